What follows belongs to an exercise in optimizing a design on an open flow for small area; a production flow would make more cautious choices. In this exercise RTL edits were held to simulation tests only and were not proved equivalent to the original. Runs are listed by start time; runs that overlapped did not see each other's results, and the first one shown may already differ from the original design. The series may have gaps, and a smaller design here may also do less where the tests do not look. No activity file was given, so power comes from the tool's default toggle rates.

--- run.sh ---
#!/bin/bash
# synth_recipe.tcl (not shown) runs the flow's synth.tcl, then flattens the netlist and writes it again
# the make line also repeats each setting of config.mk as NAME=value (left out here)
make -C /OpenROAD-flow-scripts/flow DESIGN_CONFIG=/design/flow/config.mk WORK_HOME=/design/flow/orfs CLKGATE_MAP_FILE= SYNTH_SCRIPT=/design/flow/synth_recipe.tcl finish
--- config.mk ---
export PLATFORM = sky130hd
export DESIGN_NAME = sps30_link
export DESIGN_NICKNAME = sps30_link
export VERILOG_FILES = /design/flow/design.v
export SDC_FILE = /design/flow/constraint.sdc
export NUM_CORES = 4
export LEC_CHECK = 0
export ABC_AREA = 1
export CAP_MARGIN = 20
export CORE_MARGIN = 2
export CORE_UTILIZATION = 40
export SLEW_MARGIN = 20
--- design.v ---
module sps30_link (
    input  wire        clk,
    input  wire        rst,        
    input  wire        op_valid,
    input  wire [11:0] op,
    input  wire [7:0]  raddr,
    output reg  [7:0]  rdata
);
    localparam [2:0] FR_IDLE     = 3'd0,
                     FR_AWAIT    = 3'd1,
                     FR_READING  = 3'd2,
                     FR_COMPLETE = 3'd3,
                     FR_TIMEOUT  = 3'd4,
                     FR_PERR     = 3'd5;
    localparam [2:0] C_NONE      = 3'd0,
                     C_BAD_HDR   = 3'd1,
                     C_BAD_STUFF = 3'd2,
                     C_TOO_SHORT = 3'd3,
                     C_CHK       = 3'd4,
                     C_LEN       = 3'd5,
                     C_OVERFLOW  = 3'd6;
    localparam [2:0] WR_IDLE     = 3'd0,
                     WR_READING  = 3'd1,
                     WR_DONE     = 3'd2,
                     WR_ERR_CRC  = 3'd3,
                     WR_ERR_NONE = 3'd4,
                     WR_ERR_SHORT= 3'd5;
    function [7:0] crc8_step(input [7:0] c, input [7:0] b);
        integer k;
        reg [7:0] c1;
        begin
            c1 = c ^ b;
            for (k = 0; k < 8; k = k + 1)
                c1 = c1[7] ? ({c1[6:0], 1'b0} ^ 8'h31) : {c1[6:0], 1'b0};
            crc8_step = c1;
        end
    endfunction
    function is_reserved(input [7:0] b);
        is_reserved = (b == 8'h11) || (b == 8'h13) || (b == 8'h7D) || (b == 8'h7E);
    endfunction
    function is_replacement(input [7:0] b);
        is_replacement = (b == 8'h31) || (b == 8'h33) || (b == 8'h5D) || (b == 8'h5E);
    endfunction
    wire [3:0] opc = op[11:8];
    wire [7:0] arg = op[7:0];
    wire       go  = op_valid && !rst;
    wire op_chk_clr  = go && opc == 4'h1;
    wire op_chk_add  = go && opc == 4'h2;
    wire op_crc_init = go && opc == 4'h3;
    wire op_crc_upd  = go && opc == 4'h4;
    wire op_esc_put  = go && opc == 4'h5;
    wire op_desc_clr = go && opc == 4'h6;
    wire op_desc_put = go && opc == 4'h7;
    wire op_fr_start = go && opc == 4'h8;
    wire op_fr_byte  = go && opc == 4'h9;
    wire op_fr_tick  = go && opc == 4'hA;
    wire op_wr_start = go && opc == 4'hB;
    wire op_wr_byte  = go && opc == 4'hC;
    wire op_wr_end   = go && opc == 4'hD;
    wire op_ill      = go && opc[3:1] == 3'b111;
    reg [7:0]  chk_acc;
    reg [7:0]  crc8_reg;
    reg [7:0]  esc_a;
    reg [1:0]  esc_cnt;
    reg        desc_pend, desc_valid, desc_err;
    reg [7:0]  desc_out;
    reg        ill_op;
    reg [2:0]  fr_state;
    reg [2:0]  fr_cause;
    reg        fr_pend;
    reg [5:0]  fr_count;
    reg [7:0]  fr_timer;
    reg [7:0]  fr_sum;
    reg [7:0]  fr_buf [0:44];
    reg [2:0]  wr_state;
    reg [5:0]  wr_expect;
    reg [1:0]  wr_phase;
    reg [4:0]  wr_pairs;      
    reg [7:0]  wr_d0, wr_d1;
    reg [7:0]  wr_buf [0:39];
    wire wr_reading = (wr_state == WR_READING);
    always @(posedge clk) begin
        if (rst) begin
            chk_acc    <= 8'h00;
            crc8_reg   <= 8'hFF;
            esc_a      <= 8'h00;
            esc_cnt    <= 2'd0;
            desc_pend  <= 1'b0;
            desc_valid <= 1'b0;
            desc_err   <= 1'b0;
            desc_out   <= 8'h00;
            ill_op     <= 1'b0;
        end else begin
            if (op_chk_clr)  chk_acc  <= 8'h00;
            if (op_chk_add)  chk_acc  <= chk_acc + arg;
            if (op_crc_init) crc8_reg <= 8'hFF;
            if (op_crc_upd)  crc8_reg <= crc8_step(crc8_reg, arg);
            if (op_esc_put) begin
                esc_a   <= arg;
                esc_cnt <= is_reserved(arg) ? 2'd2 : 2'd1;
            end
            if (op_desc_clr) begin
                desc_pend  <= 1'b0;
                desc_valid <= 1'b0;
                desc_err   <= 1'b0;
                desc_out   <= 8'h00;
            end
            if (op_desc_put && !desc_err) begin
                if (desc_pend) begin
                    desc_pend <= 1'b0;
                    if (is_replacement(arg)) begin
                        desc_out   <= arg ^ 8'h20;
                        desc_valid <= 1'b1;
                    end else begin
                        desc_err   <= 1'b1;
                        desc_valid <= 1'b0;
                    end
                end else if (arg == 8'h7D) begin
                    desc_pend  <= 1'b1;
                    desc_valid <= 1'b0;
                end else begin
                    desc_out   <= arg;
                    desc_valid <= 1'b1;
                end
            end
            if (op_ill || (op_wr_start && !wr_reading && arg > 8'd40))
                ill_op <= 1'b1;
        end
    end
    wire       fr_reading    = (fr_state == FR_READING);
    wire       fr_want       = fr_pend ? is_replacement(arg) : (arg != 8'h7D && arg != 8'h7E);
    wire       fr_full       = (fr_count == 6'd45);
    wire       fr_store_en   = op_fr_byte && fr_reading && fr_want && !fr_full;
    wire [7:0] fr_store_data = fr_pend ? (arg ^ 8'h20) : arg;
    always @(posedge clk) begin
        if (rst) begin
            fr_state <= FR_IDLE;
            fr_cause <= C_NONE;
            fr_pend  <= 1'b0;
            fr_count <= 6'd0;
            fr_timer <= 8'd0;
            fr_sum   <= 8'd0;
        end else if (op_fr_start) begin
            if (fr_state != FR_AWAIT && !fr_reading) begin
                fr_state <= FR_AWAIT;
                fr_cause <= C_NONE;
                fr_pend  <= 1'b0;
                fr_count <= 6'd0;
                fr_timer <= 8'd0;
                fr_sum   <= 8'd0;
            end
        end else if (op_fr_tick) begin
            if (fr_state == FR_AWAIT || fr_reading) begin
                fr_timer <= fr_timer + 8'd1;
                if (fr_timer >= 8'd200)
                    fr_state <= FR_TIMEOUT;
            end
        end else if (op_fr_byte) begin
            if (fr_state == FR_AWAIT) begin
                if (arg == 8'h7E) begin
                    fr_state <= FR_READING;
                end else begin
                    fr_state <= FR_PERR;
                    fr_cause <= C_BAD_HDR;
                end
            end else if (fr_reading) begin
                if (fr_pend) begin
                    fr_pend <= 1'b0;
                    if (!fr_want) begin
                        fr_state <= FR_PERR;
                        fr_cause <= C_BAD_STUFF;
                    end
                end else if (arg == 8'h7D) begin
                    fr_pend <= 1'b1;
                end else if (arg == 8'h7E) begin
                    fr_state <= FR_PERR;
                    if (fr_count < 6'd3)
                        fr_cause <= C_TOO_SHORT;
                    else if (fr_count < 6'd5 || fr_buf[3] != {2'b00, fr_count - 6'd5})
                        fr_cause <= C_LEN;
                    else if (fr_sum != 8'hFF)
                        fr_cause <= C_CHK;
                    else
                        fr_state <= FR_COMPLETE;
                end
                if (fr_want) begin
                    if (fr_full) begin
                        fr_state <= FR_PERR;
                        fr_cause <= C_OVERFLOW;
                    end else begin
                        fr_count <= fr_count + 6'd1;
                        fr_sum   <= fr_sum + fr_store_data;
                    end
                end
            end
        end
    end
    integer fi;
    always @(posedge clk) begin
        for (fi = 0; fi < 45; fi = fi + 1)
            if (fr_store_en && fr_count == fi)
                fr_buf[fi] <= fr_store_data;
    end
    wire [7:0] wr_crc     = crc8_step(crc8_step(8'hFF, wr_d0), wr_d1);
    wire       wr_crc_ok  = (arg == wr_crc);
    wire [4:0] wr_pairs_1 = wr_pairs + 5'd1;
    wire       wr_append  = op_wr_byte && wr_reading && wr_phase == 2'd2 && wr_crc_ok;
    always @(posedge clk) begin
        if (rst) begin
            wr_state  <= WR_IDLE;
            wr_expect <= 6'd0;
            wr_phase  <= 2'd0;
            wr_pairs  <= 5'd0;
            wr_d0     <= 8'h00;
            wr_d1     <= 8'h00;
        end else if (op_wr_start) begin
            if (!wr_reading && arg <= 8'd40) begin
                wr_expect <= arg[5:0];
                wr_phase  <= 2'd0;
                wr_d0     <= 8'h00;
                wr_d1     <= 8'h00;
                wr_pairs  <= 5'd0;
                wr_state  <= (arg[5:1] == 5'd0) ? WR_ERR_NONE : WR_READING;
            end
        end else if (op_wr_byte) begin
            if (wr_reading) begin
                case (wr_phase)
                    2'd0: begin
                        wr_d0    <= arg;
                        wr_phase <= 2'd1;
                    end
                    2'd1: begin
                        wr_d1    <= arg;
                        wr_phase <= 2'd2;
                    end
                    default: begin
                        wr_phase <= 2'd0;
                        if (wr_crc_ok) begin
                            wr_pairs <= wr_pairs_1;
                            if ({wr_pairs_1, 1'b0} >= wr_expect)
                                wr_state <= WR_DONE;
                            else if (wr_pairs_1 == wr_expect[5:1])
                                wr_state <= WR_ERR_SHORT;
                        end else begin
                            wr_state <= WR_ERR_CRC;
                        end
                    end
                endcase
            end
        end else if (op_wr_end) begin
            if (wr_reading)
                wr_state <= (wr_pairs == 5'd0) ? WR_ERR_NONE : WR_ERR_SHORT;
        end
    end
    integer wi;
    always @(posedge clk) begin
        for (wi = 0; wi < 20; wi = wi + 1)
            if (wr_append && wr_pairs == wi) begin
                wr_buf[2*wi]     <= wr_d0;
                wr_buf[2*wi + 1] <= wr_d1;
            end
    end
    wire       rd_req  = ~raddr[0];
    wire [4:0] m3_in   = rd_req ? wr_expect[5:1]
                                : (wr_pairs + {4'd0, wr_state == WR_ERR_CRC});
    wire [7:0] m3_out  = {2'b00, m3_in, 1'b0} + {3'b000, m3_in} +
                         {6'd0, rd_req ? 2'd0 : wr_phase};
    wire [5:0] fidx = raddr[6] ? raddr[5:0] :
                      raddr[3] ? (fr_count - 6'd1) : {4'd0, raddr[1:0]};
    reg  [7:0] fr_rd;
    integer ri;
    always @(*) begin
        fr_rd = 8'h00;
        for (ri = 0; ri < 45; ri = ri + 1)
            if (fidx == ri) fr_rd = fr_buf[ri];
    end
    reg  [7:0] wr_rd;
    always @(*) begin
        wr_rd = 8'h00;
        for (ri = 0; ri < 40; ri = ri + 1)
            if (raddr[5:0] == ri) wr_rd = wr_buf[ri];
    end
    always @(*) begin
        rdata = 8'h00;
        case (raddr[7:6])
            2'b01: rdata = fr_rd;
            2'b10: if (!raddr[5]) rdata = wr_rd; else if (raddr[5:3] == 3'b100) rdata = wr_rd;
            2'b00: case (raddr[5:0])
                6'h00: rdata = chk_acc;
                6'h01: rdata = ~chk_acc;
                6'h02: rdata = crc8_reg;
                6'h03: rdata = crc8_reg;
                6'h04: rdata = (esc_cnt == 2'd2) ? 8'h7D : esc_a;
                6'h05: rdata = (esc_cnt == 2'd2) ? (esc_a ^ 8'h20) : 8'h00;
                6'h06: rdata = {6'd0, esc_cnt};
                6'h07: rdata = {5'd0, desc_err, desc_valid, desc_pend};
                6'h08: rdata = desc_out;
                6'h09: rdata = {7'd0, ill_op};
                6'h10: rdata = {1'b0, fr_cause, fr_pend, fr_state};
                6'h11: rdata = {2'd0, fr_count};
                6'h12: rdata = fr_timer;
                6'h14, 6'h15, 6'h16, 6'h17, 6'h18: rdata = fr_rd;
                6'h20: rdata = {2'd0, wr_phase, 1'b0, wr_state};
                6'h21: rdata = {2'd0, wr_expect};
                6'h22, 6'h23: rdata = m3_out;
                6'h24: rdata = {2'd0, wr_pairs, 1'b0};
                6'h25: rdata = wr_d0;
                6'h26: rdata = wr_d1;
                default: rdata = 8'h00;
            endcase
            default: rdata = 8'h00;
        endcase
    end
endmodule
--- constraint.sdc ---
create_clock -name core_clock -period 55.0 [get_ports {clk}]
set_input_delay 11.0000 -clock core_clock [delete_from_list [all_inputs] [get_ports {clk}]]
set_output_delay 11.0000 -clock core_clock [all_outputs]
set_load 0.01 [all_outputs]
==> results of run 1 <==
[report_power, final]
group	internal, mW	switching (mW)
Sequential	0.638	0.000524
Combinational	0.0186	0.0448
Clock	0.298	0.230
Total	0.955	0.275
[final cells by class]
| type | count | share of cell area, % |
|---|---|---|
| well taps | 1144 | 3.652 |
| inverters | 408 | 3.907 |
| clock buffers | 96 | 5.395 |
| clock inverters | 51 | 1.015 |
| multi-input cells | 2123 | 26.94 |
| flip-flops and latches | 779 | 57.16 |
| repair buffers | 96 | 1.928 |
[cells in the final DEF (no fill, tap or decap), types with 13 or more instances in the layout]
cell type	count
clkbuf_1	13
or2_2	55
inv_2	26
xnor2_1	28
a21oi_1	218
ha_1	42
o21ai_1	20
nand2_1	831
nand4_1	84
clkbuf_16	82
edfxtp_1	680
o22ai_1	28
clkinv_2	16
o21ai_0	127
nor2_1	317
buf_4	66
nand3_1	139
inv_1	371
clkinv_1	30
a211oi_1	18
nor3_1	35
clkdlybuf4s50_1	22
xor2_1	40
dfxtp_1	97
a221oi_1	20
[final timing paths]
kind	from	to	slack [ns]	cells after the start
worst min-delay path	desc_out[6]	desc_out[6]	0.47	2
worst min register to register	desc_out[6]	desc_out[6]	0.47	2
worst max-delay path	raddr[0]	rdata[4]	27.37	31
worst max register to register	wr_d0[3]	wr_buf[17][4]	50.23	16
[metal layers]
layer	share of wire, %	track usage, %
met4	4.1	8.806
met2	47	35.63
met1	42	28.58
met5	0.013	0
met3	6.6	3.024
[metrics by stage]
step	power (mW)	hold slack [ns]	worst slack, ns	cell area, um^2	instances
after floorplan	0.6882	0.4390	30.32	34680	3363
after global placement	0.7148	0.4558	27.62	36660	4550
after detailed placement	0.7150	0.4619	27.48	36670	4550
after CTS	1.237	0.4707	27.46	39190	4697
after global routing	1.266	0.5020	26.97	39200	4697
final	1.230	0.4723	27.37	39200	4697
[worst max-delay path: cells and delay by family]
family	cells	cell delay (ns)
and+or+nand+nor	19	2.42
AOI/OAI and AO/OA	8	1.33
buffers and inverters	4	1.87
[kinds of logic (layout without fill, tap and decap cells)]
| logic type | Yosys count | count (layout) | synth area share, % |
|---|---|---|---|
| fa+ha+maj | 46 | 46 | 1.746 |
| flops | 779 | 779 | 64.60 |
| xor+xnor | 74 | 74 | 1.977 |
| mux | 1 | 1 | 0.02886 |
| simple gates | 1517 | 1517 | 18.52 |
| compound gates | 485 | 485 | 8.035 |
| buf+inv | 461 | 651 | 5.094 |
==> impl_metrics.py, run 1 <==
metrics = {
    "run_status": {
        "status": "no timing/DRC/antenna violations",
    },
    "synth": {
        "synth.largest_area_cell": "edfxtp_1",
        "synth_edf_count": 680,
        "synthArstFlopShare_pct": 0,
        "yosys_warnings": 3,
        "synth_fp_nets": 3432,
        "ys_seq_elements": 779,
        "synth_top_area_share_pct": 58.88,
        "netlist-cell-type-count": 54,
        "synth_seq_area_share_pct": 64.60,
        "synth_common_cells": "831 x nand2_1, 680 x edfxtp_1, 371 x inv_1",
        "synth_area_leaders": "edfxtp_1 59%, nand2_1 9.0%, dfxtp_1 5.7%, inv_1 4.0%, nor2_1 3.5%",
        "avgSynthCellArea_um2": 10.31,
        "synth_most_common_cell": "nand2_1",
        "synthCells": 3363,
        "synth-main-ff-cell": "edfxtp_1",
        "synth_area_um2": 34680,
    },
    "routing": {
        "dr.pass1.iters": 6,
        "viasPerCell": 5.264,
        "wl_per_cell_um": 20.56,
        "drtIter0Drc": 2374,
        "vias": 24723,
        "drtAntennaViolNets": 0,
        "drc": 0,
        "routed_wl_um": 96580,
    },
    "floorplan": {
        "start_util_pct": 40.54,
        "io_pins": 31,
        "die_height_um": 298.4,
        "dieArea_um2": 89070,
        "core_area_um2": 85550,
        "die_x_um": 298.4,
        "rows": 107,
    },
    "flow_run": {
        "drv_cap": 0,
    },
    "sta": {
        "skew_ns": 0.02957,
        "fin_tns_setup_ns": 0,
        "period_minus_slack_ns": 27.63,
        "hold_viol": 0,
        "setup_violations": 0,
        "tightest_slew_ns": 0.9646,
        "maxSlewViolCount": 0,
        "fin_crit_sh_pct": 50.24,
        "max_freq_mhz": 36.19,
        "relSlewSlack_pct": 34.03,
        "rsz0062_at_grt": "no",
    },
    "worst_setup_path": {
        "slowest_delay_ns": 0.83,
        "critPathLaunchType": "input pin",
        "end_kind": "primary output",
        "required_ns": 44.00,
        "cp_max_fo": 12,
        "crit_type": "in -> out",
        "cpMostUsedCell": "nand2_1",
        "crit_arrival_ns": 16.63,
        "crit_slowest_cell": "clkdlybuf4s50_1",
    },
    "global_routing": {
        "grt-ovfl-total": 0,
        "grt_pass1_vias": 24001,
        "grt_pass1_wl_um": 146000,
        "grt_max_degree": 57,
        "grt_use_total_pct": 21.54,
        "antenna_found_initial": 1,
    },
    "clock_tree": {
        "cts_resized": 0,
        "htree_levels": 3,
        "root_buffer": "clkbuf_16",
        "clkLatencyLatePin_ns": 0.64,
        "postCtsSetupBuffers": 0,
        "cts_tree": "done",
        "cts_hold_buf": 0,
        "cts_buffers": 81,
        "clockBufferDepth": 3,
        "cts.sinks": 779,
        "clk_pin_slew_ns": 0.05,
    },
    "final_layout": {
        "antenna-diode-count": 0,
        "final_nets": 3558,
        "multiInputGateArea_um2": 10560,
        "seq_area_um2": 22400,
        "regMostFlops": "fr_buf",
        "utilization_pct": 45.82,
        "area_growth_syn_to_layout_pct": 13.02,
        "largestRegisters": "fr_buf x360, wr_buf x320",
        "largest_register_ff_count": 360,
        "drive_gt1_share_pct": 8.894,
        "num-fill-cells": 7920,
    },
    "placement": {
        "gp_congestion": 0.9433,
        "io_buffers": 30,
        "dp_hpwl_um": 65810,
    },
    "power_and_ir_drop": {
        "power.leakage_nw": 14.31,
        "peakVddDrop_uv": 27.14,
        "power_density_nw_per_um2": 31.38,
    },
    "min_path": {
        "worstHoldPathType": "reg -> reg",
    },
}
==> run 2: changes to the inputs <==
--- a/design.v
+++ b/design.v
@@ -26,12 +26,12 @@
                      WR_ERR_NONE = 3'd4,
                      WR_ERR_SHORT= 3'd5;
-    function [7:0] crc8_step(input [7:0] c, input [7:0] b);
+    function [7:0] crc8_mix(input [7:0] c);
         integer k;
         reg [7:0] c1;
         begin
-            c1 = c ^ b;
+            c1 = c;
             for (k = 0; k < 8; k = k + 1)
                 c1 = c1[7] ? ({c1[6:0], 1'b0} ^ 8'h31) : {c1[6:0], 1'b0};
-            crc8_step = c1;
+            crc8_mix = c1;
         end
     endfunction
@@ -77,7 +77,11 @@
     reg [1:0]  wr_phase;
     reg [4:0]  wr_pairs;      
-    reg [7:0]  wr_d0, wr_d1;
+    reg        wr_d0z, wr_d1z;   
+    reg [7:0]  wr_crc_t;         
     reg [7:0]  wr_buf [0:39];
     wire wr_reading = (wr_state == WR_READING);
+    wire [7:0] crc_in  = (opc == 4'h4) ? crc8_reg :
+                         (wr_phase == 2'd0) ? 8'hFF : wr_crc_t;
+    wire [7:0] crc_out = crc8_mix(crc_in ^ arg);
     always @(posedge clk) begin
         if (rst) begin
@@ -95,5 +99,5 @@
             if (op_chk_add)  chk_acc  <= chk_acc + arg;
             if (op_crc_init) crc8_reg <= 8'hFF;
-            if (op_crc_upd)  crc8_reg <= crc8_step(crc8_reg, arg);
+            if (op_crc_upd)  crc8_reg <= crc_out;
             if (op_esc_put) begin
                 esc_a   <= arg;
@@ -202,6 +206,5 @@
                 fr_buf[fi] <= fr_store_data;
     end
-    wire [7:0] wr_crc     = crc8_step(crc8_step(8'hFF, wr_d0), wr_d1);
-    wire       wr_crc_ok  = (arg == wr_crc);
+    wire       wr_crc_ok  = (arg == wr_crc_t);
     wire [4:0] wr_pairs_1 = wr_pairs + 5'd1;
     wire       wr_append  = op_wr_byte && wr_reading && wr_phase == 2'd2 && wr_crc_ok;
@@ -212,12 +215,12 @@
             wr_phase  <= 2'd0;
             wr_pairs  <= 5'd0;
-            wr_d0     <= 8'h00;
-            wr_d1     <= 8'h00;
+            wr_d0z    <= 1'b1;
+            wr_d1z    <= 1'b1;
         end else if (op_wr_start) begin
             if (!wr_reading && arg <= 8'd40) begin
                 wr_expect <= arg[5:0];
                 wr_phase  <= 2'd0;
-                wr_d0     <= 8'h00;
-                wr_d1     <= 8'h00;
+                wr_d0z    <= 1'b1;
+                wr_d1z    <= 1'b1;
                 wr_pairs  <= 5'd0;
                 wr_state  <= (arg[5:1] == 5'd0) ? WR_ERR_NONE : WR_READING;
@@ -227,9 +230,9 @@
                 case (wr_phase)
                     2'd0: begin
-                        wr_d0    <= arg;
+                        wr_d0z   <= 1'b0;
                         wr_phase <= 2'd1;
                     end
                     2'd1: begin
-                        wr_d1    <= arg;
+                        wr_d1z   <= 1'b0;
                         wr_phase <= 2'd2;
                     end
@@ -253,12 +256,18 @@
         end
     end
+    wire wr_put = op_wr_byte && wr_reading && !wr_phase[1];
+    always @(posedge clk)
+        if (wr_put) wr_crc_t <= crc_out;
     integer wi;
     always @(posedge clk) begin
         for (wi = 0; wi < 20; wi = wi + 1)
-            if (wr_append && wr_pairs == wi) begin
-                wr_buf[2*wi]     <= wr_d0;
-                wr_buf[2*wi + 1] <= wr_d1;
+            if (wr_put && wr_pairs == wi) begin
+                if (!wr_phase[0]) wr_buf[2*wi]     <= arg;
+                else              wr_buf[2*wi + 1] <= arg;
             end
     end
+    wire       wr_dprev = (wr_state != WR_ERR_CRC) &&
+                          (raddr[0] ? (wr_phase == 2'd0 && !wr_d0z) : (wr_phase != 2'd2 && !wr_d1z));
+    wire [4:0] wr_dptr  = wr_pairs - {4'd0, wr_dprev};
     wire       rd_req  = ~raddr[0];
     wire [4:0] m3_in   = rd_req ? wr_expect[5:1]
@@ -266,49 +275,64 @@
     wire [7:0] m3_out  = {2'b00, m3_in, 1'b0} + {3'b000, m3_in} +
                          {6'd0, rd_req ? 2'd0 : wr_phase};
+    wire       fsel = (raddr[7:6] == 2'b01) || (raddr[7:2] == 6'b000101) ||
+                      (raddr == 8'h18);
     wire [5:0] fidx = raddr[6] ? raddr[5:0] :
                       raddr[3] ? (fr_count - 6'd1) : {4'd0, raddr[1:0]};
-    reg  [7:0] fr_rd;
-    integer ri;
+    wire       dsel = (raddr == 8'h25 && !wr_d0z) || (raddr == 8'h26 && !wr_d1z);
+    wire       wsel = (raddr[7:6] == 2'b10) || dsel;
+    wire [5:0] widx = raddr[7] ? raddr[5:0] : {wr_dptr, ~raddr[0]};
+    reg  [7:0] ctl;
     always @(*) begin
-        fr_rd = 8'h00;
-        for (ri = 0; ri < 45; ri = ri + 1)
-            if (fidx == ri) fr_rd = fr_buf[ri];
+        ctl = 8'h00;
+        case (raddr)
+            8'h00: ctl = chk_acc;
+            8'h01: ctl = ~chk_acc;
+            8'h02: ctl = crc8_reg;
+            8'h03: ctl = crc8_reg;
+            8'h04: ctl = (esc_cnt == 2'd2) ? 8'h7D : esc_a;
+            8'h05: ctl = (esc_cnt == 2'd2) ? (esc_a ^ 8'h20) : 8'h00;
+            8'h06: ctl = {6'd0, esc_cnt};
+            8'h07: ctl = {5'd0, desc_err, desc_valid, desc_pend};
+            8'h08: ctl = desc_out;
+            8'h09: ctl = {7'd0, ill_op};
+            8'h10: ctl = {1'b0, fr_cause, fr_pend, fr_state};
+            8'h11: ctl = {2'd0, fr_count};
+            8'h12: ctl = fr_timer;
+            8'h20: ctl = {2'd0, wr_phase, 1'b0, wr_state};
+            8'h21: ctl = {2'd0, wr_expect};
+            8'h22, 8'h23: ctl = m3_out;
+            8'h24: ctl = {2'd0, wr_pairs, 1'b0};
+            default: ctl = 8'h00;
+        endcase
     end
-    reg  [7:0] wr_rd;
+    reg  [44:0]  fsel_oh;
+    reg  [39:0]  wsel_oh;
+    reg  [359:0] fr_flat;
+    reg  [319:0] wr_flat;
+    integer ri;
     always @(*) begin
-        wr_rd = 8'h00;
-        for (ri = 0; ri < 40; ri = ri + 1)
-            if (raddr[5:0] == ri) wr_rd = wr_buf[ri];
+        for (ri = 0; ri < 45; ri = ri + 1) begin
+            fsel_oh[ri] = fsel && fidx == ri;
+            fr_flat[8*ri +: 8] = fr_buf[ri];
+        end
+        for (ri = 0; ri < 40; ri = ri + 1) begin
+            wsel_oh[ri] = wsel && widx == ri;
+            wr_flat[8*ri +: 8] = wr_buf[ri];
+        end
     end
+    wire [7:0] buf_rd;
+    sps30_link_rdplane #(.N(85)) u_rd (.sel({wsel_oh, fsel_oh}), .data({wr_flat, fr_flat}), .q(buf_rd));
+    always @(*) rdata = ctl | buf_rd;
+endmodule
+module sps30_link_rdplane #(parameter N = 85) (
+    input  wire [N-1:0]   sel,
+    input  wire [8*N-1:0] data,
+    output reg  [7:0]     q
+);
+    integer i;
     always @(*) begin
-        rdata = 8'h00;
-        case (raddr[7:6])
-            2'b01: rdata = fr_rd;
-            2'b10: if (!raddr[5]) rdata = wr_rd; else if (raddr[5:3] == 3'b100) rdata = wr_rd;
-            2'b00: case (raddr[5:0])
-                6'h00: rdata = chk_acc;
-                6'h01: rdata = ~chk_acc;
-                6'h02: rdata = crc8_reg;
-                6'h03: rdata = crc8_reg;
-                6'h04: rdata = (esc_cnt == 2'd2) ? 8'h7D : esc_a;
-                6'h05: rdata = (esc_cnt == 2'd2) ? (esc_a ^ 8'h20) : 8'h00;
-                6'h06: rdata = {6'd0, esc_cnt};
-                6'h07: rdata = {5'd0, desc_err, desc_valid, desc_pend};
-                6'h08: rdata = desc_out;
-                6'h09: rdata = {7'd0, ill_op};
-                6'h10: rdata = {1'b0, fr_cause, fr_pend, fr_state};
-                6'h11: rdata = {2'd0, fr_count};
-                6'h12: rdata = fr_timer;
-                6'h14, 6'h15, 6'h16, 6'h17, 6'h18: rdata = fr_rd;
-                6'h20: rdata = {2'd0, wr_phase, 1'b0, wr_state};
-                6'h21: rdata = {2'd0, wr_expect};
-                6'h22, 6'h23: rdata = m3_out;
-                6'h24: rdata = {2'd0, wr_pairs, 1'b0};
-                6'h25: rdata = wr_d0;
-                6'h26: rdata = wr_d1;
-                default: rdata = 8'h00;
-            endcase
-            default: rdata = 8'h00;
-        endcase
+        q = 8'h00;
+        for (i = 0; i < N; i = i + 1)
+            q = q | ({8{sel[i]}} & data[8*i +: 8]);
     end
 endmodule
--- a/config.mk
+++ b/config.mk
@@ -6,7 +6,7 @@
 export NUM_CORES = 4
 export LEC_CHECK = 0
-export ABC_AREA = 1
 export CAP_MARGIN = 20
 export CORE_MARGIN = 2
-export CORE_UTILIZATION = 40
+export CORE_UTILIZATION = 70
 export SLEW_MARGIN = 20
+export SYNTH_HIERARCHICAL = 1
==> impl_metrics.py, run 2 <==
metrics = {
    "run_status": {
        "status": "no timing/DRC/antenna violations",
    },
    "final_layout": {
        "final_nets": 2540,
        "layout_commonest_cell": "edfxtp_1",
        "utilization_pct": 78.26,
        "area_growth_syn_to_layout_pct": 10.85,
        "layout_common_cells": "688 x edfxtp_1, 239 x nor2_1, 200 x a22oi_1",
        "drive_gt1_share_pct": 10.72,
        "largest_register_ff_count": 360,
        "stdcell_area_um2": 36280,
        "regMostFlops": "fr_buf",
        "largestRegisters": "fr_buf x360, wr_buf x320",
        "instances_no_fill": 3142,
    },
    "min_path": {
        "whs_path_depth": 2,
        "worstHoldPathType": "reg -> reg",
    },
    "routing": {
        "drtIter0Drc": 5147,
        "routed_wl_um": 124500,
        "wl_per_cell_um": 39.63,
        "drtAntennaViolNets": 0,
        "drc": 0,
        "vias": 25011,
        "dr.pass1.iters": 9,
        "viasPerCell": 7.960,
    },
    "placement": {
        "gp_congestion": 1.130,
        "dp_hpwl_um": 84310,
        "dp_cells": 2997,
        "dpl_cell_area_um2": 33700,
        "io_buffers": 30,
        "dp_slack_ns": 27.35,
    },
    "sta": {
        "hold_viol": 0,
        "setup_violations": 0,
        "rsz0062_at_grt": "no",
        "relSlewSlack_pct": 9.515,
        "period_minus_slack_ns": 28.27,
        "timing.final.ws_setup_ns": 26.73,
        "fin_tns_setup_ns": 0,
        "whs_ns": 0.4567,
        "skew_ns": 0.03168,
        "tightest_slew_ns": 1.352,
        "fin_crit_sh_pct": 51.40,
        "max_freq_mhz": 35.37,
        "maxSlewViolCount": 0,
    },
    "synth": {
        "netlist-cell-type-count": 71,
        "synth_edf_count": 688,
        "synth_fp_nets": 2505,
        "ys_seq_elements": 773,
        "synthArstFlopShare_pct": 0,
        "synth_area_um2": 32730,
        "synth_area_leaders": "edfxtp_1 63%, dfxtp_1 5.2%, a22oi_1 4.6%, nor2_1 3.1%, a221oi_1 2.0%",
        "yosys_warnings": 10,
        "synth_top_area_share_pct": 63.12,
        "synth_seq_area_share_pct": 68.32,
        "synth_most_common_cell": "edfxtp_1",
        "synthCells": 2434,
        "synth-main-ff-cell": "edfxtp_1",
        "avgSynthCellArea_um2": 13.45,
        "synth.largest_area_cell": "edfxtp_1",
        "synth_common_cells": "688 x edfxtp_1, 267 x nor2_1, 200 x a22oi_1",
    },
    "global_routing": {
        "grt_use_total_pct": 51.99,
        "grt-ovfl-total": 0,
        "antenna_found_initial": 7,
        "grt_max_degree": 87,
        "grt_pass1_vias": 23281,
        "grt_pass1_wl_um": 171000,
    },
    "floorplan": {
        "die_x_um": 220.2,
        "io_pins": 31,
        "die_height_um": 220.2,
        "dieArea_um2": 48500,
        "rows": 79,
        "start_util_pct": 70.60,
        "core_area_um2": 46360,
    },
    "clock_tree": {
        "clockBufferDepth": 3,
        "clk_pin_slew_ns": 0.06,
        "postCtsSetupBuffers": 0,
        "cts_resized": 0,
        "htree_levels": 3,
        "clkLatencyLatePin_ns": 0.64,
        "cts.sinks": 773,
        "cts_hold_buf": 0,
        "root_buffer": "clkbuf_16",
        "cts_buffers": 76,
        "cts_tree": "done",
    },
    "worst_setup_path": {
        "slowest_delay_ns": 0.79,
        "crit_path_cell_trace": "buf_2 > buf_4 > a21oi_1 > nor3_1 > ha_1 > nor3b_1 > o21ai_1 > nor2_1 > a22o_1 > a221oi_1 > nand4_1 > nor4_1 > nand2_1 > a211o_1 > a211oi_1 > nand4_1 > clkdlybuf4s50_1",
        "crit_type": "in -> out",
        "required_ns": 44.00,
        "crit_arrival_ns": 17.27,
        "cp_max_fo": 59,
        "reg2reg_depth": 6,
        "cpMostUsedCell": "nand4_1",
        "critPathLaunchType": "input pin",
        "end_kind": "primary output",
        "crit_slowest_cell": "o21ai_1",
    },
    "power_and_ir_drop": {
        "peakVddDrop_uv": 36.86,
        "power_density_nw_per_um2": 33.75,
        "total_power_mw": 1.225,
        "power.leakage_nw": 11.82,
    },
    "flow_run": {
        "drv_cap": 0,
    },
}
run 2: cell types whose count changed after synthesis, moves of 27 or more:
cell / delta
inv_1: -344
clkbuf_1: +48
xnor2_1: +27
or2_2: -45
mux2i_1: +28
a21oi_1: -148
a22oi_1: +198
a221oi_1: +54
a22o_1: +74
o21ai_0: -83
nand3_1: -48
nor2_1: -52
nand2_1: -697
buf_2: +40
run 2: metal layers:
layer	share of wire (%)	up-vias	GRT usage, %
met1	31	11783	61.96
met2	41	2847	72.74
li1	-	9552	-
met4	11	10	41.72
met3	18	819	23.97
met5	0.071	-	0
run 2: kinds of logic after synthesis:
kind of cell    after synthesis  share of synthesized area, %
mux                          31                        0.9557
fa+ha+maj                    48                         1.927
simple gates                745                         10.86
buf+inv                     190                         2.752
flops                       773                         68.32
xor+xnor                     79                         2.137
compound gates              568                         13.05
run 2: final timing paths:
kind	startpoint	endpoint	slack (ns)
worst max-delay path	raddr[0]	rdata[4]	26.73
worst min-delay path	esc_a[2]	esc_a[2]	0.46
worst max register to register	fr_pend	fr_buf[8][7]	51.22
worst min register to register	esc_a[2]	esc_a[2]	0.46
run 2: area by class of cell:
class | count | area [um^2]
Clock buffer | 91 | 1981
Timing Repair Buffer | 119 | 934.6
Clock inverter | 46 | 545.5
Fill cell | 2624 | 10080
Multi-Input combinational cell | 1471 | 9577
Inverter | 28 | 105.1
Antenna cell | 7 | 17.52
Sequential cell | 773 | 22360
Tap cell | 607 | 759.5
run 2: power breakdown:
| part | leakage [nW] | switching [mW] | internal, mW | total (mW) |
|---|---|---|---|---|
| Clock | 1.23 | 0.225 | 0.314 | 0.539 |
| Combinational | 3.73 | 0.0348 | 0.0116 | 0.0463 |
| Sequential | 6.87 | 0.000393 | 0.639 | 0.639 |
| Total | 11.8 | 0.261 | 0.964 | 1.22 |
run 2: critical path, delay by kind of cell:
family	cells	cell delay (ns)
AOI/OAI and AO/OA	6	2.47
adders and majority gates	1	0.30
buffers and inverters	3	1.17
and+or+nand+nor	7	2.29
==> run 3: changes to the inputs <==
--- a/config.mk
+++ b/config.mk
@@ -8,5 +8,8 @@
 export CAP_MARGIN = 20
 export CORE_MARGIN = 2
-export CORE_UTILIZATION = 70
+export CORE_UTILIZATION = 40
+export CTS_BUF_LIST = sky130_fd_sc_hd__clkbuf_16
+export CTS_CLUSTER_DIAMETER = 80
+export CTS_CLUSTER_SIZE = 25
 export SLEW_MARGIN = 20
 export SYNTH_HIERARCHICAL = 1
==> impl_metrics.py, run 3 <==
metrics = {
    "worst_setup_path": {
        "crit_arrival_ns": 16.86,
        "critPathLaunchType": "input pin",
        "required_ns": 44.00,
        "crit_type": "in -> out",
        "cp_max_fo": 59,
        "end_kind": "primary output",
    },
    "synth": {
        "synth_most_common_cell": "edfxtp_1",
        "synth-main-ff-cell": "edfxtp_1",
        "synth.largest_area_cell": "edfxtp_1",
        "synth_fp_nets": 2505,
        "synthArstFlopShare_pct": 0,
        "synth_common_cells": "688 x edfxtp_1, 267 x nor2_1, 200 x a22oi_1",
        "synth_area_um2": 32730,
        "yosys_warnings": 10,
        "synthCells": 2434,
        "synth_top_area_share_pct": 63.12,
        "ys_seq_elements": 773,
        "netlist-cell-type-count": 71,
        "synth_seq_area_share_pct": 68.32,
        "avgSynthCellArea_um2": 13.45,
        "synth_area_leaders": "edfxtp_1 63%, dfxtp_1 5.2%, a22oi_1 4.6%, nor2_1 3.1%, a221oi_1 2.0%",
        "synth_edf_count": 688,
    },
    "final_layout": {
        "layout_common_cells": "688 x edfxtp_1, 237 x nor2_1, 200 x a22oi_1",
        "utilization_pct": 44.26,
        "drive_gt1_share_pct": 9.572,
        "area_growth_syn_to_layout_pct": 9.282,
        "seq_area_um2": 22360,
        "largest_register_ff_count": 360,
        "regMostFlops": "fr_buf",
        "largestRegisters": "fr_buf x360, wr_buf x320",
        "final_nets": 2523,
        "instances_no_fill": 3537,
        "layout_commonest_cell": "edfxtp_1",
        "multiInputGateArea_um2": 9568,
        "num-fill-cells": 7243,
    },
    "clock_tree": {
        "cts_resized": 0,
        "cts_hold_buf": 0,
        "clkLatencyLatePin_ns": 0.63,
        "postCtsSetupBuffers": 0,
        "clockBufferDepth": 3,
        "htree_levels": 2,
        "clk_pin_slew_ns": 0.09,
        "cts_buffers": 42,
        "root_buffer": "clkbuf_16",
        "cts_tree": "done",
        "cts.sinks": 773,
    },
    "placement": {
        "dp_hpwl_um": 94240,
        "gp_congestion": 1.085,
        "dp_cells": 3467,
        "io_buffers": 30,
    },
    "sta": {
        "tightest_slew_ns": 1.242,
        "fin_crit_sh_pct": 50.66,
        "relSlewSlack_pct": 17.09,
        "maxSlewViolCount": 0,
        "max_freq_mhz": 35.89,
        "period_minus_slack_ns": 27.86,
        "rsz0062_at_grt": "no",
        "skew_ns": 0.03747,
        "setup_violations": 0,
        "fin_tns_setup_ns": 0,
        "hold_viol": 0,
    },
    "routing": {
        "dr.pass1.iters": 6,
        "drtIter0Drc": 3792,
        "drtAntennaViolNets": 0,
        "drc": 0,
        "vias": 23273,
        "routed_wl_um": 131400,
        "wl_per_cell_um": 37.15,
        "viasPerCell": 6.580,
    },
    "min_path": {
        "worstHoldPathType": "reg -> reg",
    },
    "power_and_ir_drop": {
        "power_density_nw_per_um2": 29.22,
        "power.leakage_nw": 11.35,
        "peakVddDrop_uv": 25.61,
    },
    "flow_run": {
        "drv_cap": 0,
    },
    "floorplan": {
        "dieArea_um2": 84130,
        "core_area_um2": 80810,
        "die_height_um": 290.1,
        "die_x_um": 290.1,
        "io_pins": 31,
        "start_util_pct": 40.50,
        "rows": 104,
    },
    "run_status": {
        "status": "no timing/DRC/antenna violations",
    },
    "global_routing": {
        "grt_use_total_pct": 30.55,
        "antenna_found_initial": 3,
        "grt_max_degree": 77,
        "grt_pass1_vias": 21700,
        "grt-ovfl-total": 0,
        "grt_pass1_wl_um": 177900,
    },
}
[run 3: cell counts after synthesis]
No cell type changed its count.
[run 3: logic make-up after synthesis]
group | count (synthesis) | synth area share [%]
DFF | 773 | 68.32
and+or+nand+nor | 745 | 10.86
AOI/OAI and AO/OA | 568 | 13.05
buffers and inverters | 190 | 2.752
xor gates and xnor gates | 79 | 2.137
adders and majority gates | 48 | 1.927
muxes | 31 | 0.9557
[run 3: final timing paths]
check | start | endpoint | slack, ns | depth (start not counted)
max reg2reg | fr_pend | fr_buf[42][5] | 51.20 | 7
min | esc_a[4] | esc_a[4] | 0.47 | 2
min reg2reg | esc_a[4] | esc_a[4] | 0.47 | 2
max | raddr[0] | rdata[6] | 27.14 | 17
[run 3: metal layers]
layer	part of all wire [%]	track usage (%)	routed length, um
met1	38	40.58	49820
met2	45	47.68	58890
met3	11	5.714	14050
met4	6.6	16.44	8634
met5	0	0	0
[run 3: final cells by class]
cell class	instances	share of cell area [%]
Tap cell	1060	3.708
Inverter	28	0.2938
Timing Repair Buffer	136	2.959
Clock buffer	44	3.078
Sequential cell	773	62.52
Clock inverter	24	0.6856
Antenna cell	1	0.006996
Multi-Input combinational cell	1471	26.75
[run 3: critical path, cell delays in order]
cell             delay (ns)
buf_2                  0.08
buf_4                  0.52
a21oi_1                0.14
nor3_1                 0.21
ha_1                   0.30
nor3b_1                0.16
o21ai_1                0.70
nor2_1                 0.43
buf_4                  0.33
a22o_1                 0.31
a221oi_1               0.41
nand4_1                0.30
nor3_1                 0.48
nand3_1                0.45
a31oi_1                0.31
nand4_1                0.16
clkdlybuf4s50_1        0.52
[run 3: power breakdown]
part	internal (mW)	switching (mW)	leakage (nW)	total [mW]
Sequential	0.638	0.000398	6.87	0.638
Clock	0.157	0.203	0.668	0.360
Combinational	0.0116	0.0352	3.82	0.0468
[run 3: metrics by stage]
stage / area, um^2 / hold slack, ns / power (mW) / setup slack, ns
3_5_place_dp: 34400 / 0.4520 / 0.6970 / 27.42
6_report: 35770 / 0.4659 / 1.045 / 27.14
4_1_cts: 35750 / 0.4653 / 1.044 / 27.39
5_1_grt: 35770 / 0.4912 / 1.067 / 26.96
3_3_place_gp: 34380 / 0.4508 / 0.6966 / 27.32
2_1_floorplan: 32730 / 0.4363 / 0.6711 / 29.59
==> run 4: changes to the inputs <==
==> flow/run.sh (new file) <==
#!/bin/bash
# The standard ORFS layout (bash standard.sh), with these changes:
#  * synthesis maps logic with flow/abc_area_map.script (ORFS's speed-script
#    mapping passes with the delay target relaxed, then area-recovery
#    mapping rounds, and without abc's buffering and gate sizing) in place
#    of ORFS's abc_speed.script, and leaves adders to abc (no ADDER_MAP_FILE);
#  * clock tree synthesis uses clkbuf_16 clusters and no dummy loads.
# Registers, floorplan, power grid, tap cells, port buffers, placement and
# routing are the standard flow's. Each tool's output goes to a log file in
# this folder (and ORFS's own per-step logs under orfs/logs).
set -euo pipefail
work="$PWD"
rm -rf "$work/scripts_area"
cp -r "$FLOW_HOME/scripts" "$work/scripts_area"
cp "$work/flow/abc_area_map.script" "$work/scripts_area/abc_speed.script"
bash "$work/standard.sh" \
    "SCRIPTS_DIR=$work/scripts_area" \
    "ADDER_MAP_FILE=" \
    "CTS_ARGS=-sink_clustering_enable -repair_clock_nets -sink_clustering_size 25 -sink_clustering_max_diameter 80 -buf_list sky130_fd_sc_hd__clkbuf_16 -dont_use_dummy_load" \
    finish > "$work/standard_flow.log" 2>&1
==> flow/abc_area_map.script (new file) <==
strash
&get -n
&st
&dch
&nf -R 1000
&st
&syn2
&if -g -K 6
&synch2
&nf -R 1000
&st
&syn2
&if -g -K 6
&synch2
&nf -R 1000
&st
&syn2
&if -g -K 6
&synch2
&nf -R 1000
&st
&syn2
&if -g -K 6
&synch2
&nf -R 1000
&st
&syn2
&if -g -K 6
&synch2
&nf -R 1000
&put
&st
&dch -f
&nf -R 1000 -C 32 -F 8
&put
topo
==> standard.sh (new file) <==
#!/bin/bash
# synth_recipe.tcl (not shown) runs the flow's synth.tcl, then flattens the netlist and writes it again
# the make line also repeats each setting of config.mk as NAME=value (left out here)
make -C /OpenROAD-flow-scripts/flow DESIGN_CONFIG=/design/flow/config.mk WORK_HOME=/design/flow/orfs CLKGATE_MAP_FILE= SYNTH_SCRIPT=/design/flow/synth_recipe.tcl "${@:-finish}"
--- a/config.mk
+++ b/config.mk
@@ -9,7 +9,4 @@
 export CORE_MARGIN = 2
 export CORE_UTILIZATION = 40
-export CTS_BUF_LIST = sky130_fd_sc_hd__clkbuf_16
-export CTS_CLUSTER_DIAMETER = 80
-export CTS_CLUSTER_SIZE = 25
 export SLEW_MARGIN = 20
 export SYNTH_HIERARCHICAL = 1
removed: run.sh
==> impl_metrics.py, run 4 <==
metrics = {
    "run_status": {
        "status": "no timing/DRC/antenna violations",
    },
    "final_layout": {
        "area_growth_syn_to_layout_pct": 12.07,
        "antenna-diode-count": 0,
        "layout_commonest_cell": "edfxtp_1",
        "instances_no_fill": 3426,
        "largestRegisters": "fr_buf x360, wr_buf x320",
        "regMostFlops": "fr_buf",
        "drive_gt1_share_pct": 8.973,
        "largest_register_ff_count": 360,
        "layout_common_cells": "688 x edfxtp_1, 269 x nor2_1, 260 x a22oi_1",
        "final_nets": 2421,
    },
    "sta": {
        "tightest_slew_ns": 1.278,
        "max_freq_mhz": 35.04,
        "rsz0062_at_grt": "no",
        "fin_crit_sh_pct": 51.88,
        "maxSlewViolCount": 0,
        "fin_tns_setup_ns": 0,
        "skew_ns": 0.05334,
        "hold_viol": 0,
        "period_minus_slack_ns": 28.54,
        "setup_violations": 0,
        "relSlewSlack_pct": 14.49,
    },
    "synth": {
        "synth_area_leaders": "edfxtp_1 67%, a22oi_1 6.3%, dfxtp_1 5.5%, nor2_1 3.6%, a222oi_1 1.8%",
        "yosys_warnings": 10,
        "synth_most_common_cell": "edfxtp_1",
        "synth_edf_count": 688,
        "synthArstFlopShare_pct": 0,
        "synth_top_area_share_pct": 67.00,
        "synth_common_cells": "688 x edfxtp_1, 293 x nor2_1, 260 x a22oi_1",
        "synth.largest_area_cell": "edfxtp_1",
        "ys_seq_elements": 773,
        "synth-main-ff-cell": "edfxtp_1",
        "avgSynthCellArea_um2": 14.07,
        "synth_area_um2": 30840,
        "synth_seq_area_share_pct": 72.51,
        "synth_fp_nets": 2215,
        "synthCells": 2192,
        "netlist-cell-type-count": 57,
    },
    "floorplan": {
        "die_height_um": 281.7,
        "io_pins": 31,
        "core_area_um2": 76080,
        "rows": 101,
        "start_util_pct": 40.53,
        "dieArea_um2": 79330,
        "die_x_um": 281.7,
    },
    "clock_tree": {
        "root_buffer": "clkbuf_16",
        "postCtsSetupBuffers": 0,
        "htree_levels": 2,
        "cts_buffers": 42,
        "clockBufferDepth": 3,
        "clkLatencyLatePin_ns": 0.62,
        "cts_hold_buf": 0,
        "cts.sinks": 773,
        "cts_resized": 0,
        "cts_tree": "done",
        "clk_pin_slew_ns": 0.06,
    },
    "worst_setup_path": {
        "crit_path_cell_trace": "clkdlybuf4s50_1 > buf_4 > nand2_1 > o21ai_0 > nand2_1 > or2_0 > nor2_1 > xnor2_1 > o21ai_0 > or2_0 > nand2b_1 > nor2_1 > a22o_1 > a221oi_1 > nand4_1 > nor4_1 > nand2_1 > a31oi_1 > nand4_1 > or3_1 > clkdlybuf4s50_1",
        "worstPathBufferInverterCount": 3,
        "crit_slowest_cell": "nor4_1",
        "end_kind": "primary output",
        "crit_type": "in -> out",
        "cpMostUsedCell": "nand2_1",
        "rrSetupSlack_ns": 51.11,
        "cp_max_fo": 42,
        "r2r_end": "fr_buf[4][5]",
        "critPathLaunchType": "input pin",
        "reg2reg_depth": 6,
        "slowest_delay_ns": 1.06,
        "crit_cells": 21,
        "crit-reg2reg-launch": "fr_state[1]",
        "crit_arrival_ns": 17.54,
        "cp_top_family": "simple AND/OR/NAND/NOR gates",
        "required_ns": 44.00,
    },
    "routing": {
        "drtAntennaViolNets": 0,
        "dr.pass1.iters": 6,
        "wl_per_cell_um": 36.96,
        "drc": 0,
        "routed_wl_um": 126600,
        "drtIter0Drc": 4193,
        "viasPerCell": 6.703,
        "vias": 22964,
    },
    "min_path": {
        "min_from": "esc_a[0]",
        "hold_path_end": "esc_a[0]",
        "whs_path_depth": 2,
        "worstHoldPathType": "reg -> reg",
    },
    "global_routing": {
        "grt_use_total_pct": 31.69,
        "grt-ovfl-total": 0,
        "grt_max_degree": 89,
        "antenna_found_initial": 0,
        "grt_pass1_vias": 21201,
        "grt_pass1_wl_um": 172100,
    },
    "power_and_ir_drop": {
        "power_density_nw_per_um2": 29.32,
        "peakVddDrop_uv": 25.29,
        "total_power_mw": 1.013,
        "power.leakage_nw": 10.38,
    },
    "placement": {
        "dp_cells": 3382,
        "io_buffers": 30,
        "dp_hpwl_um": 89110,
        "gp_congestion": 1.046,
    },
    "flow_run": {
        "drv_cap": 0,
    },
}
[run 4: cell families after synthesis]
family	synth area share, %
fa+ha+maj	0.3571
mux	0.4585
xor+xnor	1.789
compound gates	13.55
buf+inv	0.2191
flops	72.51
simple gates	11.11
[run 4: tightest hold or removal path: stages (launching register included)]
cell and delay (ns):
dfxtp_1 0.31, nand2_1 0.05, a21oi_1 0.05
[run 4: layout make-up]
type / instances / area, um^2
Fill cell: 6840 / 41520
Sequential cell: 773 / 22360
Multi-Input combinational cell: 1401 / 8524
Tap cell: 1030 / 1289
Timing Repair Buffer: 162 / 1265
Clock buffer: 42 / 1051
Inverter: 18 / 67.56
[run 4: metal layers]
layer	track usage (%)	vias to the layer above	wire length (um)
met2	49.09	1773	56460
met3	7.126	335	15200
met4	16.13	0	7925
met5	0	-	0
met1	42.01	11578	47040
li1	-	9278	-
[run 4: worst max path at each step]
stage / startpoint / end / slack (ns)
after floorplan: raddr[0] / rdata[0] / 29.86
after global placement: raddr[0] / rdata[1] / 26.35
after detailed placement: raddr[0] / rdata[1] / 26.82
after CTS: raddr[0] / rdata[1] / 26.80
after global routing: raddr[0] / rdata[2] / 26.33
final: raddr[0] / rdata[5] / 26.46
[run 4: power by group]
group          leakage (nW)  total, mW  internal, mW  switching (mW)
sequential             6.87      0.639         0.638        0.000918
clock                 0.518      0.319         0.137           0.183
combinational          2.99     0.0545        0.0138          0.0406
[run 4: per-stage QoR]
stage               setup slack [ns]  hold WS, ns  cell area (um^2)  utilization, %
CTS                            26.80       0.4571             34540           45.41
finish                         26.46       0.4568             34560           45.43
floorplan                      29.86       0.4260             30840               -
global route                   26.33       0.4914             34560           45.43
global placement               26.35       0.4410             33460           43.98
detailed placement             26.82       0.4482             33490           44.02
==> run 5: changes to the inputs <==
--- a/flow/run.sh
+++ b/flow/run.sh
@@ -17,4 +17,5 @@
     "SCRIPTS_DIR=$work/scripts_area" \
     "ADDER_MAP_FILE=" \
+    "BUFFER_PORTS_ARGS=-buffer_cell sky130_fd_sc_hd__buf_1" \
     "CTS_ARGS=-sink_clustering_enable -repair_clock_nets -sink_clustering_size 25 -sink_clustering_max_diameter 80 -buf_list sky130_fd_sc_hd__clkbuf_16 -dont_use_dummy_load" \
     finish > "$work/standard_flow.log" 2>&1
--- a/config.mk
+++ b/config.mk
@@ -9,4 +9,5 @@
 export CORE_MARGIN = 2
 export CORE_UTILIZATION = 40
+export GPL_TIMING_DRIVEN = 0
 export SLEW_MARGIN = 20
 export SYNTH_HIERARCHICAL = 1
==> impl_metrics.py, run 5 <==
metrics = {
    "final_layout": {
        "layout_commonest_cell": "edfxtp_1",
        "layout_common_cells": "688 x edfxtp_1, 260 x a22oi_1, 217 x nor2_1",
        "final_nets": 2369,
        "utilization_pct": 45.78,
        "drive_gt1_share_pct": 10.92,
        "regMostFlops": "fr_buf",
        "num-fill-cells": 6804,
        "largest_register_ff_count": 360,
        "seq_area_um2": 22360,
        "multiInputGateArea_um2": 8859,
        "largestRegisters": "fr_buf x360, wr_buf x320",
        "area_growth_syn_to_layout_pct": 12.94,
    },
    "synth": {
        "synth_common_cells": "688 x edfxtp_1, 293 x nor2_1, 260 x a22oi_1",
        "synth_area_um2": 30840,
        "synth-main-ff-cell": "edfxtp_1",
        "synth_top_area_share_pct": 67.00,
        "synthCells": 2192,
        "ys_seq_elements": 773,
        "synth_seq_area_share_pct": 72.51,
        "avgSynthCellArea_um2": 14.07,
        "netlist-cell-type-count": 57,
        "synth.largest_area_cell": "edfxtp_1",
        "synthArstFlopShare_pct": 0,
        "synth_most_common_cell": "edfxtp_1",
        "yosys_warnings": 10,
        "synth_area_leaders": "edfxtp_1 67%, a22oi_1 6.3%, dfxtp_1 5.5%, nor2_1 3.6%, a222oi_1 1.8%",
        "synth_fp_nets": 2215,
        "synth_edf_count": 688,
    },
    "flow_run": {
        "drv_cap": 0,
    },
    "sta": {
        "period_minus_slack_ns": 28.39,
        "relSlewSlack_pct": 7.830,
        "maxSlewViolCount": 0,
        "fin_tns_setup_ns": 0,
        "rsz0062_at_grt": "no",
        "fin_crit_sh_pct": 51.62,
        "setup_violations": 0,
        "skew_ns": 0.08062,
        "hold_viol": 0,
        "tightest_slew_ns": 1.377,
        "max_freq_mhz": 35.23,
    },
    "clock_tree": {
        "htree_levels": 2,
        "cts_resized": 0,
        "cts_tree": "done",
        "cts_buffers": 40,
        "postCtsSetupBuffers": 0,
        "root_buffer": "clkbuf_16",
        "cts.sinks": 773,
        "cts_hold_buf": 0,
        "clockBufferDepth": 3,
        "clkLatencyLatePin_ns": 0.65,
        "clk_pin_slew_ns": 0.07,
    },
    "min_path": {
        "worstHoldPathType": "reg -> reg",
    },
    "floorplan": {
        "die_height_um": 281.7,
        "io_pins": 31,
        "rows": 101,
        "core_area_um2": 76080,
        "dieArea_um2": 79330,
        "die_x_um": 281.7,
        "start_util_pct": 40.53,
    },
    "routing": {
        "dr.pass1.iters": 8,
        "drc": 0,
        "routed_wl_um": 117500,
        "wl_met2_um": 52010,
        "m1WireLength_um": 44750,
        "drtIter0Drc": 3592,
        "viasPerCell": 6.649,
        "drtAntennaViolNets": 0,
        "dr_wl_met3_um": 14370,
        "top_layer": "met5",
        "vias": 22441,
        "wl_per_cell_um": 34.82,
    },
    "placement": {
        "gp_congestion": 1.008,
        "io_buffers": 30,
        "dp_hpwl_um": 84910,
    },
    "worst_setup_path": {
        "crit_arrival_ns": 17.39,
        "end_kind": "primary output",
        "critPathLaunchType": "input pin",
        "cp_max_fo": 17,
        "crit_type": "in -> out",
        "required_ns": 44.00,
    },
    "run_status": {
        "status": "no timing/DRC/antenna violations",
    },
    "power_and_ir_drop": {
        "total_power_mw": 1.006,
        "peakVddDrop_uv": 19.25,
        "power_density_nw_per_um2": 28.89,
        "power.leakage_nw": 10.18,
    },
    "global_routing": {
        "grt_use_total_pct": 29.27,
        "antenna_found_initial": 2,
        "grt-ovfl-total": 0,
        "grt_max_degree": 52,
        "grt_pass1_wl_um": 161200,
        "grt_pass1_vias": 20706,
    },
}
[run 5: stage by stage]
step           setup WS, ns  hold WS (ns)  instances  cell area, um^2
2_1_floorplan         29.86        0.4260       2192            30840
3_3_place_gp          25.74        0.4431       3252            32240
3_5_place_dp          26.99        0.4467       3331            33770
4_1_cts               26.99        0.4557       3371            34770
5_1_grt               26.49        0.4707       3374            34820
6_report              26.61        0.4568       3375            34830
[run 5: layer usage]
layer / vias to the layer above / global-route usage, %
li1: 9185 / -
met1: 11333 / 38.89
met2: 1602 / 45.18
met3: 319 / 8.038
met4: 2 / 12.59
met5: - / 0
[run 5: logic make-up (layout without fill, tap and decap cells)]
group / after synthesis / after routing / share of synthesized area (%)
AOI/OAI and AO/OA: 582 / 582 / 13.55
xor gates and xnor gates: 63 / 63 / 1.789
adders and majority gates: 11 / 11 / 0.3571
buffers and inverters: 18 / 170 / 0.2191
DFF: 773 / 773 / 72.51
muxes: 14 / 14 / 0.4585
other: 0 / 1 / 0
and+or+nand+nor: 731 / 731 / 11.11
[run 5: worst paths after layout]
path	from	end	slack (ns)	cells after the start
max reg2reg	fr_state[1]	fr_buf[10][4]	51.35	6
max	raddr[1]	rdata[1]	26.61	20
min reg2reg	esc_a[4]	esc_a[4]	0.46	2
min	esc_a[4]	esc_a[4]	0.46	2
[run 5: report_power, final]
group          internal (mW)  switching [mW]  total, mW  leakage, nW
registers              0.638        0.000888      0.639         6.87
logic                 0.0144          0.0403     0.0547         2.82
clock network          0.130           0.182      0.312        0.493
[run 5: layout make-up]
cell class                      count  area share (%)
Sequential cell                   773           64.21
Multi-Input combinational cell   1401           25.44
Tap cell                         1030           3.700
Timing Repair Buffer              112           3.582
Clock buffer                       40           2.874
Inverter                           18          0.1940
Antenna cell                        1        0.007185
[run 5: worst max-delay path, stage by stage]
cell,delay [ns]
buf_1,0.80
nor2_1,0.29
nand2_1,0.18
nor2_1,0.12
o21ai_0,0.34
a21oi_1,0.17
nor2b_1,0.22
nand2b_1,0.54
nor2_1,0.37
buf_6,0.24
a22oi_1,0.18
nand4_1,0.25
nor4_2,0.96
nand3_1,0.35
a221o_1,0.37
a221oi_1,0.31
o21ai_0,0.19
a31oi_1,0.17
o211ai_1,0.14
buf_1,0.17
==> run 6: changes to the inputs <==
--- a/flow/run.sh
+++ b/flow/run.sh
@@ -17,5 +17,4 @@
     "SCRIPTS_DIR=$work/scripts_area" \
     "ADDER_MAP_FILE=" \
-    "BUFFER_PORTS_ARGS=-buffer_cell sky130_fd_sc_hd__buf_1" \
-    "CTS_ARGS=-sink_clustering_enable -repair_clock_nets -sink_clustering_size 25 -sink_clustering_max_diameter 80 -buf_list sky130_fd_sc_hd__clkbuf_16 -dont_use_dummy_load" \
+    "CTS_ARGS=-sink_clustering_enable -repair_clock_nets -sink_clustering_size 30 -sink_clustering_max_diameter 80 -buf_list sky130_fd_sc_hd__clkbuf_16 -dont_use_dummy_load" \
     finish > "$work/standard_flow.log" 2>&1
--- a/config.mk
+++ b/config.mk
@@ -6,8 +6,8 @@
 export NUM_CORES = 4
 export LEC_CHECK = 0
-export CAP_MARGIN = 20
+export CAP_MARGIN = 5
 export CORE_MARGIN = 2
 export CORE_UTILIZATION = 40
 export GPL_TIMING_DRIVEN = 0
-export SLEW_MARGIN = 20
+export SLEW_MARGIN = 5
 export SYNTH_HIERARCHICAL = 1
==> impl_metrics.py, run 6 <==
metrics = {
    "clock_tree": {
        "root_buffer": "clkbuf_16",
        "clockBufferDepth": 3,
        "postCtsSetupBuffers": 0,
        "cts_resized": 0,
        "htree_levels": 2,
        "cts.sinks": 773,
        "cts_buffers": 38,
        "cts_hold_buf": 0,
        "clk_pin_slew_ns": 0.05,
        "clkLatencyLatePin_ns": 0.62,
        "cts_tree": "done",
    },
    "routing": {
        "dr.pass1.iters": 9,
        "vias": 22309,
        "drc": 0,
        "wl_per_cell_um": 34.76,
        "dr_wl_met3_um": 13940,
        "top_layer": "met5",
        "wl_met2_um": 52000,
        "drtIter0Drc": 3593,
        "drtAntennaViolNets": 0,
        "viasPerCell": 6.649,
        "m1WireLength_um": 44240,
        "routed_wl_um": 116600,
    },
    "floorplan": {
        "core_area_um2": 76080,
        "dieArea_um2": 79330,
        "die_height_um": 281.7,
        "die_x_um": 281.7,
        "io_pins": 31,
        "start_util_pct": 40.53,
        "rows": 101,
    },
    "synth": {
        "synth_area_leaders": "edfxtp_1 67%, a22oi_1 6.3%, dfxtp_1 5.5%, nor2_1 3.6%, a222oi_1 1.8%",
        "synth_most_common_cell": "edfxtp_1",
        "ys_seq_elements": 773,
        "yosys_warnings": 10,
        "synth_common_cells": "688 x edfxtp_1, 293 x nor2_1, 260 x a22oi_1",
        "synth_area_um2": 30840,
        "synthCells": 2192,
        "synth_top_area_share_pct": 67.00,
        "avgSynthCellArea_um2": 14.07,
        "synth_edf_count": 688,
        "netlist-cell-type-count": 57,
        "synth_fp_nets": 2215,
        "synth-main-ff-cell": "edfxtp_1",
        "synth.largest_area_cell": "edfxtp_1",
        "synth_seq_area_share_pct": 72.51,
        "synthArstFlopShare_pct": 0,
    },
    "final_layout": {
        "layout_common_cells": "688 x edfxtp_1, 260 x nor2_1, 260 x a22oi_1",
        "utilization_pct": 45.36,
        "final_nets": 2348,
        "drive_gt1_share_pct": 8.050,
        "layout_commonest_cell": "edfxtp_1",
        "largestRegisters": "fr_buf x360, wr_buf x320",
        "area_growth_syn_to_layout_pct": 11.90,
        "stdcell_area_um2": 34510,
        "instances_no_fill": 3355,
        "regMostFlops": "fr_buf",
        "largest_register_ff_count": 360,
    },
    "placement": {
        "dpl_cell_area_um2": 33490,
        "dp_hpwl_um": 82650,
        "dp_cells": 3312,
        "gp_congestion": 0.9764,
        "io_buffers": 30,
    },
    "worst_setup_path": {
        "required_ns": 44.00,
        "crit_path_cell_trace": "clkdlybuf4s50_1 > nor2_1 > nand2_1 > nor2_1 > o21ai_0 > a21oi_1 > nor2b_1 > nand2_1 > nor2_1 > a22oi_1 > nand4_1 > nor4_1 > nand3_1 > a221o_1 > a221oi_1 > o21ai_0 > a31oi_1 > o211ai_1 > clkdlybuf4s50_1",
        "cp_max_fo": 17,
        "end_kind": "primary output",
        "crit_path_start": "raddr[1]",
        "critPathLaunchType": "input pin",
        "crit_arrival_ns": 18.09,
        "crit_type": "in -> out",
        "crit_slowest_cell": "clkdlybuf4s50_1",
        "cpMostUsedCell": "nor2_1",
        "crit-reg2reg-launch": "wr_state[0]",
        "slowest_delay_ns": 1.06,
    },
    "sta": {
        "tightest_slew_ns": 1.510,
        "relSlewSlack_pct": -1.033,
        "hold_viol": 0,
        "period_minus_slack_ns": 29.09,
        "rsz0062_at_grt": "no",
        "setup_violations": 0,
        "maxSlewViolCount": 9,
        "fin_crit_sh_pct": 52.89,
        "max_freq_mhz": 34.38,
        "fin_tns_setup_ns": 0,
        "skew_ns": 0.08050,
    },
    "global_routing": {
        "grt_use_total_pct": 29.16,
        "grt_pass1_wl_um": 159800,
        "antenna_found_initial": 4,
        "grt-ovfl-total": 0,
        "grt_pass1_vias": 20562,
        "grt_max_degree": 85,
    },
    "run_status": {
        "status": "finished with violations",
        "failed_checks": "capacitance limit, slew limit",
    },
    "min_path": {
        "min_from": "esc_a[4]",
        "worstHoldPathType": "reg -> reg",
    },
    "power_and_ir_drop": {
        "power.leakage_nw": 10.07,
        "total_power_uw": 995.4,
        "power_density_nw_per_um2": 28.85,
        "peakVddDrop_uv": 19.45,
    },
    "flow_run": {
        "drv_cap": 1,
    },
}
[run 6: changes by cell type in the layout (fill, tap and decap cells not counted), sizes merged]
cell	previous run	this run
buf	112	73
clkbuf	40	38
clkdlybuf4s50	0	20
diode	1	2
[run 6: worst paths after layout]
kind                    to  cells past startpoint  slack, ns
max reg2reg  wr_buf[33][0]                      5      51.03
min               esc_a[4]                      2       0.45
max               rdata[1]                     19      25.91
min reg2reg       esc_a[4]                      2       0.45
[run 6: logic make-up (layout without fill, tap and decap cells)]
kind of cell             Yosys count  in the layout  share of synthesized area, %
other                              0              2                             0
multiplexers                      14             14                        0.4585
XOR/XNOR                          63             63                         1.789
flip-flops                       773            773                         72.51
adder cells (fa/ha/maj)           11             11                        0.3571
AND/OR/NAND/NOR                  731            731                         11.11
buffers and inverters             18            149                        0.2191
AO/OA/AOI/OAI                    582            582                         13.55
[run 6: routing by layer]
layer	vias to the layer above	track usage [%]
met2	1552	45.19
met4	8	13.23
li1	9146	-
met3	289	7.847
met5	-	0.7937
met1	11314	38.36
[run 6: power by group]
group | total, mW | internal, mW | switching [mW] | leakage (nW)
clock | 0.302 | 0.124 | 0.178 | 0.468
combinational | 0.0541 | 0.0146 | 0.0394 | 2.73
sequential | 0.639 | 0.638 | 0.000886 | 6.87
total | 0.995 | 0.777 | 0.218 | 10.1
[run 6: through the flow]
stage	hold slack [ns]	setup slack [ns]
global placement	0.4430	25.00
floorplan	0.4260	29.86
detailed placement	0.4466	26.27
global route	0.4821	25.84
finish	0.4542	25.91
CTS	0.4540	26.23
[run 6: cell type report]
type | count | area (um^2)
Antenna cell | 2 | 5.005
Clock buffer | 38 | 950.9
Fill cell | 6886 | 41570
Inverter | 18 | 67.56
Multi-Input combinational cell | 1401 | 8722
Sequential cell | 773 | 22360
Tap cell | 1030 | 1289
Timing Repair Buffer | 93 | 1110
[run 6: worst max-delay path: cells and delay by family]
kind	cells	cell delay [ns]
and+or+nand+nor	9	3.19
AOI/OAI and AO/OA	8	2.28
buffers and inverters	2	1.59
==> run 7: changes to the inputs <==
--- a/design.v
+++ b/design.v
@@ -79,5 +79,5 @@
     reg        wr_d0z, wr_d1z;   
     reg [7:0]  wr_crc_t;         
-    reg [7:0]  wr_buf [0:39];
+    reg [7:0]  wr_sr [0:39];     
     wire wr_reading = (wr_state == WR_READING);
     wire [7:0] crc_in  = (opc == 4'h4) ? crc8_reg :
@@ -260,17 +260,18 @@
         if (wr_put) wr_crc_t <= crc_out;
     integer wi;
-    always @(posedge clk) begin
-        for (wi = 0; wi < 20; wi = wi + 1)
-            if (wr_put && wr_pairs == wi) begin
-                if (!wr_phase[0]) wr_buf[2*wi]     <= arg;
-                else              wr_buf[2*wi + 1] <= arg;
-            end
-    end
-    wire       wr_dprev = (wr_state != WR_ERR_CRC) &&
-                          (raddr[0] ? (wr_phase == 2'd0 && !wr_d0z) : (wr_phase != 2'd2 && !wr_d1z));
-    wire [4:0] wr_dptr  = wr_pairs - {4'd0, wr_dprev};
+    always @(posedge clk)
+        if (wr_put) begin
+            wr_sr[0] <= arg;
+            for (wi = 1; wi < 40; wi = wi + 1)
+                wr_sr[wi] <= wr_sr[wi - 1];
+        end
+    wire       wr_crc_err = (wr_state == WR_ERR_CRC);
+    wire [5:0] wr_nbytes  = {wr_pairs, 1'b0} + (wr_crc_err ? 6'd2 : {4'd0, wr_phase});
+    wire [5:0] wr_pidx    = wr_nbytes - 6'd1 - raddr[5:0];
+    wire [7:0] wr_d0 = wr_d0z ? 8'h00 : (wr_phase == 2'd1) ? wr_sr[0] : wr_sr[1];
+    wire [7:0] wr_d1 = wr_d1z ? 8'h00 : (wr_phase == 2'd1) ? wr_sr[1] : wr_sr[0];
     wire       rd_req  = ~raddr[0];
     wire [4:0] m3_in   = rd_req ? wr_expect[5:1]
-                                : (wr_pairs + {4'd0, wr_state == WR_ERR_CRC});
+                                : (wr_pairs + {4'd0, wr_crc_err});
     wire [7:0] m3_out  = {2'b00, m3_in, 1'b0} + {3'b000, m3_in} +
                          {6'd0, rd_req ? 2'd0 : wr_phase};
@@ -279,7 +280,5 @@
     wire [5:0] fidx = raddr[6] ? raddr[5:0] :
                       raddr[3] ? (fr_count - 6'd1) : {4'd0, raddr[1:0]};
-    wire       dsel = (raddr == 8'h25 && !wr_d0z) || (raddr == 8'h26 && !wr_d1z);
-    wire       wsel = (raddr[7:6] == 2'b10) || dsel;
-    wire [5:0] widx = raddr[7] ? raddr[5:0] : {wr_dptr, ~raddr[0]};
+    wire       wsel = (raddr[7:6] == 2'b10) && (raddr[5:3] < 3'd5);    
     reg  [7:0] ctl;
     always @(*) begin
@@ -303,4 +302,6 @@
             8'h22, 8'h23: ctl = m3_out;
             8'h24: ctl = {2'd0, wr_pairs, 1'b0};
+            8'h25: ctl = wr_d0;
+            8'h26: ctl = wr_d1;
             default: ctl = 8'h00;
         endcase
@@ -317,6 +318,6 @@
         end
         for (ri = 0; ri < 40; ri = ri + 1) begin
-            wsel_oh[ri] = wsel && widx == ri;
-            wr_flat[8*ri +: 8] = wr_buf[ri];
+            wsel_oh[ri] = wsel && wr_pidx == ri;
+            wr_flat[8*ri +: 8] = wr_sr[ri];
         end
     end
--- a/flow/run.sh
+++ b/flow/run.sh
@@ -17,4 +17,4 @@
     "SCRIPTS_DIR=$work/scripts_area" \
     "ADDER_MAP_FILE=" \
-    "CTS_ARGS=-sink_clustering_enable -repair_clock_nets -sink_clustering_size 30 -sink_clustering_max_diameter 80 -buf_list sky130_fd_sc_hd__clkbuf_16 -dont_use_dummy_load" \
+    "CTS_ARGS=-sink_clustering_enable -repair_clock_nets -sink_clustering_size 25 -sink_clustering_max_diameter 80 -buf_list sky130_fd_sc_hd__clkbuf_16 -dont_use_dummy_load" \
     finish > "$work/standard_flow.log" 2>&1
--- a/config.mk
+++ b/config.mk
@@ -6,8 +6,7 @@
 export NUM_CORES = 4
 export LEC_CHECK = 0
-export CAP_MARGIN = 5
+export CAP_MARGIN = 20
 export CORE_MARGIN = 2
 export CORE_UTILIZATION = 40
-export GPL_TIMING_DRIVEN = 0
-export SLEW_MARGIN = 5
+export SLEW_MARGIN = 20
 export SYNTH_HIERARCHICAL = 1
==> impl_metrics.py, run 7 <==
metrics = {
    "min_path": {
        "min_from": "wr_sr[5][6]",
        "whs_path_depth": 0,
        "hold_path_end": "wr_sr[6][6]",
        "worstHoldPathType": "reg -> reg",
    },
    "final_layout": {
        "largestRegisters": "fr_buf x360, wr_sr x320",
        "instances_no_fill": 3432,
        "layout_commonest_cell": "edfxtp_1",
        "area_growth_syn_to_layout_pct": 11.94,
        "utilization_pct": 45.41,
        "num-fill-cells": 6769,
        "drive_gt1_share_pct": 8.462,
        "stdcell_area_um2": 34600,
        "final_nets": 2424,
        "regMostFlops": "fr_buf",
        "largest_register_ff_count": 360,
        "layout_common_cells": "688 x edfxtp_1, 261 x a22oi_1, 223 x nor2_1",
    },
    "worst_setup_path": {
        "rrSetupSlack_ns": 50.97,
        "cp_max_fo": 25,
        "crit_arrival_ns": 18.13,
        "required_ns": 44.00,
        "critPathLaunchType": "input pin",
        "end_kind": "primary output",
        "r2r_end": "fr_buf[40][1]",
        "crit_type": "in -> out",
        "reg2reg_depth": 6,
        "crit-reg2reg-launch": "fr_count[1]",
    },
    "placement": {
        "gp_congestion": 1.082,
        "dp_cells": 3387,
        "dpl_cell_area_um2": 33530,
        "io_buffers": 30,
        "dp_hpwl_um": 89480,
    },
    "synth": {
        "yosys_warnings": 10,
        "synth_fp_nets": 2227,
        "synth-main-ff-cell": "edfxtp_1",
        "ys_seq_elements": 773,
        "synthArstFlopShare_pct": 0,
        "synth_seq_area_share_pct": 72.34,
        "synth_top_area_share_pct": 66.83,
        "synth_area_um2": 30910,
        "netlist-cell-type-count": 52,
        "synth_area_leaders": "edfxtp_1 67%, a22oi_1 6.3%, dfxtp_1 5.5%, nor2_1 3.0%, a222oi_1 1.9%",
        "synth_edf_count": 688,
        "avgSynthCellArea_um2": 14.03,
        "synth_common_cells": "688 x edfxtp_1, 261 x a22oi_1, 243 x nor2_1",
        "synth_most_common_cell": "edfxtp_1",
        "synthCells": 2204,
        "synth.largest_area_cell": "edfxtp_1",
    },
    "power_and_ir_drop": {
        "power_density_nw_per_um2": 28.74,
        "power.leakage_nw": 10.44,
        "peakVddDrop_uv": 26.62,
    },
    "sta": {
        "skew_ns": 0.06000,
        "maxSlewViolCount": 0,
        "period_minus_slack_ns": 29.13,
        "fin_tns_setup_ns": 0,
        "relSlewSlack_pct": 12.64,
        "tightest_slew_ns": 1.309,
        "whs_ns": 0.4158,
        "rsz0062_at_grt": "no",
        "hold_viol": 0,
        "fin_crit_sh_pct": 52.96,
        "setup_violations": 0,
        "max_freq_mhz": 34.33,
    },
    "clock_tree": {
        "cts.sinks": 773,
        "root_buffer": "clkbuf_16",
        "cts_tree": "done",
        "cts_hold_buf": 0,
        "clockBufferDepth": 3,
        "htree_levels": 2,
        "clkLatencyLatePin_ns": 0.63,
        "clk_pin_slew_ns": 0.09,
        "postCtsSetupBuffers": 0,
        "cts_resized": 0,
        "cts_buffers": 41,
    },
    "global_routing": {
        "use_met1_pct": 42.45,
        "grt_max_degree": 189,
        "grt_pass1_wl_um": 172000,
        "grt-ovfl-total": 0,
        "grt.busiest_layer": "met2",
        "antenna_found_initial": 3,
        "grtUsageMet2_pct": 46.43,
        "grt_pass1_vias": 21403,
        "met3_usage_pct": 8.054,
        "grt_use_total_pct": 31.56,
    },
    "floorplan": {
        "start_util_pct": 40.57,
        "core_area_um2": 76200,
        "dieArea_um2": 79520,
        "die_height_um": 282.0,
        "rows": 101,
        "die_x_um": 282.0,
        "io_pins": 31,
    },
    "routing": {
        "wl_per_cell_um": 36.87,
        "drtIter0Drc": 4868,
        "dr.pass1.iters": 9,
        "drc": 0,
        "drtAntennaViolNets": 0,
        "viasPerCell": 6.816,
        "vias": 23392,
        "routed_wl_um": 126500,
    },
    "run_status": {
        "status": "no timing/DRC/antenna violations",
    },
    "flow_run": {
        "drv_cap": 0,
    },
}
==> run 7: changes by cell type after synthesis, sizes merged, moves of 7 or more <==
cell	before	now
and3	4	13
o21ai	58	76
nand3	48	57
xnor2	37	47
nand2	114	157
maj3	11	4
nor2	293	243
nor3	82	53
o22ai	7	16
==> run 7: final cells by class <==
type / instances / area [um^2] / share of cell area [%]
Timing Repair Buffer: 154 / 1227 / 3.547
Inverter: 22 / 82.58 / 0.2386
Multi-Input combinational cell: 1409 / 8611 / 24.88
Clock buffer: 41 / 1026 / 2.965
Sequential cell: 773 / 22360 / 64.62
Tap cell: 1030 / 1289 / 3.724
Antenna cell: 3 / 7.507 / 0.02169
==> run 7: worst max path at each step <==
stage               depth (start not counted)       end  startpoint
floorplan                                   8    wr_d1z    op_valid
global placement                           24  rdata[3]    raddr[0]
detailed placement                         24  rdata[3]    raddr[0]
CTS                                        24  rdata[3]    raddr[0]
global route                               24  rdata[3]    raddr[0]
finish                                     24  rdata[3]    raddr[0]
==> run 7: cells by family after synthesis <==
group                      count (synthesis)  share of synthesized area [%]
DFF                                      773                          72.34
and+or+nand+nor                          712                          10.86
AOI/OAI and AO/OA                        605                          13.86
xor gates and xnor gates                  74                          2.097
buffers and inverters                     22                         0.2671
muxes                                     14                         0.4533
adders and majority gates                  4                         0.1295
==> run 7: worst max-delay path, cell delays in order <==
cell and delay, ns:
clkdlybuf4s50_1 0.47, buf_4 0.27, clkinv_1 0.25, nand2_1 0.17, a21oi_1 0.09, nor2_1 0.13, a21oi_1 0.06, o21ai_0 0.46
clkinv_1 0.24, nand3_1 0.18, o22ai_1 0.11, o21ai_0 0.78, or2_0 0.30, nor2_1 0.06, buf_4 0.20, a22oi_1 0.27
nand4_1 0.24, nor4_1 1.05, nand3_1 0.33, a221oi_1 0.34, nand2_1 0.09, nor4_1 0.30, o21ai_0 0.19, clkdlybuf4s50_1 0.52
==> run 7: stage by stage <==
stage | setup slack, ns | total power, mW
floorplan | 28.35 | 0.6651
global placement | 26.39 | 0.6876
detailed placement | 26.37 | 0.6881
CTS | 26.35 | 0.9926
global route | 25.79 | 1.016
finish | 25.87 | 0.9946
==> run 7: report_power, final <==
group | switching, mW | internal [mW] | leakage, nW
Combinational | 0.0301 | 0.0119 | 3.07
Clock | 0.185 | 0.133 | 0.505
Sequential | 0.000351 | 0.634 | 6.87
==> run 7: per-layer routing <==
layer	vias to the layer above	routed length, um
li1	9344	-
met1	11663	46490
met2	2000	53610
met3	383	17330
met4	2	9084
met5	-	10
==> run 8: changes to the inputs <==
==> design.v: back to that of run 2 <==
--- a/flow/run.sh
+++ b/flow/run.sh
@@ -17,4 +17,4 @@
     "SCRIPTS_DIR=$work/scripts_area" \
     "ADDER_MAP_FILE=" \
-    "CTS_ARGS=-sink_clustering_enable -repair_clock_nets -sink_clustering_size 25 -sink_clustering_max_diameter 80 -buf_list sky130_fd_sc_hd__clkbuf_16 -dont_use_dummy_load" \
+    "CTS_ARGS=-sink_clustering_enable -repair_clock_nets -sink_clustering_size 30 -sink_clustering_max_diameter 80 -buf_list sky130_fd_sc_hd__clkbuf_16 -dont_use_dummy_load" \
     finish > "$work/standard_flow.log" 2>&1
==> impl_metrics.py, run 8 <==
metrics = {
    "synth": {
        "synthCells": 2192,
        "synth_edf_count": 688,
        "synth_top_area_share_pct": 67.00,
        "netlist-cell-type-count": 57,
        "synth_area_um2": 30840,
        "synth.largest_area_cell": "edfxtp_1",
        "synthArstFlopShare_pct": 0,
        "synth_area_leaders": "edfxtp_1 67%, a22oi_1 6.3%, dfxtp_1 5.5%, nor2_1 3.6%, a222oi_1 1.8%",
        "synth-main-ff-cell": "edfxtp_1",
        "yosys_warnings": 10,
        "synth_seq_area_share_pct": 72.51,
        "synth_common_cells": "688 x edfxtp_1, 293 x nor2_1, 260 x a22oi_1",
        "synth_most_common_cell": "edfxtp_1",
        "ys_seq_elements": 773,
        "avgSynthCellArea_um2": 14.07,
        "synth_fp_nets": 2215,
    },
    "worst_setup_path": {
        "crit_type": "in -> out",
        "reg2reg_depth": 6,
        "critPathLaunchType": "input pin",
        "end_kind": "primary output",
        "cp_max_fo": 42,
        "rrSetupSlack_ns": 51.11,
        "crit-reg2reg-launch": "fr_state[1]",
        "r2r_end": "fr_buf[4][4]",
        "crit_arrival_ns": 17.52,
        "required_ns": 44.00,
    },
    "global_routing": {
        "grt-ovfl-total": 0,
        "grt_max_degree": 89,
        "grt_pass1_wl_um": 171400,
        "grt_use_total_pct": 31.61,
        "grt_pass1_vias": 21057,
        "antenna_found_initial": 1,
    },
    "clock_tree": {
        "cts_buffers": 38,
        "postCtsSetupBuffers": 0,
        "root_buffer": "clkbuf_16",
        "htree_levels": 2,
        "cts_resized": 0,
        "clkLatencyLatePin_ns": 0.62,
        "clockBufferDepth": 3,
        "cts.sinks": 773,
        "cts_hold_buf": 0,
        "clk_pin_slew_ns": 0.06,
        "cts_tree": "done",
    },
    "min_path": {
        "min_from": "esc_a[0]",
        "worstHoldPathType": "reg -> reg",
        "hold_path_end": "esc_a[0]",
        "whs_path_depth": 2,
    },
    "sta": {
        "rsz0062_at_grt": "no",
        "whs_ns": 0.4587,
        "setup_violations": 0,
        "fin_crit_sh_pct": 51.85,
        "skew_ns": 0.07074,
        "relSlewSlack_pct": 15.04,
        "max_freq_mhz": 35.07,
        "tightest_slew_ns": 1.270,
        "fin_tns_setup_ns": 0,
        "maxSlewViolCount": 0,
        "period_minus_slack_ns": 28.52,
        "hold_viol": 0,
    },
    "routing": {
        "vias": 22783,
        "wl_per_cell_um": 36.89,
        "dr.pass1.iters": 7,
        "viasPerCell": 6.658,
        "routed_wl_um": 126200,
        "drtIter0Drc": 3964,
        "drtAntennaViolNets": 0,
        "drc": 0,
    },
    "run_status": {
        "status": "no timing/DRC/antenna violations",
    },
    "final_layout": {
        "area_growth_syn_to_layout_pct": 11.73,
        "layout_commonest_cell": "edfxtp_1",
        "regMostFlops": "fr_buf",
        "final_nets": 2416,
        "layout_common_cells": "688 x edfxtp_1, 269 x nor2_1, 260 x a22oi_1",
        "largestRegisters": "fr_buf x360, wr_buf x320",
        "largest_register_ff_count": 360,
        "drive_gt1_share_pct": 8.783,
    },
    "floorplan": {
        "io_pins": 31,
        "rows": 101,
        "dieArea_um2": 79330,
        "die_x_um": 281.7,
        "start_util_pct": 40.53,
        "core_area_um2": 76080,
        "die_height_um": 281.7,
    },
    "placement": {
        "gp_congestion": 1.046,
        "io_buffers": 30,
        "dp_hpwl_um": 89110,
    },
    "power_and_ir_drop": {
        "switching_share_pct": 22.08,
        "p_comb_share_pct": 5.4,
        "clockPowerShare_pct": 30.4,
        "p_sw_uw": 220.1,
        "power.leakage_nw": 10.32,
        "p_seq_share_pct": 64.1,
        "peakVddDrop_uv": 19.85,
        "p_int_uw": 776.6,
        "power_density_nw_per_um2": 28.93,
    },
    "flow_run": {
        "drv_cap": 0,
    },
}
[run 8: final cells by class]
cell class                 instances  area (um^2)
antenna                            1        2.502
clock buffer                      38        950.9
fill                            6848        41620
inverter                          18        67.56
multi-input combinational       1401         8524
sequential                       773        22360
tap                             1030         1289
timing repair buffer             161         1257
[run 8: through the flow]
stage | utilization, % | setup slack (ns) | instance area, um^2 | cells | total power [mW]
CTS | 45.27 | 26.80 | 34440 | 3420 | 0.9959
detailed placement | 44.02 | 26.82 | 33490 | 3382 | 0.7048
global placement | 43.98 | 26.35 | 33460 | 3381 | 0.7042
global route | 45.28 | 26.40 | 34450 | 3421 | 1.016
floorplan | - | 29.86 | 30840 | 2192 | 0.6726
finish | 45.29 | 26.48 | 34450 | 3422 | 0.9968
[run 8: worst max-delay path: stages]
cell and delay [ns]:
clkdlybuf4s50_1 0.46, buf_4 0.40, nor2_1 0.18, nand2_1 0.12
nor2_1 0.11, o21ai_0 0.24, a21oi_1 0.14, nor2b_1 0.21
nand2b_1 0.52, nor2_1 0.43, a22oi_1 0.50, nand4_1 0.31
nor4_1 1.01, nand4_1 0.17, or3_1 0.43, nor2_1 0.24
o21ai_0 0.14, a211oi_1 0.23, o21ai_0 0.13, clkdlybuf4s50_1 0.52
[run 8: worst max path at each step]
stage / startpoint / end / slack (ns) / depth (start not counted)
floorplan: raddr[0] / rdata[0] / 29.86 / 17
global placement: raddr[0] / rdata[1] / 26.35 / 22
detailed placement: raddr[0] / rdata[1] / 26.82 / 21
CTS: raddr[0] / rdata[1] / 26.80 / 21
global route: raddr[0] / rdata[5] / 26.40 / 21
finish: raddr[0] / rdata[0] / 26.48 / 20
[run 8: layer usage]
metal  up-vias  wire [um]  global-route usage (%)
li1       9276          -                       -
met4         0       7259                   15.78
met1     11533      47180                   42.06
met2      1694      56980                   49.22
met3       280      14820                   6.712
met5         -          0                       0
[run 8: kinds of logic after synthesis]
family                   count (synthesis)  synth area share [%]
AO/OA/AOI/OAI                          582                 13.55
XOR/XNOR                                63                 1.789
adder cells (fa/ha/maj)                 11                0.3571
buffers and inverters                   18                0.2191
flip-flops                             773                 72.51
multiplexers                            14                0.4585
AND/OR/NAND/NOR                        731                 11.11
[run 8: power by group through the flow]
stage | registers, mW | logic (mW) | clock network (mW)
global placement | 0.653 | 0.0515 | 0
floorplan | 0.652 | 0.0203 | 0
finish | 0.639 | 0.0542 | 0.303
global route | 0.639 | 0.0560 | 0.320
CTS | 0.639 | 0.0522 | 0.304
detailed placement | 0.653 | 0.0520 | 0
==> run 9: changes to the inputs <==
--- a/config.mk
+++ b/config.mk
@@ -9,4 +9,5 @@
 export CORE_MARGIN = 2
 export CORE_UTILIZATION = 40
+export PLACE_DENSITY = 0.85
 export SLEW_MARGIN = 20
 export SYNTH_HIERARCHICAL = 1
==> impl_metrics.py, run 9 <==
metrics = {
    "synth": {
        "synth_area_um2": 30840,
        "synth_edf_count": 688,
        "ys_seq_elements": 773,
        "synth.largest_area_cell": "edfxtp_1",
        "synth_most_common_cell": "edfxtp_1",
        "synthArstFlopShare_pct": 0,
        "synth_fp_nets": 2215,
        "yosys_warnings": 10,
        "synthCells": 2192,
        "synth_common_cells": "688 x edfxtp_1, 293 x nor2_1, 260 x a22oi_1",
        "synth-main-ff-cell": "edfxtp_1",
        "avgSynthCellArea_um2": 14.07,
        "synth_seq_area_share_pct": 72.51,
        "synth_area_leaders": "edfxtp_1 67%, a22oi_1 6.3%, dfxtp_1 5.5%, nor2_1 3.6%, a222oi_1 1.8%",
        "synth_top_area_share_pct": 67.00,
        "netlist-cell-type-count": 57,
    },
    "sta": {
        "whs_ns": 0.4520,
        "fin_tns_setup_ns": 0,
        "skew_ns": 0.1022,
        "rsz0062_at_grt": "no",
        "tightest_slew_ns": 1.247,
        "maxSlewViolCount": 0,
        "setup_violations": 0,
        "hold_viol": 0,
        "period_minus_slack_ns": 28.42,
        "relSlewSlack_pct": 16.89,
        "fin_crit_sh_pct": 51.68,
        "max_freq_mhz": 35.18,
    },
    "final_layout": {
        "largest_register_ff_count": 360,
        "area_growth_syn_to_layout_pct": 11.32,
        "utilization_pct": 45.12,
        "final_nets": 2407,
        "largestRegisters": "fr_buf x360, wr_buf x320",
        "drive_gt1_share_pct": 8.270,
        "layout_commonest_cell": "edfxtp_1",
        "layout_common_cells": "688 x edfxtp_1, 276 x nor2_1, 260 x a22oi_1",
        "regMostFlops": "fr_buf",
    },
    "placement": {
        "gp_congestion": 1.046,
        "io_buffers": 30,
        "dp_hpwl_um": 80430,
    },
    "routing": {
        "dr.pass1.iters": 9,
        "drc": 0,
        "drtIter0Drc": 4688,
        "routed_wl_um": 116000,
        "vias": 22864,
        "wl_per_cell_um": 33.99,
        "drtAntennaViolNets": 0,
        "viasPerCell": 6.699,
    },
    "global_routing": {
        "grt_pass1_vias": 21054,
        "grt_max_degree": 88,
        "antenna_found_initial": 6,
        "grt_pass1_wl_um": 159400,
        "grt_use_total_pct": 28.77,
        "grt-ovfl-total": 0,
    },
    "min_path": {
        "worstHoldPathType": "reg -> reg",
        "whs_path_depth": 2,
    },
    "clock_tree": {
        "clk_pin_slew_ns": 0.03,
        "htree_levels": 2,
        "cts_hold_buf": 0,
        "clockBufferDepth": 3,
        "cts_buffers": 35,
        "cts_resized": 0,
        "clkLatencyLatePin_ns": 0.64,
        "postCtsSetupBuffers": 0,
        "root_buffer": "clkbuf_16",
        "cts.sinks": 773,
        "cts_tree": "done",
    },
    "power_and_ir_drop": {
        "total_power_uw": 980.2,
        "power.leakage_nw": 10.25,
        "peakVddDrop_uv": 26.53,
        "power_density_nw_per_um2": 28.55,
    },
    "flow_run": {
        "drv_cap": 0,
    },
    "worst_setup_path": {
        "cp_top_family": "simple AND/OR/NAND/NOR gates",
        "cpMostUsedCell": "nor2_1",
        "crit_slowest_cell": "clkdlybuf4s50_1",
        "cp_max_fo": 17,
        "slowest_delay_ns": 0.99,
        "crit_type": "in -> out",
        "end_kind": "primary output",
        "required_ns": 44.00,
        "crit_path_cell_trace": "clkdlybuf4s50_1 > nor2_1 > nand2_1 > nor2_1 > o21ai_0 > a21oi_1 > nor2b_1 > nand2_1 > nor2_1 > a22oi_1 > nand4_1 > nor4_1 > nand3_1 > a221oi_1 > o211ai_1 > a211oi_1 > o21ai_0 > clkdlybuf4s50_1",
        "crit_cells": 18,
        "reg2reg_depth": 6,
        "crit_arrival_ns": 17.42,
        "worstPathBufferInverterCount": 2,
        "critPathLaunchType": "input pin",
    },
    "floorplan": {
        "rows": 101,
        "core_area_um2": 76080,
        "die_x_um": 281.7,
        "die_height_um": 281.7,
        "start_util_pct": 40.53,
        "dieArea_um2": 79330,
        "io_pins": 31,
    },
    "run_status": {
        "status": "no timing/DRC/antenna violations",
    },
}
## run 9: path summary, 6_finish.rpt
path               start            to  slack (ns)
max reg2reg  fr_state[1]  fr_buf[6][0]       51.19
min             esc_a[6]      esc_a[6]        0.45
min reg2reg     esc_a[6]      esc_a[6]        0.45
max             raddr[1]      rdata[4]       26.58
## run 9: worst reg2reg max path, stage by stage (launching register included)
cell and delay [ns]:
dfxtp_1 0.47, nor3b_1 0.43, nand3_1 0.34, nor3_1 0.39, nand2_1 0.55, nor3_1 1.06, buf_4 0.33
## run 9: final cells by class
| cell class | instances | area, um^2 |
|---|---|---|
| Sequential cell | 773 | 22360 |
| Fill cell | 6721 | 41750 |
| Antenna cell | 1 | 2.502 |
| Multi-Input combinational cell | 1401 | 8526 |
| Tap cell | 1030 | 1289 |
| Inverter | 18 | 67.56 |
| Clock buffer | 35 | 875.8 |
| Timing Repair Buffer | 155 | 1206 |
## run 9: cells by family (layout without fill, tap and decap cells)
family	count (synthesis)	in the layout	share of synthesized area, %
flip-flops	773	773	72.51
AND/OR/NAND/NOR	731	731	11.11
AO/OA/AOI/OAI	582	582	13.55
XOR/XNOR	63	63	1.789
buffers and inverters	18	208	0.2191
multiplexers	14	14	0.4585
adder cells (fa/ha/maj)	11	11	0.3571
other	0	1	0
## run 9: where the power goes
group	switching [mW]	internal, mW
combinational	0.0388	0.0137
sequential	0.000921	0.638
clock	0.173	0.115
## run 9: metrics by stage
step | instances | area [um^2] | setup WS [ns]
after floorplan | 2192 | 30840 | 29.86
after CTS | 3410 | 34290 | 26.96
final | 3413 | 34330 | 26.58
after detailed placement | 3375 | 33410 | 26.98
after global routing | 3412 | 34330 | 26.51
after global placement | 3375 | 33400 | 27.01
## run 9: layer usage
metal | part of all wire, % | track usage [%] | wire [um]
met5 | 0.0095 | 0 | 11
met4 | 7.7 | 17.38 | 8945
met3 | 16 | 9.090 | 18570
met2 | 43 | 42.83 | 49620
met1 | 34 | 36.80 | 38880
==> run 10: changes to the inputs <==
--- a/flow/run.sh
+++ b/flow/run.sh
@@ -17,4 +17,5 @@
     "SCRIPTS_DIR=$work/scripts_area" \
     "ADDER_MAP_FILE=" \
+    "BUFFER_PORTS_ARGS=-buffer_cell sky130_fd_sc_hd__buf_1" \
     "CTS_ARGS=-sink_clustering_enable -repair_clock_nets -sink_clustering_size 30 -sink_clustering_max_diameter 80 -buf_list sky130_fd_sc_hd__clkbuf_16 -dont_use_dummy_load" \
     finish > "$work/standard_flow.log" 2>&1
==> impl_metrics.py, run 10 <==
metrics = {
    "routing": {
        "m1WireLength_um": 39010,
        "drc": 0,
        "drtIter0Drc": 4109,
        "dr_wl_met3_um": 19050,
        "vias": 22972,
        "viasPerCell": 6.749,
        "top_layer": "met5",
        "dr.pass1.iters": 7,
        "drtAntennaViolNets": 0,
        "wl_per_cell_um": 34.20,
        "routed_wl_um": 116400,
        "wl_met2_um": 48730,
    },
    "worst_setup_path": {
        "crit_slowest_cell": "nor4_1",
        "crit_path_start": "raddr[0]",
        "rrSetupSlack_ns": 51.45,
        "crit_type": "in -> out",
        "crit_arrival_ns": 16.67,
        "r2r_end": "fr_buf[8][1]",
        "reg2reg_depth": 5,
        "slowest_delay_ns": 0.67,
        "worstPathBufferInverterCount": 2,
        "crit_cells": 21,
        "endpoint": "rdata[1]",
        "end_kind": "primary output",
        "cp_top_family": "simple AND/OR/NAND/NOR gates",
        "crit_path_cell_trace": "clkbuf_2 > nand2_1 > o21ai_0 > nand2_1 > or2_0 > nor2_1 > xnor2_1 > o21ai_0 > or2_0 > nand2b_1 > nor2_1 > a222oi_1 > nand3_1 > nor4_1 > nand3_1 > a221o_1 > a221oi_1 > o21ai_0 > a31oi_1 > o211ai_1 > buf_1",
        "critPathLaunchType": "input pin",
        "required_ns": 44.00,
        "cpMostUsedCell": "o21ai_0",
        "crit-reg2reg-launch": "fr_state[1]",
        "cp_max_fo": 42,
    },
    "power_and_ir_drop": {
        "peakVddDrop_uv": 19.81,
        "power.leakage_nw": 10.14,
        "power_density_nw_per_um2": 28.74,
    },
    "global_routing": {
        "grt_pass1_vias": 21092,
        "grt-ovfl-total": 0,
        "grt_max_degree": 88,
        "antenna_found_initial": 5,
        "grt_pass1_wl_um": 160100,
        "grt_use_total_pct": 28.95,
    },
    "clock_tree": {
        "htree_levels": 2,
        "cts.sinks": 773,
        "cts_tree": "done",
        "cts_buffers": 36,
        "postCtsSetupBuffers": 0,
        "clockBufferDepth": 3,
        "clk_pin_slew_ns": 0.07,
        "cts_hold_buf": 0,
        "clkLatencyLatePin_ns": 0.63,
        "cts_resized": 0,
        "root_buffer": "clkbuf_16",
    },
    "final_layout": {
        "area_growth_syn_to_layout_pct": 10.69,
        "largestRegisters": "fr_buf x360, wr_buf x320",
        "final_nets": 2395,
        "instances_no_fill": 3404,
        "drive_gt1_share_pct": 7.890,
        "layout_common_cells": "688 x edfxtp_1, 275 x nor2_1, 260 x a22oi_1",
        "layout_commonest_cell": "edfxtp_1",
        "regMostFlops": "fr_buf",
        "largest_register_ff_count": 360,
    },
    "placement": {
        "gp_congestion": 1.079,
        "dp_cells": 3361,
        "io_buffers": 30,
        "dp_hpwl_um": 80370,
    },
    "synth": {
        "synth_area_um2": 30840,
        "netlist-cell-type-count": 57,
        "synth_top_area_share_pct": 67.00,
        "synth_comb_area_leader": "compound AO/OA/AOI/OAI gates",
        "synth_seq_area_share_pct": 72.51,
        "muxShareOfSynthArea_pct": 0.4585,
        "synth_fp_nets": 2215,
        "synthAdderAreaFrac_pct": 0.3571,
        "synthArstFlopShare_pct": 0,
        "avgSynthCellArea_um2": 14.07,
        "synth_edf_count": 688,
        "synth-main-ff-cell": "edfxtp_1",
        "synth_most_common_cell": "edfxtp_1",
        "synthSimpleGateAreaFrac_pct": 11.11,
        "synth_common_cells": "688 x edfxtp_1, 293 x nor2_1, 260 x a22oi_1",
        "synthXorXnorAreaFrac_pct": 1.789,
        "synth.largest_area_cell": "edfxtp_1",
        "ys_seq_elements": 773,
        "yosys_warnings": 10,
        "synthCells": 2192,
        "synth_area_leaders": "edfxtp_1 67%, a22oi_1 6.3%, dfxtp_1 5.5%, nor2_1 3.6%, a222oi_1 1.8%",
        "synth-compound-area-share_pct": 13.55,
    },
    "floorplan": {
        "die_x_um": 281.7,
        "io_pins": 31,
        "core_area_um2": 76080,
        "start_util_pct": 40.53,
        "dieArea_um2": 79330,
        "rows": 101,
        "die_height_um": 281.7,
    },
    "sta": {
        "max_freq_mhz": 36.14,
        "maxSlewViolCount": 0,
        "hold_viol": 0,
        "skew_ns": 0.08194,
        "fin_tns_setup_ns": 0,
        "tightest_slew_ns": 1.249,
        "period_minus_slack_ns": 27.67,
        "setup_violations": 0,
        "rsz0062_at_grt": "no",
        "fin_crit_sh_pct": 50.31,
        "relSlewSlack_pct": 16.72,
    },
    "min_path": {
        "worstHoldPathType": "reg -> reg",
    },
    "flow_run": {
        "drv_cap": 0,
    },
    "run_status": {
        "status": "no timing/DRC/antenna violations",
    },
}
-- run 10: cell count changes in the layout (fill, tap and decap cells not counted), sizes merged --
cell and change:
clkdlybuf4s50 -21, clkbuf +11, diode +3, buf -2
-- run 10: final cells by class --
type	count	area, um^2
fill	6836	41940
sequential	773	22360
multi-input combinational	1401	8527
tap	1030	1289
timing repair buffer	142	978.4
clock buffer	36	900.9
inverter	18	67.56
antenna	4	10.01
-- run 10: kinds of logic after synthesis --
family                   count (synthesis)
multiplexers                            14
flip-flops                             773
XOR/XNOR                                63
adder cells (fa/ha/maj)                 11
buffers and inverters                   18
AND/OR/NAND/NOR                        731
AO/OA/AOI/OAI                          582
-- run 10: worst min-delay path by stage --
stage | startpoint | end | slack [ns] | cells past startpoint
floorplan | desc_out[5] | desc_out[5] | 0.43 | 2
global placement | esc_a[6] | esc_a[6] | 0.44 | 2
detailed placement | fr_sum[7] | fr_sum[7] | 0.45 | 1
CTS | fr_sum[7] | fr_sum[7] | 0.46 | 1
global route | fr_sum[7] | fr_sum[7] | 0.48 | 1
finish | fr_sum[7] | fr_sum[7] | 0.46 | 1
-- run 10: power by group --
group | leakage, nW | total, mW | internal (mW) | switching [mW]
registers | 6.87 | 0.639 | 0.638 | 0.000902
logic | 2.83 | 0.0505 | 0.0114 | 0.0391
clock network | 0.444 | 0.291 | 0.118 | 0.173
-- run 10: metal layers --
| metal | GRT usage [%] | vias to the layer above |
|---|---|---|
| li1 | - | 9218 |
| met1 | 36.58 | 11087 |
| met2 | 42.44 | 2214 |
| met3 | 10.06 | 449 |
| met4 | 18.54 | 4 |
| met5 | 0 | - |
-- run 10: worst register-to-register path, stage by stage (launching register included) --
cell and delay [ns]:
dfxtp_1 0.45, nor3b_1 0.39, nand3_1 0.34, nor3_1 0.39, nand2_1 0.55, nor2_2 1.01
-- run 10: stage by stage --
step | total power [mW] | util, % | setup WS (ns) | cell area (um^2) | hold WS (ns)
after floorplan | 0.6726 | - | 29.86 | 30840 | 0.4260
after global placement | 0.6997 | 43.60 | 27.71 | 33170 | 0.4387
after detailed placement | 0.7004 | 43.63 | 27.63 | 33190 | 0.4489
after CTS | 0.9763 | 44.82 | 27.61 | 34090 | 0.4589
after global routing | 0.9979 | 44.86 | 27.18 | 34120 | 0.4779
final | 0.9811 | 44.87 | 27.33 | 34130 | 0.4588
==> run 11: changes to the inputs <==
--- a/flow/run.sh
+++ b/flow/run.sh
@@ -5,5 +5,6 @@
 #    mapping rounds, and without abc's buffering and gate sizing) in place
 #    of ORFS's abc_speed.script, and leaves adders to abc (no ADDER_MAP_FILE);
-#  * clock tree synthesis uses clkbuf_16 clusters and no dummy loads.
+#  * clock tree synthesis uses clkbuf_16 clusters of up to 30 sinks and no
+#    dummy loads.
 # Registers, floorplan, power grid, tap cells, port buffers, placement and
 # routing are the standard flow's. Each tool's output goes to a log file in
@@ -17,5 +18,4 @@
     "SCRIPTS_DIR=$work/scripts_area" \
     "ADDER_MAP_FILE=" \
-    "BUFFER_PORTS_ARGS=-buffer_cell sky130_fd_sc_hd__buf_1" \
     "CTS_ARGS=-sink_clustering_enable -repair_clock_nets -sink_clustering_size 30 -sink_clustering_max_diameter 80 -buf_list sky130_fd_sc_hd__clkbuf_16 -dont_use_dummy_load" \
     finish > "$work/standard_flow.log" 2>&1
==> impl_metrics.py, run 11 <==
metrics = {
    "sta": {
        "hold_viol": 0,
        "fin_tns_setup_ns": 0,
        "tightest_slew_ns": 1.247,
        "max_freq_mhz": 35.18,
        "maxSlewViolCount": 0,
        "relSlewSlack_pct": 16.89,
        "period_minus_slack_ns": 28.42,
        "rsz0062_at_grt": "no",
        "setup_violations": 0,
        "skew_ns": 0.1022,
        "fin_crit_sh_pct": 51.68,
        "timing.final.ws_setup_ns": 26.58,
    },
    "synth": {
        "synthAdderAreaFrac_pct": 0.3571,
        "synth_seq_area_share_pct": 72.51,
        "synth_area_um2": 30840,
        "synth-compound-area-share_pct": 13.55,
        "synthCells": 2192,
        "synth_common_cells": "688 x edfxtp_1, 293 x nor2_1, 260 x a22oi_1",
        "synth_fp_nets": 2215,
        "synthArstFlopShare_pct": 0,
        "synth_comb_area_leader": "compound AO/OA/AOI/OAI gates",
        "synthXorXnorAreaFrac_pct": 1.789,
        "netlist-cell-type-count": 57,
        "avgSynthCellArea_um2": 14.07,
        "synthSimpleGateAreaFrac_pct": 11.11,
        "synth-main-ff-cell": "edfxtp_1",
        "synth_most_common_cell": "edfxtp_1",
        "synth_edf_count": 688,
        "synth.largest_area_cell": "edfxtp_1",
        "yosys_warnings": 10,
        "ys_seq_elements": 773,
        "synth_area_leaders": "edfxtp_1 67%, a22oi_1 6.3%, dfxtp_1 5.5%, nor2_1 3.6%, a222oi_1 1.8%",
        "synth_top_area_share_pct": 67.00,
        "muxShareOfSynthArea_pct": 0.4585,
    },
    "routing": {
        "m1WireLength_um": 38880,
        "wl_met2_um": 49620,
        "viasPerCell": 6.699,
        "vias": 22864,
        "wl_per_cell_um": 33.99,
        "drc": 0,
        "dr_wl_met3_um": 18570,
        "drtAntennaViolNets": 0,
        "routed_wl_um": 116000,
        "dr.pass1.iters": 9,
        "drtIter0Drc": 4688,
        "top_layer": "met5",
    },
    "placement": {
        "dp_cells": 3375,
        "dp_slack_ns": 26.98,
        "dp_hpwl_um": 80430,
        "gp_congestion": 1.046,
        "dpl_cell_area_um2": 33410,
        "io_buffers": 30,
    },
    "final_layout": {
        "stdcell_area_um2": 34330,
        "layout_common_cells": "688 x edfxtp_1, 276 x nor2_1, 260 x a22oi_1",
        "final_nets": 2407,
        "largest_register_ff_count": 360,
        "instances_no_fill": 3413,
        "area_growth_syn_to_layout_pct": 11.32,
        "largestRegisters": "fr_buf x360, wr_buf x320",
        "regMostFlops": "fr_buf",
        "layout_commonest_cell": "edfxtp_1",
        "drive_gt1_share_pct": 8.270,
    },
    "worst_setup_path": {
        "end_kind": "primary output",
        "crit_cells": 18,
        "crit_path_cell_trace": "clkdlybuf4s50_1 > nor2_1 > nand2_1 > nor2_1 > o21ai_0 > a21oi_1 > nor2b_1 > nand2_1 > nor2_1 > a22oi_1 > nand4_1 > nor4_1 > nand3_1 > a221oi_1 > o211ai_1 > a211oi_1 > o21ai_0 > clkdlybuf4s50_1",
        "worstPathBufferInverterCount": 2,
        "cp_max_fo": 17,
        "crit_slowest_cell": "clkdlybuf4s50_1",
        "cp_top_family": "simple AND/OR/NAND/NOR gates",
        "reg2reg_depth": 6,
        "crit_type": "in -> out",
        "required_ns": 44.00,
        "cpMostUsedCell": "nor2_1",
        "crit_arrival_ns": 17.42,
        "slowest_delay_ns": 0.99,
        "critPathLaunchType": "input pin",
    },
    "clock_tree": {
        "clkLatencyLatePin_ns": 0.64,
        "clk_pin_slew_ns": 0.03,
        "htree_levels": 2,
        "postCtsSetupBuffers": 0,
        "cts.sinks": 773,
        "clockBufferDepth": 3,
        "cts_resized": 0,
        "cts_hold_buf": 0,
        "root_buffer": "clkbuf_16",
        "cts_buffers": 35,
        "cts_tree": "done",
    },
    "global_routing": {
        "grt-ovfl-total": 0,
        "antenna_found_initial": 6,
        "grt_use_total_pct": 28.77,
        "grt_pass1_wl_um": 159400,
        "grt_max_degree": 88,
        "grt_pass1_vias": 21054,
    },
    "floorplan": {
        "dieArea_um2": 79330,
        "die_height_um": 281.7,
        "core_area_um2": 76080,
        "rows": 101,
        "io_pins": 31,
        "die_x_um": 281.7,
        "start_util_pct": 40.53,
    },
    "power_and_ir_drop": {
        "power.leakage_nw": 10.25,
        "power_density_nw_per_um2": 28.55,
        "peakVddDrop_uv": 26.53,
    },
    "min_path": {
        "whs_path_depth": 2,
        "worstHoldPathType": "reg -> reg",
    },
    "flow_run": {
        "drv_cap": 0,
    },
    "run_status": {
        "status": "no timing/DRC/antenna violations",
    },
}
## run 11: final timing paths
check / start / end / slack [ns]
worst max-delay path: raddr[1] / rdata[4] / 26.58
worst min-delay path: esc_a[6] / esc_a[6] / 0.45
worst max register to register: fr_state[1] / fr_buf[6][0] / 51.19
worst min register to register: esc_a[6] / esc_a[6] / 0.45
## run 11: worst min-delay path, delay by kind of cell, from the launching register on
family | cells | cell delay (ns)
AND/OR/NAND/NOR | 1 | 0.05
flip-flops | 1 | 0.30
AO/OA/AOI/OAI | 1 | 0.05
## run 11: final cells by class
| cell class | count | area, um^2 |
|---|---|---|
| multi-input cells | 1401 | 8526 |
| flip-flops and latches | 773 | 22360 |
| fillers | 6721 | 41750 |
| diodes | 1 | 2.502 |
| inverters | 18 | 67.56 |
| well taps | 1030 | 1289 |
| clock buffers | 35 | 875.8 |
| repair buffers | 155 | 1206 |
## run 11: layer usage
metal  track usage (%)  vias up
met3             9.090      431
met4             17.38        2
met2             42.83     2155
met1             36.80    11044
li1                  -     9232
met5                 0        -
## run 11: power by group
group	switching [mW]	internal [mW]	total (mW)
logic	0.0388	0.0137	0.0525
registers	0.000921	0.638	0.639
clock network	0.173	0.115	0.288
## run 11: metrics by stage
step,power (mW),util (%),hold slack [ns]
after detailed placement,0.7026,43.92,0.4480
final,0.9802,45.12,0.4520
after CTS,0.9755,45.07,0.4525
after floorplan,0.6726,-,0.4260
after global placement,0.7018,43.90,0.4399
after global routing,0.9967,45.12,0.4665
## run 11: cells by family (layout without fill, tap and decap cells)
logic type	Yosys count	count (layout)
flops	773	773
other cells	0	1
fa+ha+maj	11	11
xor+xnor	63	63
buf+inv	18	208
mux	14	14
simple gates	731	731
compound gates	582	582
==> run 12: changes to the inputs <==
--- a/flow/run.sh
+++ b/flow/run.sh
@@ -6,6 +6,7 @@
 #    of ORFS's abc_speed.script, and leaves adders to abc (no ADDER_MAP_FILE);
 #  * clock tree synthesis uses clkbuf_16 clusters of up to 30 sinks and no
-#    dummy loads.
-# Registers, floorplan, power grid, tap cells, port buffers, placement and
+#    dummy loads;
+#  * the buffer placed on each input and output port is buf_1.
+# Registers, floorplan, power grid, tap cells, placement and
 # routing are the standard flow's. Each tool's output goes to a log file in
 # this folder (and ORFS's own per-step logs under orfs/logs).
@@ -18,4 +19,5 @@
     "SCRIPTS_DIR=$work/scripts_area" \
     "ADDER_MAP_FILE=" \
+    "BUFFER_PORTS_ARGS=-buffer_cell sky130_fd_sc_hd__buf_1" \
     "CTS_ARGS=-sink_clustering_enable -repair_clock_nets -sink_clustering_size 30 -sink_clustering_max_diameter 80 -buf_list sky130_fd_sc_hd__clkbuf_16 -dont_use_dummy_load" \
     finish > "$work/standard_flow.log" 2>&1
==> impl_metrics.py, run 12 <==
metrics = {
    "sta": {
        "tightest_slew_ns": 1.249,
        "skew_ns": 0.08194,
        "hold_viol": 0,
        "period_minus_slack_ns": 27.67,
        "maxSlewViolCount": 0,
        "fin_crit_sh_pct": 50.31,
        "rsz0062_at_grt": "no",
        "setup_violations": 0,
        "fin_tns_setup_ns": 0,
        "relSlewSlack_pct": 16.72,
        "whs_ns": 0.4588,
        "max_freq_mhz": 36.14,
    },
    "power_and_ir_drop": {
        "peakVddDrop_uv": 19.81,
        "p_sw_uw": 213.2,
        "p_comb_share_pct": 5.1,
        "power_density_nw_per_um2": 28.74,
        "switching_share_pct": 21.73,
        "total_power_uw": 981.1,
        "p_int_uw": 767.9,
        "clockPowerShare_pct": 29.7,
        "power.leakage_nw": 10.14,
        "p_seq_share_pct": 65.2,
    },
    "synth": {
        "synth-compound-area-share_pct": 13.55,
        "yosys_warnings": 10,
        "muxShareOfSynthArea_pct": 0.4585,
        "synthAdderAreaFrac_pct": 0.3571,
        "synthSimpleGateAreaFrac_pct": 11.11,
        "synth_top_area_share_pct": 67.00,
        "synth_comb_area_leader": "compound AO/OA/AOI/OAI gates",
        "synthArstFlopShare_pct": 0,
        "synthXorXnorAreaFrac_pct": 1.789,
        "synth-main-ff-cell": "edfxtp_1",
        "synth_edf_count": 688,
        "avgSynthCellArea_um2": 14.07,
        "synth_most_common_cell": "edfxtp_1",
        "synth_area_um2": 30840,
        "synth_seq_area_share_pct": 72.51,
        "synth_area_leaders": "edfxtp_1 67%, a22oi_1 6.3%, dfxtp_1 5.5%, nor2_1 3.6%, a222oi_1 1.8%",
        "synthCells": 2192,
        "synth_common_cells": "688 x edfxtp_1, 293 x nor2_1, 260 x a22oi_1",
        "ys_seq_elements": 773,
        "synth.largest_area_cell": "edfxtp_1",
        "netlist-cell-type-count": 57,
        "synth_fp_nets": 2215,
    },
    "worst_setup_path": {
        "end_kind": "primary output",
        "cpMostUsedCell": "o21ai_0",
        "reg2reg_depth": 5,
        "rrSetupSlack_ns": 51.45,
        "crit_type": "in -> out",
        "required_ns": 44.00,
        "critPathLaunchType": "input pin",
        "slowest_delay_ns": 0.67,
        "crit_slowest_cell": "nor4_1",
        "crit-reg2reg-launch": "fr_state[1]",
        "cp_top_family": "simple AND/OR/NAND/NOR gates",
        "crit_arrival_ns": 16.67,
        "cp_max_fo": 42,
        "worstPathBufferInverterCount": 2,
        "crit_path_cell_trace": "clkbuf_2 > nand2_1 > o21ai_0 > nand2_1 > or2_0 > nor2_1 > xnor2_1 > o21ai_0 > or2_0 > nand2b_1 > nor2_1 > a222oi_1 > nand3_1 > nor4_1 > nand3_1 > a221o_1 > a221oi_1 > o21ai_0 > a31oi_1 > o211ai_1 > buf_1",
        "r2r_end": "fr_buf[8][1]",
    },
    "routing": {
        "routed_wl_um": 116400,
        "dr.pass1.iters": 7,
        "drtIter0Drc": 4109,
        "drc": 0,
        "vias": 22972,
        "viasPerCell": 6.749,
        "wl_per_cell_um": 34.20,
        "drtAntennaViolNets": 0,
    },
    "floorplan": {
        "die_height_um": 281.7,
        "die_x_um": 281.7,
        "core_area_um2": 76080,
        "dieArea_um2": 79330,
        "io_pins": 31,
        "start_util_pct": 40.53,
        "rows": 101,
    },
    "final_layout": {
        "drive_gt1_share_pct": 7.890,
        "multiInputGateArea_um2": 8527,
        "regMostFlops": "fr_buf",
        "layout_commonest_cell": "edfxtp_1",
        "largestRegisters": "fr_buf x360, wr_buf x320",
        "final_nets": 2395,
        "seq_area_um2": 22360,
        "num-fill-cells": 6836,
        "area_growth_syn_to_layout_pct": 10.69,
        "layout_common_cells": "688 x edfxtp_1, 275 x nor2_1, 260 x a22oi_1",
        "largest_register_ff_count": 360,
    },
    "clock_tree": {
        "postCtsSetupBuffers": 0,
        "cts_resized": 0,
        "clkLatencyLatePin_ns": 0.63,
        "cts_buffers": 36,
        "clockBufferDepth": 3,
        "cts_tree": "done",
        "htree_levels": 2,
        "cts_hold_buf": 0,
        "clk_pin_slew_ns": 0.07,
        "root_buffer": "clkbuf_16",
        "cts.sinks": 773,
    },
    "global_routing": {
        "antenna_found_initial": 5,
        "grt_pass1_wl_um": 160100,
        "grt-ovfl-total": 0,
        "grt_use_total_pct": 28.95,
        "grt_max_degree": 88,
        "grt_pass1_vias": 21092,
    },
    "placement": {
        "gp_congestion": 1.079,
        "dp_hpwl_um": 80370,
        "io_buffers": 30,
    },
    "flow_run": {
        "drv_cap": 0,
    },
    "min_path": {
        "whs_path_depth": 1,
        "hold_path_end": "fr_sum[7]",
        "worstHoldPathType": "reg -> reg",
        "min_from": "fr_sum[7]",
    },
    "run_status": {
        "status": "no timing/DRC/antenna violations",
    },
}
==> run 12: worst max path at each step <==
stage,start,slack [ns],depth (start not counted),to
after floorplan,raddr[0],29.86,17,rdata[0]
after global placement,raddr[0],27.71,21,rdata[1]
after detailed placement,raddr[0],27.63,21,rdata[1]
after CTS,raddr[0],27.61,21,rdata[1]
after global routing,raddr[0],27.18,21,rdata[1]
final,raddr[0],27.33,21,rdata[1]
==> run 12: cell type report <==
| type | instances | share of cell area [%] |
|---|---|---|
| clock buffers | 36 | 2.639 |
| inverters | 18 | 0.1979 |
| repair buffers | 142 | 2.866 |
| flip-flops and latches | 773 | 65.51 |
| multi-input cells | 1401 | 24.98 |
| well taps | 1030 | 3.776 |
| diodes | 4 | 0.02932 |
==> run 12: metal layers <==
| metal | GRT usage (%) | share of wire (%) | vias up |
|---|---|---|---|
| met5 | 0 | 0.022 | - |
| li1 | - | - | 9218 |
| met4 | 18.54 | 8.2 | 4 |
| met1 | 36.58 | 34 | 11087 |
| met2 | 42.44 | 42 | 2214 |
| met3 | 10.06 | 16 | 449 |
==> run 12: stage by stage <==
step	area (um^2)	cells	utilization, %	worst slack, ns
floorplan	30840	2192	-	29.86
global placement	33170	3359	43.60	27.71
detailed placement	33190	3361	43.63	27.63
CTS	34090	3397	44.82	27.61
global route	34120	3400	44.86	27.18
finish	34130	3404	44.87	27.33
==> run 12: cell families after synthesis <==
| kind of cell | count (synthesis) |
|---|---|
| buffers and inverters | 18 |
| multiplexers | 14 |
| adder cells (fa/ha/maj) | 11 |
| XOR/XNOR | 63 |
| AO/OA/AOI/OAI | 582 |
| AND/OR/NAND/NOR | 731 |
| flip-flops | 773 |
==> run 12: power by group through the flow <==
stage	Combinational [mW]	Sequential (mW)	Clock [mW]
2_1_floorplan	0.0203	0.652	0
6_report	0.0505	0.639	0.291
4_1_cts	0.0479	0.639	0.289
3_5_place_dp	0.0477	0.653	0
3_3_place_gp	0.0471	0.653	0
5_1_grt	0.0520	0.639	0.307
==> run 13: changes to the inputs <==
--- a/flow/abc_area_map.script
+++ b/flow/abc_area_map.script
@@ -33,4 +33,10 @@
 &dch -f
 &nf -R 1000 -C 32 -F 8
+&st
+&dch -f
+&nf -R 1000 -C 32 -F 8
+&st
+&dch -f
+&nf -R 1000 -C 32 -F 8
 &put
 topo
--- a/config.mk
+++ b/config.mk
@@ -8,5 +8,5 @@
 export CAP_MARGIN = 20
 export CORE_MARGIN = 2
-export CORE_UTILIZATION = 40
+export CORE_UTILIZATION = 55
 export PLACE_DENSITY = 0.85
 export SLEW_MARGIN = 20
==> impl_metrics.py, run 13 <==
metrics = {
    "run_status": {
        "status": "no timing/DRC/antenna violations",
    },
    "synth": {
        "synth_seq_area_share_pct": 72.64,
        "synth_top_area_share_pct": 67.12,
        "synthCells": 2192,
        "synthXorXnorAreaFrac_pct": 1.593,
        "synth_edf_count": 688,
        "ys_seq_elements": 773,
        "synthSimpleGateAreaFrac_pct": 10.95,
        "synth_area_um2": 30780,
        "yosys_warnings": 10,
        "netlist-cell-type-count": 58,
        "synthAdderAreaFrac_pct": 0.2601,
        "synth_comb_area_leader": "compound AO/OA/AOI/OAI gates",
        "synth_most_common_cell": "edfxtp_1",
        "synth_fp_nets": 2215,
        "synth_common_cells": "688 x edfxtp_1, 295 x nor2_1, 275 x a22oi_1",
        "synth_area_leaders": "edfxtp_1 67%, a22oi_1 6.7%, dfxtp_1 5.5%, nor2_1 3.6%, a222oi_1 1.9%",
        "synth.largest_area_cell": "edfxtp_1",
        "muxShareOfSynthArea_pct": 0.09755,
        "synth-main-ff-cell": "edfxtp_1",
        "avgSynthCellArea_um2": 14.04,
        "synthArstFlopShare_pct": 0,
        "synth-compound-area-share_pct": 14.17,
    },
    "worst_setup_path": {
        "crit-reg2reg-launch": "fr_pend",
        "crit_path_cell_trace": "buf_1 > buf_4 > clkinv_1 > a221oi_1 > nand3_1 > nor2_1 > nor2_1 > a21oi_1 > or2_0 > or2_0 > nor2_1 > a22oi_1 > nand4_1 > nor4_1 > nand3_1 > a21oi_1 > o211ai_1 > buf_1",
        "critPathLaunchType": "input pin",
        "end_kind": "primary output",
        "crit_slowest_cell": "nor4_1",
        "slowest_delay_ns": 0.96,
        "reg2reg_depth": 8,
        "required_ns": 44.00,
        "rrSetupSlack_ns": 50.95,
        "worstPathBufferInverterCount": 4,
        "cpMostUsedCell": "nor2_1",
        "cp_max_fo": 30,
        "crit_arrival_ns": 16.87,
        "cp_top_family": "simple AND/OR/NAND/NOR gates",
        "crit_type": "in -> out",
        "r2r_end": "fr_buf[39][4]",
    },
    "power_and_ir_drop": {
        "p_int_uw": 772.3,
        "power.leakage_nw": 10.28,
        "p_seq_share_pct": 64.1,
        "power_density_nw_per_um2": 29.31,
        "p_comb_share_pct": 5.6,
        "switching_share_pct": 22.50,
        "p_sw_uw": 224.2,
        "clockPowerShare_pct": 30.2,
        "peakVddDrop_uv": 29.20,
        "total_power_uw": 996.5,
    },
    "final_layout": {
        "num-fill-cells": 4199,
        "layout_common_cells": "688 x edfxtp_1, 275 x a22oi_1, 255 x nor2_1",
        "drive_gt1_share_pct": 9.494,
        "stdcell_area_um2": 33990,
        "regMostFlops": "fr_buf",
        "largest_register_ff_count": 360,
        "final_nets": 2416,
        "largestRegisters": "fr_buf x360, wr_buf x320",
        "layout_commonest_cell": "edfxtp_1",
        "area_growth_syn_to_layout_pct": 10.43,
    },
    "clock_tree": {
        "cts_tree": "done",
        "cts.sinks": 773,
        "cts_hold_buf": 0,
        "cts_resized": 0,
        "clkLatencyLatePin_ns": 0.63,
        "root_buffer": "clkbuf_16",
        "htree_levels": 2,
        "cts_buffers": 37,
        "clockBufferDepth": 3,
        "clk_pin_slew_ns": 0.09,
        "postCtsSetupBuffers": 0,
    },
    "sta": {
        "fin_crit_sh_pct": 50.67,
        "period_minus_slack_ns": 27.87,
        "tightest_slew_ns": 1.266,
        "relSlewSlack_pct": 14.82,
        "hold_viol": 0,
        "max_freq_mhz": 35.88,
        "fin_tns_setup_ns": 0,
        "maxSlewViolCount": 0,
        "rsz0062_at_grt": "no",
        "skew_ns": 0.06880,
        "setup_violations": 0,
    },
    "floorplan": {
        "dieArea_um2": 57880,
        "die_height_um": 240.6,
        "core_area_um2": 55200,
        "io_pins": 31,
        "start_util_pct": 55.76,
        "die_x_um": 240.6,
        "rows": 86,
    },
    "placement": {
        "dpl_cell_area_um2": 33010,
        "io_buffers": 30,
        "dp_hpwl_um": 95160,
        "gp_congestion": 1.049,
    },
    "min_path": {
        "whs_path_depth": 2,
        "min_from": "esc_a[4]",
        "hold_path_end": "esc_a[4]",
        "worstHoldPathType": "reg -> reg",
    },
    "routing": {
        "drc": 0,
        "wl_per_cell_um": 43.55,
        "drtAntennaViolNets": 0,
        "vias": 23784,
        "dr.pass1.iters": 10,
        "routed_wl_um": 137000,
        "drtIter0Drc": 4576,
        "viasPerCell": 7.562,
    },
    "global_routing": {
        "antenna_found_initial": 8,
        "grt_pass1_wl_um": 182100,
        "grt_use_total_pct": 47.77,
        "grt_pass1_vias": 21645,
        "grt_max_degree": 78,
        "grt-ovfl-total": 0,
    },
    "flow_run": {
        "drv_cap": 0,
    },
}
==> run 13: cell type report <==
| class | instances | area (um^2) | area share (%) |
|---|---|---|---|
| Clock buffer | 37 | 925.9 | 2.724 |
| Timing Repair Buffer | 162 | 1132 | 3.331 |
| Sequential cell | 773 | 22360 | 65.78 |
| Tap cell | 748 | 935.9 | 2.753 |
| Inverter | 23 | 86.33 | 0.2540 |
| Multi-Input combinational cell | 1396 | 8536 | 25.11 |
| Antenna cell | 6 | 15.01 | 0.04417 |
==> run 13: power groups by stage <==
stage | Combinational [mW] | Sequential [mW] | Clock, mW
finish | 0.0560 | 0.639 | 0.301
global route | 0.0570 | 0.639 | 0.315
CTS | 0.0530 | 0.639 | 0.298
detailed placement | 0.0529 | 0.653 | 0
global placement | 0.0521 | 0.652 | 0
floorplan | 0.0216 | 0.652 | 0
==> run 13: stage by stage <==
stage          cells  setup slack [ns]  util, %  hold slack [ns]
6_report        3145             27.13    61.58           0.4704
5_1_grt         3139             27.00    61.55           0.5014
4_1_cts         3138             27.47    61.48           0.4686
3_5_place_dp    3101             27.48    59.80           0.4547
3_3_place_gp    3100             27.46    59.73           0.4396
2_1_floorplan   2192             30.05        -           0.4259
==> run 13: how the worst max path moves through the flow <==
stage,cells after the start,endpoint,startpoint,slack [ns]
finish,18,rdata[7],raddr[0],27.13
global route,21,rdata[4],raddr[0],27.00
CTS,21,rdata[5],raddr[0],27.47
detailed placement,21,rdata[5],raddr[0],27.48
global placement,19,rdata[1],raddr[0],27.46
floorplan,17,rdata[2],raddr[0],30.05
==> run 13: cells by family after synthesis <==
| logic type | count (synthesis) |
|---|---|
| xor+xnor | 56 |
| flops | 773 |
| mux | 3 |
| compound gates | 603 |
| fa+ha+maj | 8 |
| simple gates | 726 |
| buf+inv | 23 |
==> run 13: worst reg2reg max path: stages (launching register included) <==
cell      delay [ns]
dfxtp_1         0.66
clkinv_1        0.17
a21oi_1         0.17
a21oi_1         0.09
nand2b_1        0.32
or3_1           0.53
nand2b_1        0.42
nor3_1          1.05
buf_4           0.35
==> run 13: routing by layer <==
metal  vias to the layer above  GRT usage, %  share of wire [%]
met5                         -             0              0.051
met4                        10         37.17                9.8
met3                       540         15.53                 15
met2                      2314         70.33                 43
met1                     11645         58.57                 32
li1                       9275             -                  -
==> run 14: changes to the inputs <==
--- a/flow/run.sh
+++ b/flow/run.sh
@@ -3,5 +3,5 @@
 #  * synthesis maps logic with flow/abc_area_map.script (ORFS's speed-script
 #    mapping passes with the delay target relaxed, then area-recovery
-#    mapping rounds, and without abc's buffering and gate sizing) in place
+#    mapping rounds (two), and without abc's buffering and gate sizing) in place
 #    of ORFS's abc_speed.script, and leaves adders to abc (no ADDER_MAP_FILE);
 #  * clock tree synthesis uses clkbuf_16 clusters of up to 30 sinks and no
--- a/config.mk
+++ b/config.mk
@@ -8,5 +8,5 @@
 export CAP_MARGIN = 20
 export CORE_MARGIN = 2
-export CORE_UTILIZATION = 55
+export CORE_UTILIZATION = 40
 export PLACE_DENSITY = 0.85
 export SLEW_MARGIN = 20
==> impl_metrics.py, run 14 <==
metrics = {
    "synth": {
        "yosys_warnings": 10,
        "synthArstFlopShare_pct": 0,
        "synth_seq_area_share_pct": 72.64,
        "avgSynthCellArea_um2": 14.04,
        "synth_edf_count": 688,
        "synth_top_area_share_pct": 67.12,
        "synth_area_um2": 30780,
        "synth.largest_area_cell": "edfxtp_1",
        "synth_fp_nets": 2215,
        "synth_common_cells": "688 x edfxtp_1, 295 x nor2_1, 275 x a22oi_1",
        "netlist-cell-type-count": 58,
        "synth_area_leaders": "edfxtp_1 67%, a22oi_1 6.7%, dfxtp_1 5.5%, nor2_1 3.6%, a222oi_1 1.9%",
        "ys_seq_elements": 773,
        "synth-main-ff-cell": "edfxtp_1",
        "synthCells": 2192,
        "synth_most_common_cell": "edfxtp_1",
    },
    "sta": {
        "maxSlewViolCount": 0,
        "period_minus_slack_ns": 27.86,
        "fin_tns_setup_ns": 0,
        "fin_crit_sh_pct": 50.66,
        "hold_viol": 0,
        "setup_violations": 0,
        "rsz0062_at_grt": "no",
        "tightest_slew_ns": 1.296,
        "whs_ns": 0.4675,
        "relSlewSlack_pct": 13.31,
        "max_freq_mhz": 35.89,
        "skew_ns": 0.08634,
    },
    "run_status": {
        "status": "no timing/DRC/antenna violations",
    },
    "routing": {
        "routed_wl_um": 129400,
        "vias": 23657,
        "dr.pass1.iters": 9,
        "wl_per_cell_um": 37.86,
        "drtAntennaViolNets": 0,
        "drc": 0,
        "drtIter0Drc": 5400,
        "viasPerCell": 6.921,
    },
    "placement": {
        "io_buffers": 30,
        "dp_hpwl_um": 90100,
        "gp_congestion": 1.091,
    },
    "floorplan": {
        "die_x_um": 281.4,
        "start_util_pct": 40.46,
        "core_area_um2": 76080,
        "rows": 101,
        "io_pins": 31,
        "die_height_um": 281.4,
        "dieArea_um2": 79190,
    },
    "clock_tree": {
        "root_buffer": "clkbuf_16",
        "cts_buffers": 35,
        "clkLatencyLatePin_ns": 0.64,
        "clockBufferDepth": 3,
        "cts.sinks": 773,
        "cts_hold_buf": 0,
        "postCtsSetupBuffers": 0,
        "cts_tree": "done",
        "htree_levels": 2,
        "clk_pin_slew_ns": 0.12,
        "cts_resized": 0,
    },
    "final_layout": {
        "final_nets": 2408,
        "layout_common_cells": "688 x edfxtp_1, 275 x a22oi_1, 270 x nor2_1",
        "layout_commonest_cell": "edfxtp_1",
        "drive_gt1_share_pct": 8.561,
        "area_growth_syn_to_layout_pct": 11.04,
        "regMostFlops": "fr_buf",
        "largestRegisters": "fr_buf x360, wr_buf x320",
        "largest_register_ff_count": 360,
    },
    "global_routing": {
        "grt_pass1_wl_um": 174400,
        "grt-ovfl-total": 0,
        "grt_use_total_pct": 32.27,
        "grt_pass1_vias": 21631,
        "grt_max_degree": 89,
        "antenna_found_initial": 5,
    },
    "worst_setup_path": {
        "required_ns": 44.00,
        "crit_type": "in -> out",
        "rrSetupSlack_ns": 51.05,
        "critPathLaunchType": "input pin",
        "crit_arrival_ns": 16.86,
        "end_kind": "primary output",
        "cp_max_fo": 30,
    },
    "power_and_ir_drop": {
        "power.leakage_nw": 10.22,
        "peakVddDrop_uv": 21.99,
        "total_power_uw": 987.8,
        "power_density_nw_per_um2": 28.90,
    },
    "flow_run": {
        "drv_cap": 0,
    },
    "min_path": {
        "worstHoldPathType": "reg -> reg",
    },
}
## run 14: cell counts after synthesis
No cell type changed its count.
## run 14: worst paths after layout
check / depth (start not counted) / start / to
worst min register to register: 2 / esc_a[7] / esc_a[7]
worst min-delay path: 2 / esc_a[7] / esc_a[7]
worst max-delay path: 18 / raddr[0] / rdata[0]
worst max register to register: 5 / fr_state[2] / fr_buf[36][4]
## run 14: kinds of logic after synthesis
kind of cell / synth area share (%)
compound gates: 14.17
xor+xnor: 1.593
fa+ha+maj: 0.2602
buf+inv: 0.2805
flops: 72.64
mux: 0.09756
simple gates: 10.95
## run 14: power breakdown
part,internal (mW),total [mW],switching (mW)
clock network,0.115,0.293,0.178
registers,0.638,0.639,0.000765
logic,0.0125,0.0552,0.0426
total,0.766,0.988,0.222
## run 14: metrics by stage
stage	std cells	setup slack (ns)	util [%]	cell area (um^2)
global route	3413	26.96	44.91	34170
floorplan	2192	30.05	-	30780
finish	3418	27.14	44.93	34180
detailed placement	3374	27.64	43.70	33240
CTS	3409	27.62	44.85	34120
global placement	3373	27.62	43.68	33230
## run 14: worst max-delay path, stage by stage
cell and delay, ns:
buf_1 0.07, buf_4 0.31, clkinv_1 0.43, a221oi_1 0.42
nand2_1 0.13, nor2_1 0.22, xnor2_1 0.09, o21ai_0 0.34
or2_0 0.35, nor2_1 0.34, a222oi_1 0.85, nand3_1 0.15
nor4_1 0.95, nand3_1 0.38, a21oi_1 0.20, o311ai_0 0.23
o21bai_1 0.24, buf_1 0.14
## run 14: area by class of cell
cell class | count | area [um^2]
diodes | 5 | 12.51
clock buffers | 35 | 875.8
fillers | 6887 | 41900
inverters | 23 | 86.33
multi-input cells | 1396 | 8466
flip-flops and latches | 773 | 22360
well taps | 1030 | 1289
repair buffers | 156 | 1089
## run 14: routing by layer
layer | vias to the layer above | global-route usage (%) | routed length [um]
li1 | 9256 | - | -
met2 | 2372 | 47.43 | 54850
met4 | 4 | 21.14 | 10670
met1 | 11504 | 40.85 | 43530
met3 | 521 | 10.67 | 20340
met5 | - | 0 | 23

## afterwards: timing with drivers on the ports
The results above use ideal ports. As a check the final layouts listed here were re-extracted and re-timed, cells and wires unchanged. Step 1 (the two cells are an assumption about what drives the block):
set clk [get_ports {clk}]
set_driving_cell -lib_cell sky130_fd_sc_hd__clkbuf_16 $clk
set_driving_cell -lib_cell sky130_fd_sc_hd__buf_2 [delete_from_list [all_inputs] $clk]
Step 2, shift: input delay + t, output delay - t, t = (earliest + latest rising clock arrival at the registers) / 2. This alone moves slack from input paths to output paths. Slacks: no drivers / after step 1 / after step 2; pairs: no drivers / after step 1.
run	t, ns	setup WS [ns]	worst hold slack (ns)	clock arrival spread, ns	worst register clock-pin slew, ns
run 1	0.685	27.370 / 27.341 / 27.341	0.472 / 0.472 / 0.472	0.030 / 0.030	0.07 / 0.07
run 2	0.689	26.728 / 26.705 / 26.705	0.457 / 0.457 / 0.457	0.037 / 0.037	0.07 / 0.07
run 3	0.669	27.137 / 27.115 / 27.115	0.466 / 0.466 / 0.466	0.052 / 0.052	0.10 / 0.10
run 4	0.653	26.465 / 26.440 / 26.440	0.457 / 0.457 / 0.457	0.061 / 0.061	0.11 / 0.11
run 5	0.667	26.611 / 26.581 / 26.581	0.457 / 0.457 / 0.457	0.084 / 0.084	0.10 / 0.10
run 6	0.647	25.911 / 25.887 / 25.887	0.454 / 0.454 / 0.454	0.084 / 0.083	0.12 / 0.12
run 7	0.652	25.872 / 25.850 / 25.850	0.416 / 0.416 / 0.416	0.078 / 0.077	0.11 / 0.11
run 8	0.649	26.484 / 26.461 / 26.461	0.459 / 0.459 / 0.459	0.079 / 0.079	0.12 / 0.12
run 9	0.644	26.578 / 26.556 / 26.556	0.452 / 0.452 / 0.452	0.111 / 0.112	0.12 / 0.12
run 10	0.645	27.329 / 27.308 / 27.308	0.459 / 0.459 / 0.459	0.082 / 0.083	0.11 / 0.11
run 11	0.644	26.578 / 26.556 / 26.556	0.452 / 0.452 / 0.452	0.111 / 0.112	0.12 / 0.12
run 12	0.645	27.329 / 27.308 / 27.308	0.459 / 0.459 / 0.459	0.082 / 0.083	0.11 / 0.11
run 13	0.648	27.129 / 27.096 / 27.096	0.470 / 0.470 / 0.470	0.094 / 0.094	0.12 / 0.12
run 14	0.650	27.138 / 27.111 / 27.111	0.467 / 0.467 / 0.467	0.096 / 0.096	0.12 / 0.12
For run 13, which loses most, drivers alone change the setup slack by -0.033 ns; drivers and shift together by -0.033 ns.
